Context: an optimization exercise on an open-source flow, tuned for small area, a short achievable clock period and few clock cycles. The choices shown serve that exercise and are no tape-out recipe.
The RTL was checked by simulation tests, not by an equivalence proof against the original design.
The runs stand in the order in which they began. Some may have run side by side, so a run need not build on the results above it, and the first need not be the original design.
The series may have gaps, and a smaller design here may also do less where the tests do not look.

[config.mk]
export PLATFORM = sky130hd
export DESIGN_NAME = fce_engine
export DESIGN_NICKNAME = fce_engine
export VERILOG_FILES = /design/flow/design.v
export SDC_FILE = /design/flow/constraint.sdc
export NUM_CORES = 4
export LEC_CHECK = 0
export CAP_MARGIN = 20
export CORE_MARGIN = 2
export CORE_UTILIZATION = 40
export SLEW_MARGIN = 20
[design.v]
module fce_engine (
    input  wire         clk,
    input  wire         rst,         
    input  wire         start,       
    input  wire         dir,         
    input  wire         var_vb,      
    input  wire [5:0]   len,         
    input  wire [31:0]  rounds,      
    input  wire [127:0] key,         
    input  wire [255:0] buf_in,      
    output wire         busy,
    output reg          done,        
    output reg          err,
    output reg  [2:0]   errcode,
    output wire [255:0] buf_out
);
    localparam [31:0] DELTA   = 32'h9E3779B9;
    localparam [5:0]  BUF_CAP = 6'd32;
    localparam [2:0] ERR_NONE       = 3'd0;
    localparam [2:0] ERR_BLOCK_LEN  = 3'd2;
    localparam [2:0] ERR_TOO_LARGE  = 3'd3;
    localparam [2:0] ERR_BUFFER_LEN = 3'd5;
    localparam [1:0] S_IDLE = 2'd0;
    localparam [1:0] S_FB   = 2'd1;
    localparam [1:0] S_VB   = 2'd2;
    reg [1:0]   state;
    reg         dir_r;
    reg [31:0]  key_w [0:3];
    reg [31:0]  m_r;           
    reg [3:0]   nw_r;          
    reg [31:0]  acc;           
    reg [31:0]  acc_init;      
    reg [31:0]  iter;          
    reg [5:0]   q_r;           
    reg [1:0]   blk;           
    reg [2:0]   pos;           
    reg [31:0]  word [0:7];
    assign busy = (state != S_IDLE);
    genvar gi;
    generate
        for (gi = 0; gi < 8; gi = gi + 1) begin : g_out
            assign buf_out[32*gi +: 32] = word[gi];
        end
    endgenerate
    wire [3:0] nw_in = len[5:2];
    reg [2:0] chk_code;
    always @(*) begin
        if (len > BUF_CAP)
            chk_code = ERR_TOO_LARGE;
        else if (!var_vb && (len[2:0] != 3'd0))
            chk_code = ERR_BUFFER_LEN;
        else if (var_vb && (len[1:0] != 2'd0))
            chk_code = ERR_BUFFER_LEN;
        else if (var_vb && (nw_in < 4'd2))
            chk_code = ERR_BLOCK_LEN;
        else
            chk_code = ERR_NONE;
    end
    reg [5:0] q_in;
    always @(*) begin
        case (nw_in)
            4'd2:    q_in = 6'd32;
            4'd3:    q_in = 6'd23;
            4'd4:    q_in = 6'd19;
            4'd5:    q_in = 6'd16;
            4'd6:    q_in = 6'd14;
            4'd7:    q_in = 6'd13;
            default: q_in = 6'd12;
        endcase
    end
    wire [31:0] count_in  = var_vb ? {26'd0, q_in} : rounds;
    wire [31:0] acc_start = DELTA * count_in;
    wire fb_empty = (nw_in == 4'd0) || (rounds == 32'd0);
    function [31:0] mixf;
        input [31:0] a;
        begin
            mixf = ((a << 4) ^ (a >> 5)) + a;
        end
    endfunction
    wire [2:0]  fb_i0 = {blk, 1'b0};
    wire [2:0]  fb_i1 = {blk, 1'b1};
    wire [31:0] fb_v0 = word[fb_i0];
    wire [31:0] fb_v1 = word[fb_i1];
    wire [31:0] acc_up = acc + DELTA;
    wire [31:0] acc_dn = acc - DELTA;
    wire [31:0] enc_v0 = fb_v0 + (mixf(fb_v1) ^ (acc + key_w[acc[1:0]]));
    wire [31:0] enc_v1 = fb_v1 + (mixf(enc_v0) ^ (acc_up + key_w[acc_up[12:11]]));
    wire [31:0] dec_v1 = fb_v1 - (mixf(fb_v0) ^ (acc + key_w[acc[12:11]]));
    wire [31:0] dec_v0 = fb_v0 - (mixf(dec_v1) ^ (acc_dn + key_w[acc_dn[1:0]]));
    wire [31:0] fb_new0 = dir_r ? dec_v0 : enc_v0;
    wire [31:0] fb_new1 = dir_r ? dec_v1 : enc_v1;
    wire fb_last_iter = (iter == m_r - 32'd1);
    wire fb_last_blk  = ({1'b0, blk, 1'b0} + 4'd2 == nw_r);
    wire [2:0]  last_pos = nw_r[2:0] - 3'd1;
    wire [2:0]  pos_prev = (pos == 3'd0) ? last_pos : pos - 3'd1;
    wire [2:0]  pos_next = (pos == last_pos) ? 3'd0 : pos + 3'd1;
    wire [31:0] vb_z = word[pos_prev];
    wire [31:0] vb_y = word[pos_next];
    wire [31:0] vb_v = word[pos];
    wire [1:0]  vb_e = acc[3:2];
    wire [31:0] vb_mx = (((vb_z >> 5) ^ (vb_y << 2)) + ((vb_y >> 3) ^ (vb_z << 4)))
                      ^ ((acc ^ vb_y) + (key_w[pos[1:0] ^ vb_e] ^ vb_z));
    wire [31:0] vb_new = dir_r ? (vb_v - vb_mx) : (vb_v + vb_mx);
    wire vb_round_end = dir_r ? (pos == 3'd0) : (pos == last_pos);
    wire vb_last      = vb_round_end && (iter[5:0] == q_r - 6'd1);
    integer j;
    always @(posedge clk) begin
        if (rst) begin
            state   <= S_IDLE;
            done    <= 1'b0;
            err     <= 1'b0;
            errcode <= ERR_NONE;
        end else begin
            done <= 1'b0;
            case (state)
                S_IDLE: begin
                    if (start) begin
                        dir_r <= dir;
                        for (j = 0; j < 4; j = j + 1)
                            key_w[j] <= key[32*j +: 32];
                        m_r  <= rounds;
                        nw_r <= nw_in;
                        q_r  <= q_in;
                        blk  <= 2'd0;
                        iter <= 32'd0;
                        acc_init <= dir ? acc_start : 32'd0;
                        acc  <= dir ? acc_start : (var_vb ? DELTA : 32'd0);
                        pos  <= dir ? nw_in[2:0] - 3'd1 : 3'd0;
                        err     <= (chk_code != ERR_NONE);
                        errcode <= chk_code;
                        if (chk_code != ERR_NONE) begin
                            for (j = 0; j < 8; j = j + 1)
                                word[j] <= buf_in[32*j +: 32];
                            done <= 1'b1;
                        end else begin
                            for (j = 0; j < 8; j = j + 1)
                                word[j] <= (j < nw_in) ? buf_in[32*j +: 32] : 32'd0;
                            if (var_vb)
                                state <= S_VB;
                            else if (fb_empty)
                                done <= 1'b1;
                            else
                                state <= S_FB;
                        end
                    end
                end
                S_FB: begin
                    word[fb_i0] <= fb_new0;
                    word[fb_i1] <= fb_new1;
                    if (fb_last_iter) begin
                        iter <= 32'd0;
                        acc  <= acc_init;
                        blk  <= blk + 2'd1;
                        if (fb_last_blk) begin
                            state <= S_IDLE;
                            done  <= 1'b1;
                        end
                    end else begin
                        iter <= iter + 32'd1;
                        acc  <= dir_r ? acc_dn : acc_up;
                    end
                end
                S_VB: begin
                    word[pos] <= vb_new;
                    if (vb_round_end) begin
                        iter <= iter + 32'd1;
                        acc  <= dir_r ? acc_dn : acc_up;
                        pos  <= dir_r ? last_pos : 3'd0;
                        if (vb_last) begin
                            state <= S_IDLE;
                            done  <= 1'b1;
                        end
                    end else begin
                        pos <= dir_r ? pos - 3'd1 : pos + 3'd1;
                    end
                end
                default: state <= S_IDLE;
            endcase
        end
    end
endmodule
[constraint.sdc]
create_clock -name core_clock -period 13.0 [get_ports {clk}]
set_input_delay 2.6000 -clock core_clock [delete_from_list [all_inputs] [get_ports {clk}]]
set_output_delay 2.6000 -clock core_clock [all_outputs]
set_load 0.01 [all_outputs]
[run.sh]
#!/bin/bash
# synth_recipe.tcl (not shown) runs the flow's synth.tcl, then flattens the netlist and writes it again
# the make line also repeats each setting of config.mk as NAME=value (left out here)
make -C /OpenROAD-flow-scripts/flow DESIGN_CONFIG=/design/flow/config.mk WORK_HOME=/design/flow/orfs CLKGATE_MAP_FILE= SYNTH_SCRIPT=/design/flow/synth_recipe.tcl finish
==> results of run 1 <==
-- layout make-up --
type	instances	share of cell area [%]
inverters	512	2.28
diodes	10	0.0296
flip-flops and latches	540	19.1
clock buffers	83	2.18
repair buffers	845	9.57
multi-input cells	6255	62.7
well taps	2355	3.49
clock inverters	42	0.695
-- cell families (layout without fill, tap and decap cells) --
| kind of cell | Yosys count | count (layout) | synth area share, % |
|---|---|---|---|
| muxes | 483 | 483 | 11.7 |
| and+or+nand+nor | 1792 | 1792 | 11.4 |
| other | 0 | 10 | 0 |
| DFF | 540 | 540 | 22.4 |
| xor gates and xnor gates | 1033 | 1033 | 12.8 |
| buffers and inverters | 855 | 1482 | 4.49 |
| AOI/OAI and AO/OA | 2046 | 2046 | 19.2 |
| adders and majority gates | 901 | 901 | 17.9 |
-- layer usage --
layer,global-route usage [%],share of wire [%],routed length (microns)
met5,0,0.019,68
met4,31.1,10,36800
met3,9.74,11,39000
met2,58.0,43,156000
met1,45.4,36,130000
-- what timing repair did --
item	4_1_cts	5_1_grt
setup buffers	0	3
gates resized for setup	0	4
setup endpoints to repair	0	31
-- cells in the mapped netlist (75+ instances only) --
master,n,area (sq um)
ha_1,685,8570
xnor2_1,666,5830
a21oi_1,612,3060
nor2_1,587,2200
edfxtp_1,528,15900
inv_1,510,1910
nand2_1,498,1870
xor2_1,356,3120
mux4_2,283,6370
clkbuf_1,275,1030
a21o_1,249,1870
o21ai_0,227,1140
fa_1,216,4320
a221oi_1,176,1540
nand3_1,172,861
mux2i_1,148,1480
a211oi_1,132,991
nor3_1,130,651
a31oi_1,90,563
o21a_1,75,563
-- through the flow --
step / cells / setup slack, ns / util, % / area [sq um] / hold WS, ns
after floorplan: 7650 / 2.34 / - / 71900 / 0.504
after CTS: 10600 / 0.614 / 47.3 / 84300 / 0.502
after global routing: 10600 / 0.0643 / 47.3 / 84400 / 0.547
after detailed placement: 10500 / 0.773 / 45.9 / 81900 / 0.492
after global placement: 10500 / 0.948 / 45.9 / 81900 / 0.488
final: 10600 / 0.778 / 47.3 / 84500 / 0.502
-- flip-flops by register name (all words and copies together), names as in the netlist, 3 cells and up, named ones only --
name and flops:
word 256, key_w 128, acc 32, acc_init 32, iter 32, m_r 32, q_r 6, nw_r 4
errcode 3, pos 3
-- critical path: cells and delay by family, from the launching register on --
family	cells	cell delay, ns
flops	1	0.64
simple gates	8	1.10
compound gates	23	6.18
buf+inv	1	0.26
xor+xnor	8	1.72
mux	1	0.16
fa+ha+maj	6	2.01
-- placed cells by master, fill, tap and decap left out, drive strengths merged, types with 33 or more instances in the layout --
master         netlist  routed
fa                 216     216
a222oi              65      65
inv                512     519
nand3              172     172
a221oi             177     177
mux4               283     283
edfxtp             528     528
and3                57      57
a211oi             133     133
xnor2              668     668
a21oi              612     612
and2                33      33
o21ai              261     261
nand4               47      47
nor2               587     587
clkdlybuf4s50        0     688
o21bai              55      55
buf                 68     157
nand2              498     498
nor3               130     130
a31oi               90      90
nor2b               71      71
ha                 685     685
o21a                76      76
mux2i              148     148
mux2                52      52
o211ai              33      33
clkbuf             275      83
nand2b              72      72
xor2               359     359
a21o               256     256
-- path summary, 6_finish.rpt --
check,from,to,slack [ns]
min,err$_SDFFE_PP0P_,err$_SDFFE_PP0P_,0.50
min reg2reg,err$_SDFFE_PP0P_,err$_SDFFE_PP0P_,0.50
max,acc[0]$_DFFE_PP_,word[5][31]$_DFFE_PP_,0.78
max reg2reg,acc[0]$_DFFE_PP_,word[5][31]$_DFFE_PP_,0.78
==> notes.md, run 1 <==
result of the run no timing/DRC/antenna violations; post-layout net count 9552; cell with the largest stage delay on the worst path o21ai_0; type of origin of the critical path register; global-route wire length before repair 500 mm; via count of the first global-routing pass 65500; Clock Sinks 540; critical path start-end classification reg -> reg; clock insertion delay at the later pin of the skew report 0.77 ns; number of antenna violations at the first check in global routing 21; Slew Viols, Final 0; Via Count 69200; final hold violation count 0; worst hold path stage count 2; Max-slew headroom 12.8%; gate count after technology mapping 7650; routed wire length 361 mm; fmax 81.8 MHz; number of nets with antenna violations after routing 0; Top Ports 689; count of maximum capacitance violations 0; Clock H-tree levels 3; slew at the pin closest to its max-slew limit 1.30 ns; Warnings, synthesis 2; WL per Instance 34.0 microns; die area 183000 sq um; all-layer global routing usage 38.1%; number of nets in the synthesized netlist 8978; initial cell density of the core 40.3%; RSZ-0062 raised after global routing false; primary flip-flop cell chosen by synthesis mapping edfxtp_1; Area Overhead vs Synth 17.5%; DRC viols 0; CTS tree built; area of combinational cells with multiple inputs 52900 sq um; R2R depth 47; flip-flop and latch count after synthesis 540; clock-pin slew reported for the worst setup and hold paths after clock tree synthesis 0.06 ns; First-pass DRT Iterations 11; highest cell delay on the worst timing path 0.71 ns; unique cell type count in the Yosys netlist 99; min-delay worst type reg -> reg; Avg Cell Area, Syn 9.40 sq um; via density per instance 6.51; clock root buffer master clkbuf_16; maximum count of clock buffers along a single path 3; number of buffers added on ports 688; number of cell rows 155; fraction of layout instances using a drive strength above 1 8.92%; placer's final routability congestion estimate 1.06; standard cell core area 178000 sq um; data arrival at the endpoint of the critical path 12.80 ns; GR Overflow Total 0; number of enable flip-flop cells after synthesis 528; period utilization 94.0%; required time worst endpoint 13.57 ns; part of the Yosys area used for sequential elements 22.4%; largest net degree at the start of global routing 76; Reg area 16100 sq um; final setup violation count 0; worst clock skew 0.0657 ns; Post-DP HPWL 289 mm; Die Height 428 microns; DRC violation total after the first TritonRoute iteration 10100; minimum period implied by the final worst setup slack 12.22 ns; largest fanout of any net on the critical path 10; endpoint kind of the worst setup timing path register; share of synthesized flip-flops with an asynchronous set or reset 0%; Fill cells 17000; synthesized area 71900 sq um; clock buffer count from CTS 70; Final TNS setup 0 ns; cts hold-fix bufs 0; chip width 428 microns
Testbench counts, summed over its fixed seeds: cycles 117,486.
Power of run 1 is left out: the tool's default activity adds up to more than one toggle a clock period on the data nets, which glitch-free logic cannot reach.
==> run 2: changes to the inputs <==
==> design.v (replaced) <==
module fce_engine (
    input  wire         clk,
    input  wire         rst,         
    input  wire         start,       
    input  wire         dir,         
    input  wire         var_vb,      
    input  wire [5:0]   len,         
    input  wire [31:0]  rounds,      
    input  wire [127:0] key,         
    input  wire [255:0] buf_in,      
    output wire         busy,
    output reg          done,        
    output reg          err,
    output reg  [2:0]   errcode,
    output wire [255:0] buf_out
);
    localparam [31:0] DELTA   = 32'h9E3779B9;
    localparam [5:0]  BUF_CAP = 6'd32;
    localparam [2:0] ERR_NONE       = 3'd0;
    localparam [2:0] ERR_BLOCK_LEN  = 3'd2;
    localparam [2:0] ERR_TOO_LARGE  = 3'd3;
    localparam [2:0] ERR_BUFFER_LEN = 3'd5;
    localparam [1:0] S_IDLE = 2'd0;
    localparam [1:0] S_PREP = 2'd1;    
    localparam [1:0] S_RUN  = 2'd2;
    localparam [1:0] S_POST = 2'd3;    
    reg [1:0]   state;
    reg         dir_r;
    reg         vb_r;
    reg         ph;          
    reg         mf;          
    reg [3:0]   nw_r;        
    reg [2:0]   p;           
    reg [31:0]  acc;
    reg [31:0]  tgt;         
    reg [31:0]  rz;          
    reg [31:0]  nb;          
    reg [31:0]  kw [0:3];
    reg [31:0]  w  [0:7];
    assign busy = (state != S_IDLE);
    genvar gi;
    generate
        for (gi = 0; gi < 8; gi = gi + 1) begin : g_out
            assign buf_out[32*gi +: 32] = w[gi];
        end
    endgenerate
    wire [3:0] nw_in = len[5:2];
    reg [2:0] chk_code;
    always @(*) begin
        if (len > BUF_CAP)
            chk_code = ERR_TOO_LARGE;
        else if (!var_vb && (len[2:0] != 3'd0))
            chk_code = ERR_BUFFER_LEN;
        else if (var_vb && (len[1:0] != 2'd0))
            chk_code = ERR_BUFFER_LEN;
        else if (var_vb && (nw_in < 4'd2))
            chk_code = ERR_BLOCK_LEN;
        else
            chk_code = ERR_NONE;
    end
    reg [31:0] qd_in;
    always @(*) begin
        case (nw_in)
            4'd2:    qd_in = DELTA * 32'd32;
            4'd3:    qd_in = DELTA * 32'd23;
            4'd4:    qd_in = DELTA * 32'd19;
            4'd5:    qd_in = DELTA * 32'd16;
            4'd6:    qd_in = DELTA * 32'd14;
            4'd7:    qd_in = DELTA * 32'd13;
            default: qd_in = DELTA * 32'd12;
        endcase
    end
    wire fb_empty = (nw_in == 4'd0) || (rounds == 32'd0);
    wire [31:0] md = tgt * DELTA;    
    wire [2:0] last   = nw_r[2:0] - 3'd1;
    wire [2:0] p_inc  = (p == last) ? 3'd0 : p + 3'd1;
    wire [2:0] p_dec  = (p == 3'd0) ? last : p - 3'd1;
    wire [2:0] p_inc2 = (p_inc == last) ? 3'd0 : p_inc + 3'd1;
    wire [2:0] p_dec2 = (p_dec == 3'd0) ? last : p_dec - 3'd1;
    wire       prep = (state == S_PREP);
    wire [2:0] pv = prep ? (dir_r ? 3'd0 : last) : (vb_r ? p : 3'd0);
    wire [2:0] pf = prep ? (dir_r ? p_dec : p_inc) : (dir_r ? p_dec2 : p_inc2);
    wire [31:0] rd_v = w[pv];
    wire [31:0] rd_f = w[pf];
    wire        upd_v0 = (ph == dir_r);
    wire [1:0]  ksel = vb_r ? (p[1:0] ^ acc[3:2]) : (upd_v0 ? acc[1:0] : acc[12:11]);
    wire [31:0] kk   = kw[ksel];
    wire [31:0] dm   = {32{dir_r}};
    wire [31:0] z0 = (vb_r && dir_r) ? nb : rz;
    wire [31:0] y0 = (vb_r && dir_r) ? rz : nb;
    wire [31:0] a1 = (z0 >> 5) ^ (vb_r ? (y0 << 2) : (z0 << 4));
    wire [31:0] b1 = vb_r ? ((y0 >> 3) ^ (z0 << 4)) : z0;
    wire [31:0] s1, s2, new0;
    padd u_s1 (.a(a1), .b(b1), .ci(1'b0), .s(s1));
    padd u_s2 (.a(acc ^ (vb_r ? y0 : 32'd0)), .b(kk ^ (vb_r ? z0 : 32'd0)), .ci(1'b0), .s(s2));
    padd u_n0 (.a(rd_v), .b((s1 ^ s2) ^ dm), .ci(dir_r), .s(new0));
    wire [31:0] lnew [0:3];
    assign lnew[0] = new0;
    generate
        for (gi = 1; gi < 4; gi = gi + 1) begin : g_lane
            wire [31:0] wp = w[2*gi];
            wire [31:0] wq = w[2*gi+1];
            wire [31:0] f, sm;
            padd u_f (.a((wq << 4) ^ (wq >> 5)), .b(wq), .ci(1'b0), .s(f));
            padd u_n (.a(wp), .b((f ^ s2) ^ dm), .ci(dir_r), .s(sm));
            assign lnew[gi] = sm;
        end
    endgenerate
    wire [31:0] acc_step;
    padd u_acc (.a(acc), .b(DELTA ^ dm), .ci(dir_r), .s(acc_step));
    wire [31:0] cmp_v    = (!vb_r && dir_r) ? 32'd0 : tgt;
    wire        acc_hit  = (acc == cmp_v);
    wire vb_round_end = dir_r ? (p == 3'd0) : (p == last);
    integer j;
    always @(posedge clk) begin
        if (rst) begin
            state   <= S_IDLE;
            done    <= 1'b0;
            err     <= 1'b0;
            errcode <= ERR_NONE;
        end else begin
            done <= 1'b0;
            case (state)
                S_IDLE: begin
                    if (start) begin
                        dir_r <= dir;
                        vb_r  <= var_vb;
                        nw_r  <= nw_in;
                        for (j = 0; j < 4; j = j + 1)
                            kw[j] <= key[32*j +: 32];
                        ph <= 1'b0;
                        mf <= !dir;
                        p  <= dir ? nw_in[2:0] - 3'd1 : 3'd0;
                        rz <= buf_in[63:32];
                        if (var_vb) begin
                            acc <= dir ? qd_in : DELTA;
                            tgt <= dir ? DELTA : qd_in;
                        end else begin
                            acc <= 32'd0;
                            tgt <= rounds;
                        end
                        err     <= (chk_code != ERR_NONE);
                        errcode <= chk_code;
                        for (j = 0; j < 8; j = j + 1)
                            w[j] <= (chk_code != ERR_NONE || j < nw_in) ? buf_in[32*j +: 32] : 32'd0;
                        if (chk_code != ERR_NONE)
                            done <= 1'b1;
                        else if (var_vb)
                            state <= S_PREP;
                        else if (fb_empty)
                            done <= 1'b1;
                        else
                            state <= dir ? S_PREP : S_RUN;
                    end
                end
                S_PREP: begin
                    state <= S_RUN;
                    rz <= rd_v;
                    nb <= rd_f;
                    if (!vb_r) begin
                        acc <= md;
                        tgt <= md;
                        for (j = 0; j < 4; j = j + 1) begin
                            w[2*j]   <= w[2*j+1];
                            w[2*j+1] <= w[2*j];
                        end
                    end
                end
                S_POST: begin
                    state <= S_IDLE;
                    done  <= 1'b1;
                    for (j = 0; j < 4; j = j + 1) begin
                        w[2*j]   <= w[2*j+1];
                        w[2*j+1] <= w[2*j];
                    end
                end
                S_RUN: begin
                    rz <= new0;
                    if (vb_r) begin
                        w[p] <= new0;
                        nb   <= (nw_r == 4'd2) ? new0 : rd_f;
                        if (vb_round_end) begin
                            acc <= acc_step;
                            p   <= dir_r ? last : 3'd0;
                            if (acc_hit) begin
                                state <= S_IDLE;
                                done  <= 1'b1;
                            end
                        end else begin
                            p <= dir_r ? p - 3'd1 : p + 3'd1;
                        end
                    end else begin
                        for (j = 0; j < 4; j = j + 1) begin
                            if (2 * j < nw_r) begin
                                w[2*j]   <= w[2*j+1];
                                w[2*j+1] <= lnew[j];
                            end
                        end
                        mf <= 1'b0;
                        if (mf)
                            tgt <= md;
                        ph <= ~ph;
                        if (!ph) begin
                            acc <= acc_step;
                        end else if (acc_hit) begin
                            if (dir_r) begin
                                state <= S_POST;
                            end else begin
                                state <= S_IDLE;
                                done  <= 1'b1;
                            end
                        end
                    end
                end
                default: state <= S_IDLE;
            endcase
        end
    end
endmodule
module padd (
    input  wire [31:0] a,
    input  wire [31:0] b,
    input  wire        ci,
    output wire [31:0] s
);
    wire [31:0] g0 = a & b;
    wire [31:0] p0 = a ^ b;
    wire [31:0] g [0:5];
    wire [31:0] p [0:5];
    assign g[0] = {g0[31:1], g0[0] | (p0[0] & ci)};
    assign p[0] = p0;
    genvar l, i;
    generate
        for (l = 0; l < 5; l = l + 1) begin : lv
            for (i = 0; i < 32; i = i + 1) begin : bt
                if ((i >> l) & 1) begin : op
                    localparam integer J = ((i >> l) << l) - 1;
                    assign g[l+1][i] = g[l][i] | (p[l][i] & g[l][J]);
                    assign p[l+1][i] = p[l][i] & p[l][J];
                end else begin : pass
                    assign g[l+1][i] = g[l][i];
                    assign p[l+1][i] = p[l][i];
                end
            end
        end
    endgenerate
    assign s = p0 ^ {g[5][30:0], ci};
endmodule
==> run 2 against run 1 <==
  * Clock skew shrank 0.029 ns
  * Global-route usage grew 4.3 points
  * Via count shrank 20%
  * Cell area shrank 18%
  * Still clean
  * Core utilization grew 1.7 points
  * Critical path depth shrank 19
  * Register-to-register slack gained 1.8 ns
  * Sequential share of layout area grew 3.8 points
  * Non-clock buffer count grew 24
  * Cell count shrank 19%
==> notes.md, run 2 <==
result of the run no timing/DRC/antenna violations; minimum period implied by the final worst setup slack 10.42 ns; cell with the largest stage delay on the worst path xor2_2; worst clock skew 0.0367 ns; type of origin of the critical path register; flip-flop and latch count after synthesis 530; number of enable flip-flop cells after synthesis 523; post-synthesis simple-gate area fraction 11.7%; Hold EP errcode[2]$_SDFFE_PP0P_; period utilization 80.2%; global-route wire length before repair 430 mm; primary flip-flop cell chosen by synthesis mapping edfxtp_1; R2R depth 28; detailed-routed wire length on met2 136 mm; Top Ports 689; number of antenna violations at the first check in global routing 40; initial cell density of the core 40.3%; data arrival at the endpoint of the critical path 10.87 ns; slew at the pin closest to its max-slew limit 1.41 ns; Buf+Inv Stages, Crit Path 2; Avg Cell Area, Syn 9.42 sq um; highest cell delay on the worst timing path 0.75 ns; mux share of post-synthesis cell area 5.92%; worst hold path stage count 2; unique cell type count in the Yosys netlist 94; clock insertion delay at the later pin of the skew report 0.73 ns; synthesized-area fraction occupied by ao, oa, aoi and oai cells 16.9%; via count of the first global-routing pass 52700; Clock H-tree levels 3; critical register-to-register path startpoint ph$_SDFFCE_PN0P_; all-layer global routing usage 42.3%; buffers inserted during post-CTS setup optimization 0; fraction of layout instances using a drive strength above 1 7.81%; largest registers w (256), kw (128); Critical path origin ph$_SDFFCE_PN0P_; Final TNS setup 0 ns; Clock Sinks 530; Area Overhead vs Synth 21.7%; routed wire length 316 mm; DRC violation total after the first TritonRoute iteration 8575; fmax 96.0 MHz; library cell with the highest instance count after synthesis nand2_1; final setup violation count 0; total routed wire length on the met1 layer 114 mm; largest area contributor in the synthesized netlist edfxtp_1; biggest area contributors in the synthesized netlist edfxtp_1 28%, ha_1 11%, fa_1 9.8%; critical path start-end classification reg -> reg; share of synthesized flip-flops with an asynchronous set or reset 0%; number of nets in the synthesized netlist 7276; required time worst endpoint 13.45 ns; endpoint kind of the worst setup timing path register; Fill cells 13400; placer's final routability congestion estimate 1.05; number of buffers added on ports 688; source of the worst hold timing path errcode[2]$_SDFFE_PP0P_; chip width 381 microns; Post-DP HPWL 248 mm; First-pass DRT Iterations 10; WL per Instance 36.5 microns; commonest non-fill, non-tap cells in the layout 688 x clkdlybuf4s50_1, 551 x nand2_1, 523 x edfxtp_1; largest register by flop count w; reg-to-reg setup timing slack 2.58 ns; max FFs per register 256; final core utilization 49.0%; number of resized instances in the post-cts repair step 0; post-synthesis adder-cell area fraction 21.2%; post-layout net count 7919; number of cell rows 138; Die Height 381 microns; largest fanout of any net on the critical path 21; count of maximum capacitance violations 0; number of nets with antenna violations after routing 0; standard cell core area 141000 sq um; most frequent standard cell in the layout excluding fill and tap cells clkdlybuf4s50_1; part of the Yosys area used for sequential elements 27.8%; metal3 WL 38.7 mm; highest metal layer with signal wires met5; maximum count of clock buffers along a single path 3; synthesized area 57000 sq um; clock-pin slew reported for the worst setup and hold paths after clock tree synthesis 0.06 ns; Via Count 55300; cts hold-fix bufs 0; CTS tree built; DRC viols 0; post-synthesis xor/xnor area fraction 10.9%; min-delay worst type reg -> reg; GR Overflow Total 0; main combinational cell family by area after synthesis adder cells; clock root buffer master clkbuf_16; final hold violation count 0; Warnings, synthesis 3; via density per instance 6.38; leading post-synthesis cells by instance count 557 x nand2_1, 523 x edfxtp_1, 520 x inv_1, 519 x ha_1, 444 x a21oi_1; clock buffer count from CTS 72; Max-slew headroom 5.63%; RSZ-0062 raised after global routing false; die area 145000 sq um; CP delay by family, top compound AO/OA/AOI/OAI gates; end of the worst register-to-register path w[6][31]$_DFFE_PP_; top-area cell type share of the netlist area 27.6%; Slew Viols, Final 0; largest net degree at the start of global routing 107; gate count after technology mapping 6051
[run 2: logic make-up after synthesis]
| group | Yosys count |
|---|---|
| AOI/OAI and AO/OA | 1471 |
| and+or+nand+nor | 1508 |
| muxes | 214 |
| buffers and inverters | 825 |
| xor gates and xnor gates | 705 |
| DFF | 530 |
| adders and majority gates | 798 |
[run 2: worst min-delay path, cell delays in order, from the launching register on]
cell,delay [ns]
dfxtp_1,0.32
a22oi_1,0.08
nor2_1,0.08
[run 2: layout make-up]
type / count / area, sq um / area share [%]
Multi-Input combinational cell: 4696 / 38500 / 55.5
Sequential cell: 530 / 15800 / 22.9
Timing Repair Buffer: 869 / 8280 / 11.9
Tap cell: 1890 / 2360 / 3.41
Inverter: 525 / 1970 / 2.84
Clock buffer: 87 / 1860 / 2.68
Clock inverter: 42 / 443 / 0.639
Antenna cell: 28 / 70.1 / 0.101
[run 2: metrics by stage]
stage	hold WS, ns	setup slack [ns]	cell area [sq um]	std cells
6_report	0.518	2.58	69300	8667
5_1_grt	0.557	2.01	69300	8643
4_1_cts	0.528	2.55	69200	8638
3_5_place_dp	0.517	2.62	66900	8509
3_3_place_gp	0.495	2.32	66900	8509
2_1_floorplan	0.514	3.98	57000	6051
[run 2: per-layer routing]
metal | vias up | GRT usage (%)
li1 | 23000 | -
met1 | 27100 | 51.9
met2 | 4134 | 63.6
met3 | 1054 | 12.8
met4 | 18 | 29.4
met5 | - | 0
[run 2: worst max path at each step]
| stage | slack [ns] | endpoint | cells after the start |
|---|---|---|---|
| 4_1_cts | 2.55 | w[6][31]$_DFFE_PP_ | 28 |
| 3_5_place_dp | 2.62 | w[6][31]$_DFFE_PP_ | 28 |
| 2_1_floorplan | 3.98 | dir_r$_DFFE_PP_ | 2 |
| 5_1_grt | 2.01 | w[6][31]$_DFFE_PP_ | 28 |
| 6_report | 2.58 | w[6][31]$_DFFE_PP_ | 28 |
| 3_3_place_gp | 2.32 | w[6][31]$_DFFE_PP_ | 28 |
Testbench counts for the RTL of run 2, summed over its fixed seeds: cycles 105,087.
Power of run 2 is left out for the same reason.
==> run 3: changes to the inputs <==
--- a/design.v
+++ b/design.v
@@ -29,12 +29,12 @@
     reg         vb_r;
     reg         ph;          
-    reg         mf;          
     reg [3:0]   nw_r;        
     reg [2:0]   p;           
     reg [31:0]  acc;
     reg [31:0]  tgt;         
-    reg [31:0]  rz;          
-    reg [31:0]  nb;          
+    reg [31:0]  zr;          
+    reg [31:0]  yr;          
     reg [31:0]  kw [0:3];
+    reg [31:0]  kk;          
     reg [31:0]  w  [0:7];
     assign busy = (state != S_IDLE);
@@ -72,5 +72,25 @@
     end
     wire fb_empty = (nw_in == 4'd0) || (rounds == 32'd0);
-    wire [31:0] md = tgt * DELTA;    
+    reg [31:0] dd;
+    always @(*) begin
+        case (tgt[31:28])
+            4'h0: dd = 32'h00000000;
+            4'h1: dd = 32'h9e3779b9;
+            4'h2: dd = 32'h3c6ef372;
+            4'h3: dd = 32'hdaa66d2b;
+            4'h4: dd = 32'h78dde6e4;
+            4'h5: dd = 32'h1715609d;
+            4'h6: dd = 32'hb54cda56;
+            4'h7: dd = 32'h5384540f;
+            4'h8: dd = 32'hf1bbcdc8;
+            4'h9: dd = 32'h8ff34781;
+            4'ha: dd = 32'h2e2ac13a;
+            4'hb: dd = 32'hcc623af3;
+            4'hc: dd = 32'h6a99b4ac;
+            4'hd: dd = 32'h08d12e65;
+            4'he: dd = 32'ha708a81e;
+            default: dd = 32'h454021d7;
+        endcase
+    end
     wire [2:0] last   = nw_r[2:0] - 3'd1;
     wire [2:0] p_inc  = (p == last) ? 3'd0 : p + 3'd1;
@@ -83,16 +103,16 @@
     wire [31:0] rd_v = w[pv];
     wire [31:0] rd_f = w[pf];
-    wire        upd_v0 = (ph == dir_r);
-    wire [1:0]  ksel = vb_r ? (p[1:0] ^ acc[3:2]) : (upd_v0 ? acc[1:0] : acc[12:11]);
-    wire [31:0] kk   = kw[ksel];
     wire [31:0] dm   = {32{dir_r}};
-    wire [31:0] z0 = (vb_r && dir_r) ? nb : rz;
-    wire [31:0] y0 = (vb_r && dir_r) ? rz : nb;
-    wire [31:0] a1 = (z0 >> 5) ^ (vb_r ? (y0 << 2) : (z0 << 4));
-    wire [31:0] b1 = vb_r ? ((y0 >> 3) ^ (z0 << 4)) : z0;
-    wire [31:0] s1, s2, new0;
-    padd u_s1 (.a(a1), .b(b1), .ci(1'b0), .s(s1));
-    padd u_s2 (.a(acc ^ (vb_r ? y0 : 32'd0)), .b(kk ^ (vb_r ? z0 : 32'd0)), .ci(1'b0), .s(s2));
-    padd u_n0 (.a(rd_v), .b((s1 ^ s2) ^ dm), .ci(dir_r), .s(new0));
+    wire [31:0] s2;
+    padd u_s2 (.a(acc ^ yr), .b(kk ^ zr), .ci(1'b0), .s(s2));
+    wire [31:0] s2x = s2 ^ dm;
+    wire [31:0] w1 = w[1];
+    wire [31:0] s1, f0, new0;
+    padd u_s1 (.a((zr >> 5) ^ (yr << 2)), .b((yr >> 3) ^ (zr << 4)), .ci(1'b0), .s(s1));
+    padd u_f0 (.a((w1 << 4) ^ (w1 >> 5)), .b(w1), .ci(1'b0), .s(f0));
+    padd u_n0 (.a(rd_v), .b((vb_r ? s1 : f0) ^ s2x), .ci(dir_r), .s(new0));
+    wire        swz   = vb_r && dir_r;
+    wire [31:0] nx_a  = prep ? rd_v : new0;
+    wire [31:0] nx_b  = prep ? rd_f : ((nw_r == 4'd2) ? new0 : rd_f);
     wire [31:0] lnew [0:3];
     assign lnew[0] = new0;
@@ -103,13 +123,41 @@
             wire [31:0] f, sm;
             padd u_f (.a((wq << 4) ^ (wq >> 5)), .b(wq), .ci(1'b0), .s(f));
-            padd u_n (.a(wp), .b((f ^ s2) ^ dm), .ci(dir_r), .s(sm));
+            padd u_n (.a(wp), .b(f ^ s2x), .ci(dir_r), .s(sm));
             assign lnew[gi] = sm;
         end
     endgenerate
     wire [31:0] acc_step;
-    padd u_acc (.a(acc), .b(DELTA ^ dm), .ci(dir_r), .s(acc_step));
+    padd u_acc (.a(prep ? {acc[27:0], 4'd0} : acc), .b(prep ? dd : DELTA ^ dm),
+                .ci(dir_r && !prep), .s(acc_step));
     wire [31:0] cmp_v    = (!vb_r && dir_r) ? 32'd0 : tgt;
     wire        acc_hit  = (acc == cmp_v);
+    wire        tgt_one  = (tgt == 32'd1);
+    wire [31:0] tgt_dec  = tgt - 32'd1;
     wire vb_round_end = dir_r ? (p == 3'd0) : (p == last);
+    reg  [2:0]  p_n;
+    reg         ph_n;
+    reg  [31:0] acc_n;
+    always @(*) begin
+        p_n   = p;
+        ph_n  = ph;
+        acc_n = acc;
+        if (prep) begin
+            if (!vb_r)
+                acc_n = acc_step;
+        end else if (vb_r) begin
+            if (vb_round_end) begin
+                acc_n = acc_step;
+                p_n   = dir_r ? last : 3'd0;
+            end else begin
+                p_n   = dir_r ? p - 3'd1 : p + 3'd1;
+            end
+        end else begin
+            ph_n = ~ph;
+            if (!ph)
+                acc_n = acc_step;
+        end
+    end
+    wire [1:0] ksel_n = vb_r ? (p_n[1:0] ^ acc_n[3:2])
+                             : ((ph_n == dir_r) ? acc_n[1:0] : acc_n[12:11]);
     integer j;
     always @(posedge clk) begin
@@ -121,4 +169,6 @@
         end else begin
             done <= 1'b0;
+            if (state != S_IDLE)
+                kk <= kw[ksel_n];
             case (state)
                 S_IDLE: begin
@@ -129,8 +179,9 @@
                         for (j = 0; j < 4; j = j + 1)
                             kw[j] <= key[32*j +: 32];
+                        kk <= key[31:0];
+                        zr <= 32'd0;
+                        yr <= 32'd0;
                         ph <= 1'b0;
-                        mf <= !dir;
-                        p  <= dir ? nw_in[2:0] - 3'd1 : 3'd0;
-                        rz <= buf_in[63:32];
+                        p  <= (dir && var_vb) ? nw_in[2:0] - 3'd1 : 3'd0;
                         if (var_vb) begin
                             acc <= dir ? qd_in : DELTA;
@@ -155,13 +206,18 @@
                 end
                 S_PREP: begin
-                    state <= S_RUN;
-                    rz <= rd_v;
-                    nb <= rd_f;
-                    if (!vb_r) begin
-                        acc <= md;
-                        tgt <= md;
-                        for (j = 0; j < 4; j = j + 1) begin
-                            w[2*j]   <= w[2*j+1];
-                            w[2*j+1] <= w[2*j];
+                    if (vb_r) begin
+                        state <= S_RUN;
+                        zr <= swz ? nx_b : nx_a;
+                        yr <= swz ? nx_a : nx_b;
+                    end else begin
+                        acc <= acc_step;
+                        tgt <= {tgt[27:0], 4'd0};
+                        p   <= p + 3'd1;
+                        if (p == 3'd7) begin
+                            state <= S_RUN;
+                            for (j = 0; j < 4; j = j + 1) begin
+                                w[2*j]   <= w[2*j+1];
+                                w[2*j+1] <= w[2*j];
+                            end
                         end
                     end
@@ -176,8 +232,8 @@
                 end
                 S_RUN: begin
-                    rz <= new0;
                     if (vb_r) begin
                         w[p] <= new0;
-                        nb   <= (nw_r == 4'd2) ? new0 : rd_f;
+                        zr   <= swz ? nx_b : nx_a;
+                        yr   <= swz ? nx_a : nx_b;
                         if (vb_round_end) begin
                             acc <= acc_step;
@@ -197,14 +253,13 @@
                             end
                         end
-                        mf <= 1'b0;
-                        if (mf)
-                            tgt <= md;
                         ph <= ~ph;
                         if (!ph) begin
                             acc <= acc_step;
-                        end else if (acc_hit) begin
-                            if (dir_r) begin
+                        end else if (dir_r) begin
+                            if (acc_hit)
                                 state <= S_POST;
-                            end else begin
+                        end else begin
+                            tgt <= tgt_dec;
+                            if (tgt_one) begin
                                 state <= S_IDLE;
                                 done  <= 1'b1;
==> flow/run.sh (new file) <==
#!/bin/bash
set -euo pipefail
bash standard.sh SETUP_SLACK_MARGIN=7 \
    "BUFFER_PORTS_ARGS=-buffer_cell sky130_fd_sc_hd__buf_1" finish > orfs_make.log 2>&1
==> standard.sh (new file) <==
#!/bin/bash
# synth_recipe.tcl (not shown) runs the flow's synth.tcl, then flattens the netlist and writes it again
# the make line also repeats each setting of config.mk as NAME=value (left out here)
make -C /OpenROAD-flow-scripts/flow DESIGN_CONFIG=/design/flow/config.mk WORK_HOME=/design/flow/orfs CLKGATE_MAP_FILE= SYNTH_SCRIPT=/design/flow/synth_recipe.tcl "${@:-finish}"
removed: run.sh
==> run 3 against run 2 <==
  * Area after synthesis decreased by 9.5%
  * First-iteration DRC count increased by 3.3%
  * Global-route usage decreased by 3.0 points
  * Clock-buffer cell count increased by 13
  * Still clean
  * Register-to-register slack improved by 4.1 ns
  * Clock skew increased by 0.012 ns
  * Critical path depth decreased by 2
  * Synthesized cell count decreased by 8.3%
  * Critical path type unchanged
  * Non-clock buffer count increased by 147
  * Core utilization increased by 0.13 points
  * Maximum frequency increased by 65%
==> notes.md, run 3 <==
leading post-synthesis cells by instance count 659 x nand2_1, 554 x edfxtp_1, 444 x a21oi_1, 371 x o21ai_0, 365 x nor2_1; type of origin of the critical path register; Slew Viols, Final 0; largest fanout of any net on the critical path 3; top-area cell type share of the netlist area 32.3%; critical path start-end classification reg -> reg; Area Overhead vs Synth 21.7%; source of the worst hold timing path state[1]$_SDFFE_PP0P_; highest cell delay on the worst timing path 0.57 ns; standard cell core area 128000 sq um; die area 132000 sq um; number of nets in the synthesized netlist 6394; clock root buffer master clkbuf_16; cell with the largest stage delay on the worst path fa_2; clock buffer count from CTS 76; end of the worst register-to-register path w[3][31]$_DFFE_PP_; Top Ports 689; unique cell type count in the Yosys netlist 100; initial cell density of the core 40.4%; worst clock skew 0.0487 ns; largest registers w (256), kw (128); flip-flop and latch count after synthesis 588; Via Count 52700; minimum hold slack 0.497 ns; final setup violation count 0; First-pass DRT Iterations 9; number of cell rows 131; final core utilization 49.1%; post-layout net count 7149; max FFs per register 256; Fill cells 12100; CP delay by family, top adder cells; largest net degree at the start of global routing 79; most frequent standard cell in the layout excluding fill and tap cells buf_1; part of the Yosys area used for sequential elements 33.6%; Max-slew headroom 5.75%; library cell with the highest instance count after synthesis nand2_1; reg-to-reg setup timing slack 6.67 ns; worst hold path stage count 2; minimum period implied by the final worst setup slack 6.33 ns; biggest area contributors in the synthesized netlist edfxtp_1 32%, ha_1 8.7%, xnor2_1 5.9%; endpoint kind of the worst setup timing path register; required time worst endpoint 13.47 ns; slew at the pin closest to its max-slew limit 1.41 ns; global-route wire length before repair 366 mm; R2R depth 26; Warnings, synthesis 3; RSZ-0062 raised after global routing true; number of buffers added on ports 688; result of the run no timing/DRC/antenna violations; Final TNS setup 0 ns; cell mode on critical path xnor2_1; min-delay worst type reg -> reg; Clock Sinks 588; placer's final routability congestion estimate 1.09; GR Overflow Total 0; data arrival at the endpoint of the critical path 6.80 ns; all-layer global routing usage 39.4%; largest register by flop count w; Clock H-tree levels 3; clock-pin slew reported for the worst setup and hold paths after clock tree synthesis 0.07 ns; DRC violation total after the first TritonRoute iteration 8856; number of antenna violations at the first check in global routing 11; fmax 158 MHz; commonest non-fill, non-tap cells in the layout 685 x buf_1, 651 x nand2_1, 554 x edfxtp_1; final hold violation count 0; routed wire length 272 mm; synthesized area 51600 sq um; Post-DP HPWL 201 mm; chip width 363 microns; Avg Cell Area, Syn 9.29 sq um; number of nets with antenna violations after routing 0; maximum count of clock buffers along a single path 3; Die Height 363 microns; WL per Instance 33.9 microns; DRC viols 0; clock insertion delay at the later pin of the skew report 0.73 ns; share of synthesized flip-flops with an asynchronous set or reset 0%; primary flip-flop cell chosen by synthesis mapping edfxtp_1; CTS tree built; via density per instance 6.56; critical register-to-register path startpoint acc[0]$_DFFE_PP_; Buf+Inv Stages, Crit Path 4; gate count after technology mapping 5550; number of enable flip-flop cells after synthesis 554; via count of the first global-routing pass 47500; fraction of layout instances using a drive strength above 1 14.5%; Hold EP state[1]$_SDFFE_PP0P_; period utilization 48.7%; count of maximum capacitance violations 0; largest area contributor in the synthesized netlist edfxtp_1
==> run 3: worst max-delay path by stage <==
stage	from	endpoint	slack [ns]	depth (start not counted)
2_1_floorplan	rst	yr[0]$_SDFFCE_PP0P_	6.93	3
3_3_place_gp	acc[0]$_DFFE_PP_	w[1][19]$_DFFE_PP_	4.76	25
3_5_place_dp	state[1]$_SDFFE_PP0P_	w[1][19]$_DFFE_PP_	5.05	25
4_1_cts	acc[0]$_DFFE_PP_	w[6][30]$_DFFE_PP_	6.94	28
5_1_grt	acc[0]$_DFFE_PP_	w[6][30]$_DFFE_PP_	6.52	28
6_report	acc[0]$_DFFE_PP_	w[3][31]$_DFFE_PP_	6.67	26
==> run 3: worst register-to-register path: stages (launching register included) <==
cell       delay (ns)
edfxtp_1         0.54
xor2_1           0.24
ha_2             0.20
inv_2            0.04
fa_2             0.39
nor2b_2          0.16
o31ai_2          0.09
a31o_2           0.27
buf_4            0.15
fa_2             0.57
xor2_4           0.20
buf_6            0.16
buf_4            0.19
xnor2_1          0.18
ha_1             0.32
nand2_1          0.09
nor4_2           0.32
o31ai_4          0.17
o2111ai_4        0.27
a31oi_2          0.15
or2_4            0.27
a31oi_4          0.18
a21oi_1          0.11
xnor2_1          0.14
xnor2_1          0.23
nor3_1           0.07
or3b_1           0.39
==> run 3: per-layer routing <==
metal	track usage (%)	vias to the layer above	share of wire, %
met3	13.3	856	14
li1	-	22100	-
met2	56.7	4227	42
met4	23.1	4	7.1
met1	51.0	25500	37
met5	0	-	0.0099
==> run 3: logic make-up after synthesis <==
kind of cell | Yosys count | share of synthesized area, %
compound gates | 1577 | 19.7
simple gates | 1550 | 13.4
xor+xnor | 692 | 11.8
flops | 588 | 33.6
buf+inv | 504 | 3.77
fa+ha+maj | 417 | 11.0
mux | 222 | 6.77
==> run 3: per-stage QoR <==
step | cell area (sq um) | cells | worst slack [ns]
CTS | 61100 | 7955 | 6.94
global route | 62700 | 8029 | 6.52
finish | 62800 | 8035 | 6.67
detailed placement | 56900 | 7721 | 5.05
floorplan | 51600 | 5550 | 6.93
global placement | 56800 | 7718 | 4.76
==> run 3: layout make-up <==
type / instances / area [sq um] / share of cell area [%]
tap: 1662 / 2080 / 3.31
clock buffer: 100 / 2070 / 3.30
inverter: 162 / 612 / 0.975
clock inverter: 39 / 418 / 0.666
timing repair buffer: 1016 / 5610 / 8.94
sequential: 588 / 17300 / 27.6
multi-input combinational: 4461 / 34600 / 55.2
antenna: 7 / 17.5 / 0.0279
==> run 3: repair_timing <==
item | in CTS | in global routing
pin swaps | 60 | 98
gates resized for setup | 157 | 219
endpoints found under the setup margin | 332 | 257
hold buffers | 0 | 0
setup buffers | 92 | 72
gates cloned | 3 | 1
Testbench counts for the RTL of run 3, summed over its fixed seeds: cycles 107,159.
Power of run 3 is left out for the same reason.
==> run 4: changes to the inputs <==
==> run.sh (new file) <==
#!/bin/bash
# synth_recipe.tcl (not shown) runs the flow's synth.tcl, then flattens the netlist and writes it again
# the make line also repeats each setting of config.mk as NAME=value (left out here)
make -C /OpenROAD-flow-scripts/flow DESIGN_CONFIG=/design/flow/config.mk WORK_HOME=/design/flow/orfs CLKGATE_MAP_FILE= SYNTH_SCRIPT=/design/flow/synth_recipe.tcl finish
--- a/config.mk
+++ b/config.mk
@@ -9,3 +9,4 @@
 export CORE_MARGIN = 2
 export CORE_UTILIZATION = 40
+export SETUP_SLACK_MARGIN = 5
 export SLEW_MARGIN = 20
removed: flow/run.sh
removed: standard.sh
==> run 4 against run 3 <==
  * First-iteration DRC count decreased by 7.7%
  * Die area unchanged
  * Core utilization is 0.90 points higher
  * Cell count shrank 1.7%
  * Clock skew fell by 0.0089 ns
  * Synthesized cell count did not move
  * Global-route usage rose by 1.9 points
  * Via count fell by 2.5%
  * Maximum frequency is 19% lower
  * Routed wire length rose by 3.2%
  * Highest routed layer unchanged
==> notes.md, run 4 <==
cts hold-fix bufs 0; clock-pin slew reported for the worst setup and hold paths after clock tree synthesis 0.06 ns; Post-DP HPWL 213 mm; die area 132000 sq um; DRC violation total after the first TritonRoute iteration 8175; data arrival at the endpoint of the critical path 8.23 ns; Warnings, synthesis 3; fraction of layout instances using a drive strength above 1 9.33%; top-area cell type share of the netlist area 32.3%; cell mode on critical path a21oi_1; slew at the pin closest to its max-slew limit 1.20 ns; Slew Viols, Final 0; minimum period implied by the final worst setup slack 7.84 ns; clock insertion delay at the later pin of the skew report 0.70 ns; max FFs per register 256; Top Ports 689; Reg area 17300 sq um; Fill cells 11900; largest fanout of any net on the critical path 68; type of origin of the critical path register; all-layer global routing usage 41.2%; count of maximum capacitance violations 0; buffers inserted during post-CTS setup optimization 0; critical path start-end classification reg -> reg; largest register by flop count w; clock buffer count from CTS 74; final setup violation count 0; clock root buffer master clkbuf_16; endpoint kind of the worst setup timing path register; Avg Cell Area, Syn 9.29 sq um; cell chain of the critical path inv_1, ha_4, nand2_1, o22ai_4, buf_4, nand3_1, nand3_1, o21ai_0, ha_1, a21o_1, a21oi_1, nor2b_1, a211oi_2, a21oi_1, a21oi_1, nor2b_1, nor2_1, xor2_4, nor2_1, a21oi_1, o22ai_1; Clock Sinks 588; GR Overflow Total 0; number of nets in the synthesized netlist 6394; final hold violation count 0; period utilization 60.3%; First-pass DRT Iterations 8; highest cell delay on the worst timing path 0.88 ns; largest area contributor in the synthesized netlist edfxtp_1; number of resized instances in the post-cts repair step 0; number of enable flip-flop cells after synthesis 554; WL per Instance 35.5 microns; RSZ-0062 raised after global routing false; initial cell density of the core 40.4%; number of nets with antenna violations after routing 0; largest registers w (256), kw (128); Max-slew headroom 19.2%; synthesized area 51600 sq um; leading post-synthesis cells by instance count 659 x nand2_1, 554 x edfxtp_1, 444 x a21oi_1, 371 x o21ai_0, 365 x nor2_1; commonest non-fill, non-tap cells in the layout 687 x clkdlybuf4s50_1, 658 x nand2_1, 554 x edfxtp_1; flip-flop and latch count after synthesis 588; primary flip-flop cell chosen by synthesis mapping edfxtp_1; gate count after technology mapping 5550; via count of the first global-routing pass 48000; cell with the largest stage delay on the worst path xor2_4; via density per instance 6.51; required time worst endpoint 13.39 ns; largest net degree at the start of global routing 120; unique cell type count in the Yosys netlist 100; DRC viols 0; Final TNS setup 0 ns; biggest area contributors in the synthesized netlist edfxtp_1 32%, ha_1 8.7%, xnor2_1 5.9%; minimum hold slack 0.516 ns; fmax 128 MHz; library cell with the highest instance count after synthesis nand2_1; share of synthesized flip-flops with an asynchronous set or reset 0%; final core utilization 50.0%; CTS tree built; standard cell core area 128000 sq um; min-delay worst type reg -> reg; placer's final routability congestion estimate 1.08; number of cell rows 131; result of the run no timing/DRC/antenna violations; Via Count 51400; maximum count of clock buffers along a single path 3; Die Height 363 microns; Area Overhead vs Synth 23.9%; routed wire length 281 mm; post-layout net count 7009; most frequent standard cell in the layout excluding fill and tap cells clkdlybuf4s50_1; worst clock skew 0.0397 ns; number of antenna violations at the first check in global routing 18; area of combinational cells with multiple inputs 33000 sq um; global-route wire length before repair 382 mm; number of buffers added on ports 688; part of the Yosys area used for sequential elements 33.6%; Clock H-tree levels 3; chip width 363 microns
-- run 4: changes by cell type in the layout (fill, tap and decap cells not counted), moves of 14 or more --
cell             before  now
a21oi_2              33    2
o21ai_0             341  371
nor2_1              336  357
o21ai_1              33   16
buf_4               261  186
a21oi_1             395  439
xnor2_1             293  313
buf_1               685    0
buf_12               27    1
clkdlybuf4s50_1       0  687
buf_6                30    4
nor2_2               19    5
xnor2_4              21    5
-- run 4: per-stage QoR --
| step | cells | instance area (sq um) | worst slack [ns] |
|---|---|---|---|
| finish | 7895 | 63900 | 5.16 |
| detailed placement | 7750 | 61300 | 5.38 |
| floorplan | 5550 | 51600 | 5.03 |
| global placement | 7746 | 61300 | 5.20 |
| global route | 7887 | 63900 | 5.01 |
| CTS | 7886 | 63800 | 5.33 |
-- run 4: cell type report --
class                      instances  share of cell area (%)
multi-input combinational       4458                    51.7
sequential                       588                    27.1
timing repair buffer             881                    13.1
tap                             1662                    3.25
clock buffer                      87                    3.01
inverter                         162                   0.952
clock inverter                    49                   0.871
antenna                            8                  0.0313
-- run 4: kinds of logic (layout without fill, tap and decap cells) --
family	count (synthesis)	count (layout)	synth area share [%]
compound gates	1577	1577	19.7
xor+xnor	692	692	11.8
fa+ha+maj	417	417	11.0
buf+inv	504	1179	3.77
flops	588	588	33.6
mux	222	222	6.77
other cells	0	8	0
simple gates	1550	1550	13.4
-- run 4: path summary, 6_finish.rpt --
kind,from,end,slack [ns],cells after the start
setup / recovery,state[1]$_SDFFE_PP0P_,zr[15]$_SDFFCE_PP0P_,5.16,21
hold / removal,state[1]$_SDFFE_PP0P_,state[1]$_SDFFE_PP0P_,0.52,2
setup reg to reg,state[1]$_SDFFE_PP0P_,zr[15]$_SDFFCE_PP0P_,5.16,21
hold reg to reg,state[1]$_SDFFE_PP0P_,state[1]$_SDFFE_PP0P_,0.52,2
-- run 4: layer usage --
| metal | global-route usage (%) | wire (microns) | vias up | part of all wire [%] |
|---|---|---|---|---|
| li1 | - | - | 21800 | - |
| met1 | 54.2 | 109000 | 25200 | 39 |
| met2 | 59.4 | 116000 | 3640 | 41 |
| met3 | 12.2 | 34800 | 756 | 12 |
| met4 | 25.1 | 20600 | 20 | 7.3 |
| met5 | 0 | 151 | - | 0.054 |
-- run 4: worst max-delay path: cells and delay by family (launching register included) --
| kind | cells | cell delay (ns) |
|---|---|---|
| compound gates | 9 | 3.11 |
| flops | 1 | 0.34 |
| simple gates | 7 | 1.16 |
| xor+xnor | 1 | 0.88 |
| fa+ha+maj | 2 | 1.02 |
| buf+inv | 2 | 0.98 |
Power of run 4 is left out for the same reason.
==> run 5: changes to the inputs <==
--- a/design.v
+++ b/design.v
@@ -72,4 +72,6 @@
     end
     wire fb_empty = (nw_in == 4'd0) || (rounds == 32'd0);
+    wire        m_lt16 = (rounds[31:16] == 16'd0);
+    wire        m_lt8  = m_lt16 && (rounds[15:8] == 8'd0);
     reg [31:0] dd;
     always @(*) begin
@@ -183,5 +185,8 @@
                         yr <= 32'd0;
                         ph <= 1'b0;
-                        p  <= (dir && var_vb) ? nw_in[2:0] - 3'd1 : 3'd0;
+                        if (var_vb)
+                            p <= dir ? nw_in[2:0] - 3'd1 : 3'd0;
+                        else
+                            p <= !dir ? 3'd0 : m_lt8 ? 3'd6 : m_lt16 ? 3'd4 : 3'd0;
                         if (var_vb) begin
                             acc <= dir ? qd_in : DELTA;
@@ -189,5 +194,10 @@
                         end else begin
                             acc <= 32'd0;
-                            tgt <= rounds;
+                            if (dir && m_lt8)
+                                tgt <= {rounds[7:0], 24'd0};
+                            else if (dir && m_lt16)
+                                tgt <= {rounds[15:0], 16'd0};
+                            else
+                                tgt <= rounds;
                         end
                         err     <= (chk_code != ERR_NONE);
==> flow/run.sh (new file) <==
#!/bin/bash
set -euo pipefail
bash standard.sh SETUP_SLACK_MARGIN=7 \
    "BUFFER_PORTS_ARGS=-buffer_cell sky130_fd_sc_hd__buf_1" finish > orfs_make.log 2>&1
==> standard.sh (new file) <==
#!/bin/bash
# synth_recipe.tcl (not shown) runs the flow's synth.tcl, then flattens the netlist and writes it again
# the make line also repeats each setting of config.mk as NAME=value (left out here)
make -C /OpenROAD-flow-scripts/flow DESIGN_CONFIG=/design/flow/config.mk WORK_HOME=/design/flow/orfs CLKGATE_MAP_FILE= SYNTH_SCRIPT=/design/flow/synth_recipe.tcl "${@:-finish}"
--- a/config.mk
+++ b/config.mk
@@ -9,4 +9,3 @@
 export CORE_MARGIN = 2
 export CORE_UTILIZATION = 40
-export SETUP_SLACK_MARGIN = 5
 export SLEW_MARGIN = 20
removed: run.sh
==> run 5 against run 4 <==
  * Synthesized cell count is 3.1% higher
  * Sequential cell count did not move
  * Maximum frequency grew 26%
  * Critical endpoint is now w[7][31]$_DFFE_PP_
==> notes.md, run 5 <==
Clock Sinks 588; Avg Cell Area, Syn 9.20 sq um; critical path start-end classification reg -> reg; Top Ports 689; unique cell type count in the Yosys netlist 112; most frequent standard cell in the layout excluding fill and tap cells buf_1; placer's final routability congestion estimate 1.10; synthesized area 52600 sq um; number of nets with antenna violations after routing 0; leading post-synthesis cells by instance count 662 x nand2_1, 554 x edfxtp_1, 470 x nor2_1, 357 x ha_1, 348 x a21oi_1; final setup violation count 0; WL per Instance 33.3 microns; endpoint kind of the worst setup timing path register; Area Overhead vs Synth 22.1%; DRC viols 0; largest registers w (256), kw (128); number of buffers added on ports 688; primary flip-flop cell chosen by synthesis mapping edfxtp_1; clock buffer count from CTS 74; DRC violation total after the first TritonRoute iteration 8065; final hold violation count 0; chip width 367 microns; R2R depth 24; Via Count 54000; standard cell core area 131000 sq um; slew at the pin closest to its max-slew limit 1.22 ns; via count of the first global-routing pass 49800; count of maximum capacitance violations 0; clock root buffer master clkbuf_16; die area 135000 sq um; flip-flop and latch count after synthesis 588; Clock H-tree levels 3; global-route wire length before repair 379 mm; critical register-to-register path startpoint state[1]$_SDFFE_PP0P_; minimum period implied by the final worst setup slack 6.23 ns; part of the Yosys area used for sequential elements 32.9%; number of antenna violations at the first check in global routing 19; fmax 161 MHz; cts hold-fix bufs 0; via density per instance 6.47; largest register by flop count w; end of the worst register-to-register path w[7][31]$_DFFE_PP_; clock-pin slew reported for the worst setup and hold paths after clock tree synthesis 0.06 ns; Fill cells 12500; data arrival at the endpoint of the critical path 6.65 ns; top-area cell type share of the netlist area 31.6%; maximum count of clock buffers along a single path 3; type of origin of the critical path register; GR Overflow Total 0; library cell with the highest instance count after synthesis nand2_1; max FFs per register 256; largest area contributor in the synthesized netlist edfxtp_1; CTS tree built; Die Height 367 microns; biggest area contributors in the synthesized netlist edfxtp_1 32%, ha_1 8.5%, xor2_1 5.8%; First-pass DRT Iterations 8; RSZ-0062 raised after global routing true; Warnings, synthesis 3; Final TNS setup 0 ns; post-layout net count 7353; source of the worst hold timing path errcode[2]$_SDFFE_PP0P_; result of the run no timing/DRC/antenna violations; Max-slew headroom 18.5%; worst clock skew 0.0486 ns; number of enable flip-flop cells after synthesis 554; Slew Viols, Final 0; period utilization 47.9%; largest net degree at the start of global routing 91; all-layer global routing usage 39.5%; Post-DP HPWL 205 mm; reg-to-reg setup timing slack 6.77 ns; required time worst endpoint 13.43 ns; commonest non-fill, non-tap cells in the layout 684 x buf_1, 653 x nand2_1, 554 x edfxtp_1; number of cell rows 133; Hold EP errcode[2]$_SDFFE_PP0P_; fraction of layout instances using a drive strength above 1 14.9%; clock insertion delay at the later pin of the skew report 0.72 ns; routed wire length 278 mm; number of nets in the synthesized netlist 6566; worst hold path stage count 2; share of synthesized flip-flops with an asynchronous set or reset 0%; largest fanout of any net on the critical path 46; gate count after technology mapping 5722; min-delay worst type reg -> reg; initial cell density of the core 40.2%
## run 5: changes by cell type after synthesis, moves of 18 or more
| cell | before | now |
|---|---|---|
| a21oi_1 | 444 | 348 |
| a221oi_1 | 140 | 171 |
| a31oi_1 | 33 | 51 |
| mux2i_1 | 83 | 173 |
| mux4_2 | 96 | 64 |
| nand3_1 | 218 | 248 |
| nor2_1 | 365 | 470 |
| o211ai_1 | 23 | 59 |
| o21ai_0 | 371 | 301 |
| o21ai_1 | 20 | 59 |
| xnor2_1 | 347 | 323 |
## run 5: what timing repair did
action,CTS,global route
setup buffers,119,79
pin swaps,69,124
gates cloned,3,2
setup endpoints to repair,342,275
gates resized for setup,189,246
## run 5: cells by family after synthesis
kind of cell             Yosys count  share of synthesized area [%]
AND/OR/NAND/NOR                 1704                           14.5
buffers and inverters            499                           3.81
flip-flops                       588                           32.9
multiplexers                     275                           6.88
AO/OA/AOI/OAI                   1561                           19.7
XOR/XNOR                         678                           11.5
adder cells (fa/ha/maj)          417                           10.8
## run 5: worst max-delay path by stage
stage	from	to	slack (ns)
2_1_floorplan	acc[0]$_DFFE_PP_	zr[31]$_SDFFCE_PP0P_	7.00
3_3_place_gp	acc[0]$_DFFE_PP_	w[5][27]$_DFFE_PP_	5.48
3_5_place_dp	acc[0]$_DFFE_PP_	w[5][27]$_DFFE_PP_	5.35
4_1_cts	acc[0]$_DFFE_PP_	w[3][31]$_DFFE_PP_	6.94
5_1_grt	zr[5]$_SDFFCE_PP0P_	w[7][31]$_DFFE_PP_	6.67
6_report	state[1]$_SDFFE_PP0P_	w[7][31]$_DFFE_PP_	6.77
## run 5: layout make-up
type	count	area (sq um)	area share [%]
multi-input cells	4638	35800	55.8
flip-flops and latches	588	17300	26.9
repair buffers	1058	5950	9.25
well taps	1755	2200	3.42
clock buffers	92	2040	3.17
inverters	148	564	0.878
clock inverters	39	313	0.487
diodes	17	42.5	0.0662
repair inverters	1	7.51	0.0117
## run 5: worst max-delay path, cell delays in order, from the launching register on
cell,delay (ns)
dfxtp_1,0.34
inv_1,0.16
ha_4,0.30
nand2b_2,0.25
o22ai_4,0.26
buf_12,0.17
buf_4,0.44
nand2_1,0.11
and3_1,0.22
a311oi_1,0.60
a31oi_1,0.36
inv_1,0.15
ha_2,0.19
a21o_1,0.11
a21o_1,0.10
a21o_1,0.17
nor2_2,0.06
nor2_2,0.10
a31o_2,0.26
nand3_4,0.13
and3_4,0.19
or4_4,0.52
a21o_4,0.30
a21oi_4,0.25
o22ai_1,0.11
## run 5: metal layers
layer  track usage [%]  share of wire, %
met1              49.0                36
met2              58.4                42
met3              14.3                14
met4              23.9               7.5
met5                 0              0.11
## run 5: metrics by stage
step	util [%]	hold slack (ns)	cells	worst slack [ns]	instance area, sq um
after global routing	49.0	0.541	8319	6.67	64200
after detailed placement	44.2	0.489	7985	5.35	57900
final	49.1	0.519	8336	6.77	64300
after floorplan	-	0.514	5722	7.00	52700
after global placement	44.2	0.492	7985	5.48	57900
after CTS	47.6	0.513	8238	6.94	62300
Testbench counts for the RTL of run 5, summed over its fixed seeds: cycles 105,383.
Power of run 5 is left out for the same reason.
==> run 6: changes to the inputs <==
--- a/config.mk
+++ b/config.mk
@@ -8,4 +8,4 @@
 export CAP_MARGIN = 20
 export CORE_MARGIN = 2
-export CORE_UTILIZATION = 40
+export CORE_UTILIZATION = 50
 export SLEW_MARGIN = 20
==> run 6 against run 5 <==
  * Cell area is 0.54% lower
  * Critical path depth is 3 higher
  * Cell count fell by 4.7%
  * Maximum frequency up 0.72%
  * Critical endpoint unchanged
  * Highest routed layer unchanged
  * Synthesized cell count stayed put
  * Setup slack improved by 0.045 ns
  * Global-route usage is 8.3 points higher
==> notes.md, run 6 <==
synthesized-area fraction occupied by ao, oa, aoi and oai cells 19.7%; R2R depth 27; count of maximum capacitance violations 0; Clock H-tree levels 3; slew at the pin closest to its max-slew limit 1.34 ns; Final TNS setup 0 ns; WL per Instance 33.7 microns; critical path start-end classification reg -> reg; end of the worst register-to-register path w[7][31]$_DFFE_PP_; Clock Sinks 588; number of buffers added on ports 688; number of nets with antenna violations after routing 0; period utilization 47.5%; number of antenna violations at the first check in global routing 18; post-synthesis xor/xnor area fraction 11.5%; leading post-synthesis cells by instance count 662 x nand2_1, 554 x edfxtp_1, 470 x nor2_1, 357 x ha_1, 348 x a21oi_1; DRC violation total after the first TritonRoute iteration 7711; clock buffer count from CTS 71; largest area contributor in the synthesized netlist edfxtp_1; required time worst endpoint 13.40 ns; Warnings, synthesis 3; max FFs per register 256; via count of the first global-routing pass 49300; largest fanout of any net on the critical path 5; largest register by flop count w; commonest non-fill, non-tap cells in the layout 685 x buf_1, 657 x nand2_1, 554 x edfxtp_1; type of origin of the critical path register; via density per instance 6.74; cts hold-fix bufs 0; placer's final routability congestion estimate 1.10; minimum period implied by the final worst setup slack 6.18 ns; CTS tree built; largest registers w (256), kw (128); part of the Yosys area used for sequential elements 32.9%; reg-to-reg setup timing slack 6.82 ns; global-route wire length before repair 365 mm; RSZ-0062 raised after global routing true; number of nets in the synthesized netlist 6566; most frequent standard cell in the layout excluding fill and tap cells buf_1; mux share of post-synthesis cell area 6.88%; result of the run no timing/DRC/antenna violations; Die Height 328 microns; maximum count of clock buffers along a single path 3; post-synthesis adder-cell area fraction 10.8%; number of enable flip-flop cells after synthesis 554; share of synthesized flip-flops with an asynchronous set or reset 0%; largest net degree at the start of global routing 78; Slew Viols, Final 0; final setup violation count 0; post-synthesis simple-gate area fraction 14.5%; library cell with the highest instance count after synthesis nand2_1; gate count after technology mapping 5722; synthesized area 52600 sq um; chip width 328 microns; biggest area contributors in the synthesized netlist edfxtp_1 32%, ha_1 8.5%, xor2_1 5.8%; critical register-to-register path startpoint kk[0]$_DFFE_PN_; primary flip-flop cell chosen by synthesis mapping edfxtp_1; main combinational cell family by area after synthesis compound AO/OA/AOI/OAI gates; all-layer global routing usage 47.8%; final hold violation count 0; DRC viols 0; Area Overhead vs Synth 21.4%; fmax 162 MHz; die area 108000 sq um; Top Ports 689; source of the worst hold timing path errcode[2]$_SDFFE_PP0P_; Post-DP HPWL 195 mm; flip-flop and latch count after synthesis 588; standard cell core area 105000 sq um; clock-pin slew reported for the worst setup and hold paths after clock tree synthesis 0.06 ns; Critical path origin kk[0]$_DFFE_PN_; initial cell density of the core 50.2%; Max-slew headroom 10.3%; min-delay worst type reg -> reg; routed wire length 268 mm; top-area cell type share of the netlist area 31.6%; data arrival at the endpoint of the critical path 6.58 ns; worst clock skew 0.0654 ns; Avg Cell Area, Syn 9.20 sq um; clock root buffer master clkbuf_16; GR Overflow Total 0; endpoint kind of the worst setup timing path register; CP endpoint w[7][31]$_DFFE_PP_; First-pass DRT Iterations 8; Fill cells 9239; post-layout net count 7341; clock insertion delay at the later pin of the skew report 0.71 ns; unique cell type count in the Yosys netlist 112; number of cell rows 119; Via Count 53500; fraction of layout instances using a drive strength above 1 14.5%
-- run 6: timing repair --
item | CTS | global route
setup endpoints to repair | 330 | 241
setup buffers | 121 | 100
endpoints found under the hold margin | 0 | 0
resized for setup | 228 | 208
cloned | 5 | 2
pin swaps | 93 | 122
-- run 6: how the worst min path moves through the flow --
stage | endpoint | slack, ns | cells after the start
finish | errcode[2]$_SDFFE_PP0P_ | 0.50 | 2
global route | errcode[2]$_SDFFE_PP0P_ | 0.53 | 2
CTS | errcode[2]$_SDFFE_PP0P_ | 0.51 | 2
detailed placement | errcode[2]$_SDFFE_PP0P_ | 0.49 | 2
global placement | errcode[1]$_SDFFE_PP0P_ | 0.49 | 2
floorplan | state[1]$_SDFFE_PP0P_ | 0.51 | 2
-- run 6: cells by family (layout without fill, tap and decap cells) --
family / Yosys count / in the layout
xor+xnor: 678 / 678
fa+ha+maj: 417 / 417
simple gates: 1704 / 1706
flops: 588 / 588
mux: 275 / 275
buf+inv: 499 / 1323
other cells: 0 / 7
compound gates: 1561 / 1563
-- run 6: routing by layer --
metal  up-vias  global-route usage [%]  part of all wire [%]
li1      22800                       -                     -
met1     25700                    58.6                    36
met2      4055                    67.9                    41
met3       973                    21.0                    15
met4        16                    31.2                   8.2
met5         -                       0                 0.050
-- run 6: cell type report --
cell class | instances | area [sq um] | share of cell area (%)
Tap cell | 1391 | 1740 | 2.72
Sequential cell | 588 | 17300 | 27.1
Clock inverter | 38 | 477 | 0.746
Clock buffer | 88 | 1920 | 3.01
Antenna cell | 7 | 17.5 | 0.0274
Inverter | 148 | 564 | 0.883
Timing Repair Buffer | 1049 | 6060 | 9.48
Multi-Input combinational cell | 4639 | 35800 | 56.0
-- run 6: metrics by stage --
stage	hold slack (ns)	setup slack, ns	std cells	util, %	area, sq um
after floorplan	0.514	7.00	5722	-	52700
after global placement	0.495	5.22	7585	54.5	57200
after detailed placement	0.493	5.23	7586	54.6	57200
after CTS	0.508	6.88	7838	59.1	61900
after global routing	0.531	6.65	7942	61.0	63900
final	0.503	6.82	7948	61.0	63900
-- run 6: worst max-delay path: stages, from the launching register on --
cell and delay [ns]:
edfxtp_1 0.41, xor2_1 0.19, ha_2 0.19, inv_2 0.06
fa_2 0.23, nor2b_4 0.05, o31a_1 0.27, o41a_4 0.42
a311oi_4 0.28, buf_6 0.18, a31oi_4 0.13, a21o_1 0.22
nor3_2 0.17, o21bai_2 0.12, a21o_4 0.27, xnor2_4 0.23
xnor2_1 0.15, ha_2 0.32, inv_2 0.07, o21ai_1 0.07
a21oi_1 0.20, nor2_1 0.08, a211oi_2 0.32, a21oi_2 0.13
or4_4 0.52, a21o_4 0.30, a21oi_4 0.19, o22ai_1 0.12
Power of run 6 is left out for the same reason.
==> run 7: changes to the inputs <==
--- a/design.v
+++ b/design.v
@@ -31,4 +31,5 @@
     reg [3:0]   nw_r;        
     reg [2:0]   p;           
+    reg [2:0]   pv;          
     reg [31:0]  acc;
     reg [31:0]  tgt;         
@@ -101,5 +102,4 @@
     wire [2:0] p_dec2 = (p_dec == 3'd0) ? last : p_dec - 3'd1;
     wire       prep = (state == S_PREP);
-    wire [2:0] pv = prep ? (dir_r ? 3'd0 : last) : (vb_r ? p : 3'd0);
     wire [2:0] pf = prep ? (dir_r ? p_dec : p_inc) : (dir_r ? p_dec2 : p_inc2);
     wire [31:0] rd_v = w[pv];
@@ -171,6 +171,8 @@
         end else begin
             done <= 1'b0;
-            if (state != S_IDLE)
+            if (state != S_IDLE) begin
                 kk <= kw[ksel_n];
+                pv <= vb_r ? p_n : 3'd0;
+            end
             case (state)
                 S_IDLE: begin
@@ -185,4 +187,5 @@
                         yr <= 32'd0;
                         ph <= 1'b0;
+                        pv <= (var_vb && !dir) ? nw_in[2:0] - 3'd1 : 3'd0;
                         if (var_vb)
                             p <= dir ? nw_in[2:0] - 3'd1 : 3'd0;
--- a/config.mk
+++ b/config.mk
@@ -8,4 +8,4 @@
 export CAP_MARGIN = 20
 export CORE_MARGIN = 2
-export CORE_UTILIZATION = 50
+export CORE_UTILIZATION = 40
 export SLEW_MARGIN = 20
==> run 7 against run 6 <==
  * Critical path type unchanged
  * Register-to-register slack worse by 0.28 ns
  * Sequential cell count is 6 higher
  * Die area is 23% higher
  * Core utilization is 12 points lower
  * Routed wire length is 4.5% lower
  * Setup slack worse by 0.28 ns
==> notes.md, run 7 <==
result of the run no timing/DRC/antenna violations; CP delay by family, top compound AO/OA/AOI/OAI gates; maximum count of clock buffers along a single path 3; placer's final routability congestion estimate 1.02; fraction of layout instances using a drive strength above 1 15.1%; largest registers w (256), kw (128); max FFs per register 256; required time worst endpoint 13.43 ns; DRC violation total after the first TritonRoute iteration 6878; number of buffers added on ports 688; Final TNS setup 0 ns; clock-pin slew reported for the worst setup and hold paths after clock tree synthesis 0.06 ns; count of maximum capacitance violations 0; worst clock skew 0.0341 ns; Avg Cell Area, Syn 9.85 sq um; global-route wire length before repair 350 mm; DRC viols 0; cell with the largest stage delay on the worst path or4b_4; clock insertion delay at the later pin of the skew report 0.72 ns; standard cell core area 129000 sq um; most frequent standard cell in the layout excluding fill and tap cells buf_1; chip width 365 microns; Slew Viols, Final 0; largest net degree at the start of global routing 135; Max-slew headroom 18.1%; clock buffer count from CTS 77; fmax 155 MHz; GR Overflow Total 0; final setup violation count 0; Clock Sinks 594; cell mode on critical path buf_6; part of the Yosys area used for sequential elements 33.5%; number of cell rows 132; data arrival at the endpoint of the critical path 6.89 ns; synthesized area 52100 sq um; share of synthesized flip-flops with an asynchronous set or reset 0%; highest cell delay on the worst timing path 0.50 ns; final hold violation count 0; Buf+Inv Stages, Crit Path 5; post-layout net count 6829; via count of the first global-routing pass 47400; RSZ-0062 raised after global routing true; slew at the pin closest to its max-slew limit 1.22 ns; leading post-synthesis cells by instance count 557 x edfxtp_1, 456 x nor2_1, 382 x nand2_1, 356 x ha_1, 354 x a21oi_1; type of origin of the critical path register; library cell with the highest instance count after synthesis edfxtp_1; number of nets in the synthesized netlist 6134; period utilization 49.7%; largest fanout of any net on the critical path 5; number of enable flip-flop cells after synthesis 557; routed wire length 256 mm; Via Count 50600; gate count after technology mapping 5291; Top Ports 689; Fill cells 12100; Clock H-tree levels 3; number of antenna violations at the first check in global routing 14; primary flip-flop cell chosen by synthesis mapping edfxtp_1; largest register by flop count w; WL per Instance 32.8 microns; CTS tree built; min-delay worst type reg -> reg; Post-DP HPWL 193 mm; Die Height 365 microns; number of nets with antenna violations after routing 0; Area Overhead vs Synth 20.5%; reg-to-reg setup timing slack 6.54 ns; flip-flop and latch count after synthesis 594; minimum period implied by the final worst setup slack 6.46 ns; clock root buffer master clkbuf_16; biggest area contributors in the synthesized netlist edfxtp_1 32%, ha_1 8.5%, xnor2_1 5.7%; First-pass DRT Iterations 8; commonest non-fill, non-tap cells in the layout 687 x buf_1, 557 x edfxtp_1, 397 x nor2_1; largest area contributor in the synthesized netlist edfxtp_1; all-layer global routing usage 36.8%; endpoint kind of the worst setup timing path register; critical path start-end classification reg -> reg; via density per instance 6.49; Warnings, synthesis 3; top-area cell type share of the netlist area 32.1%; unique cell type count in the Yosys netlist 88; die area 133000 sq um; initial cell density of the core 40.3%
-- run 7: logic make-up (layout without fill, tap and decap cells) --
| group | count (synthesis) | count (layout) | share of synthesized area [%] |
|---|---|---|---|
| AO/OA/AOI/OAI | 1494 | 1494 | 19.2 |
| flip-flops | 594 | 594 | 33.5 |
| XOR/XNOR | 674 | 674 | 11.4 |
| buffers and inverters | 462 | 1217 | 3.39 |
| AND/OR/NAND/NOR | 1282 | 1283 | 11.2 |
| adder cells (fa/ha/maj) | 416 | 416 | 10.9 |
| multiplexers | 369 | 369 | 10.4 |
| other | 0 | 8 | 0 |
-- run 7: area by class of cell --
cell class                      count  area (sq um)  area share (%)
Clock buffer                       97          2050            3.26
Inverter                          145           554           0.883
Antenna cell                        8          20.0          0.0319
Sequential cell                   594         17500            27.8
Tap cell                         1742          2180            3.47
Multi-Input combinational cell   4236         35100            55.9
Timing Repair Buffer              932          4880            7.77
Clock inverter                     43           505           0.805
-- run 7: final timing paths --
check | to | start | cells after the start
worst max register to register | w[7][30]$_DFFE_PP_ | kk[0]$_DFFE_PN_ | 30
worst min-delay path | register | pv[2]$_DFFE_PN_ | 1
worst min register to register | register | pv[2]$_DFFE_PN_ | 1
worst max-delay path | w[7][30]$_DFFE_PP_ | kk[0]$_DFFE_PN_ | 30
-- run 7: per-layer routing --
| metal | vias up | routed length, microns | global-route usage (%) |
|---|---|---|---|
| li1 | 21400 | - | - |
| met1 | 24800 | 99900 | 49.4 |
| met2 | 3753 | 108000 | 54.8 |
| met3 | 656 | 31600 | 9.16 |
| met4 | 12 | 15500 | 18.9 |
| met5 | - | 133 | 0.290 |
-- run 7: worst reg2reg max path: cells and delay by family, from the launching register on --
kind	cells	cell delay, ns
DFF	1	0.46
buffers and inverters	5	0.67
and+or+nand+nor	8	1.53
xor gates and xnor gates	4	1.02
AOI/OAI and AO/OA	10	1.76
adders and majority gates	3	0.76
-- run 7: stage by stage --
stage	instances	hold WS, ns	util [%]	instance area [sq um]	worst slack [ns]
global route	7792	0.527	48.5	62800	6.33
global placement	7526	0.482	44.1	57000	5.81
CTS	7728	0.500	47.2	61100	6.67
floorplan	5291	0.443	-	52200	6.99
finish	7797	0.500	48.5	62800	6.54
detailed placement	7526	0.478	44.1	57000	5.69
-- run 7: timing repair --
action / CTS / global route
setup endpoints to repair: 256 / 336
resized for setup: 156 / 253
setup buffers: 61 / 60
pin swaps: 67 / 124
hold buffers: 0 / 0
gates cloned: 1 / 1
Testbench counts for the RTL of run 7, summed over its fixed seeds: cycles 105,383.
Power of run 7 is left out for the same reason.
==> run 8: changes to the inputs <==
--- a/config.mk
+++ b/config.mk
@@ -8,4 +8,4 @@
 export CAP_MARGIN = 20
 export CORE_MARGIN = 2
-export CORE_UTILIZATION = 40
+export CORE_UTILIZATION = 50
 export SLEW_MARGIN = 20
==> run 8 against run 7 <==
  * Clock skew decreased by 0.011 ns
  * Area after synthesis unchanged
  * Global-route usage increased by 7.9 points
  * First-iteration DRC count increased by 7.5%
  * Die area decreased by 20%
  * Register-to-register slack about the same
  * Synthesized cell count unchanged
  * Cell count decreased by 4.2%
  * Core utilization increased by 12 points
==> notes.md, run 8 <==
Die Height 327 microns; part of the Yosys area used for sequential elements 33.5%; Clock H-tree levels 3; highest cell delay on the worst timing path 0.49 ns; Max-slew headroom 12.0%; count of maximum capacitance violations 0; largest fanout of any net on the critical path 6; cell with the largest stage delay on the worst path edfxtp_1; global-route wire length before repair 345 mm; Final TNS setup 0 ns; routed wire length 249 mm; clock root buffer master clkbuf_16; DRC violation total after the first TritonRoute iteration 7395; minimum hold slack 0.498 ns; synthesized area 52100 sq um; type of origin of the critical path register; library cell with the highest instance count after synthesis edfxtp_1; Avg Cell Area, Syn 9.85 sq um; period utilization 49.6%; final hold violation count 0; flip-flop and latch count after synthesis 594; fmax 155 MHz; Top Ports 689; largest registers w (256), kw (128); synthesized-area fraction occupied by ao, oa, aoi and oai cells 19.2%; biggest area contributors in the synthesized netlist edfxtp_1 32%, ha_1 8.5%, xnor2_1 5.7%; clock-pin slew reported for the worst setup and hold paths after clock tree synthesis 0.06 ns; cts hold-fix bufs 0; post-synthesis xor/xnor area fraction 11.4%; placer's final routability congestion estimate 1.04; Slew Viols, Final 0; GR Overflow Total 0; Warnings, synthesis 3; WL per Instance 33.3 microns; result of the run no timing/DRC/antenna violations; CP delay by family, top compound AO/OA/AOI/OAI gates; final setup violation count 0; worst clock skew 0.0230 ns; post-synthesis simple-gate area fraction 11.2%; gate count after technology mapping 5291; leading post-synthesis cells by instance count 557 x edfxtp_1, 456 x nor2_1, 382 x nand2_1, 356 x ha_1, 354 x a21oi_1; min-delay worst type reg -> reg; DRC viols 0; post-layout net count 6862; setup ws final 6.55 ns; primary flip-flop cell chosen by synthesis mapping edfxtp_1; max FFs per register 256; commonest non-fill, non-tap cells in the layout 687 x buf_1, 557 x edfxtp_1, 406 x nor2_1; critical path start-end classification reg -> reg; Post-Place Worst Slack 5.51 ns; mux share of post-synthesis cell area 10.4%; die area 107000 sq um; data arrival at the endpoint of the critical path 6.88 ns; unique cell type count in the Yosys netlist 88; main combinational cell family by area after synthesis compound AO/OA/AOI/OAI gates; slew at the pin closest to its max-slew limit 1.32 ns; all-layer global routing usage 44.8%; Post-DP HPWL 187 mm; post-synthesis adder-cell area fraction 10.9%; share of synthesized flip-flops with an asynchronous set or reset 0%; number of antenna violations at the first check in global routing 16; largest area contributor in the synthesized netlist edfxtp_1; largest register by flop count w; number of nets in the synthesized netlist 6134; Clock Sinks 594; number of buffers added on ports 688; Via Count 51200; number of nets with antenna violations after routing 0; RSZ-0062 raised after global routing true; standard cell core area 103000 sq um; required time worst endpoint 13.43 ns; minimum period implied by the final worst setup slack 6.45 ns; largest net degree at the start of global routing 75; endpoint kind of the worst setup timing path register; most frequent standard cell in the layout excluding fill and tap cells buf_1; CTS tree built; via density per instance 6.85; maximum count of clock buffers along a single path 3; First-pass DRT Iterations 9; clock buffer count from CTS 75; top-area cell type share of the netlist area 32.1%; number of enable flip-flop cells after synthesis 557; final core utilization 60.4%; fraction of layout instances using a drive strength above 1 15.5%; cell mode on critical path buf_6; via count of the first global-routing pass 47600; number of cell rows 118; Area Overhead vs Synth 20.1%; initial cell density of the core 50.3%; clock insertion delay at the later pin of the skew report 0.70 ns; chip width 327 microns; Buf+Inv Stages, Crit Path 5
==> run 8: cells by family (layout without fill, tap and decap cells) <==
| kind of cell | count (synthesis) | count (layout) |
|---|---|---|
| flip-flops | 594 | 594 |
| XOR/XNOR | 674 | 674 |
| adder cells (fa/ha/maj) | 416 | 416 |
| AND/OR/NAND/NOR | 1282 | 1283 |
| AO/OA/AOI/OAI | 1494 | 1494 |
| buffers and inverters | 462 | 1246 |
| other | 0 | 10 |
| multiplexers | 369 | 369 |
==> run 8: metal layers <==
layer | global-route usage [%] | wire [microns]
met3 | 11.7 | 33800
met5 | 0 | 34
met4 | 22.8 | 15500
met2 | 65.0 | 104000
met1 | 61.5 | 95400
==> run 8: area by class of cell <==
type	instances	area, sq um
fillers	8927	40900
multi-input cells	4236	35100
flip-flops and latches	594	17500
repair buffers	967	5150
clock buffers	82	1910
well taps	1380	1730
clock inverters	52	576
inverters	145	553
diodes	10	25.0
==> run 8: timing repair <==
| action | in CTS | in global routing |
|---|---|---|
| gates resized for setup | 182 | 250 |
| pin swaps | 81 | 144 |
| cloned | 1 | 2 |
| setup buffers | 74 | 84 |
| setup endpoints to repair | 257 | 323 |
==> run 8: final timing paths <==
| check | start | endpoint | slack, ns | cells past startpoint |
|---|---|---|---|---|
| setup / recovery | acc[3]$_DFFE_PP_ | w[6][28]$_DFFE_PP_ | 6.55 | 30 |
| setup reg to reg | acc[3]$_DFFE_PP_ | w[6][28]$_DFFE_PP_ | 6.55 | 30 |
| hold / removal | pv[2]$_DFFE_PN_ | register | 0.50 | 1 |
| hold reg to reg | pv[2]$_DFFE_PN_ | register | 0.50 | 1 |
==> run 8: worst reg2reg max path: cells and delay by family (launching register included) <==
| family | cells | cell delay, ns |
|---|---|---|
| AOI/OAI and AO/OA | 12 | 2.32 |
| DFF | 1 | 0.49 |
| xor gates and xnor gates | 4 | 0.66 |
| and+or+nand+nor | 7 | 1.33 |
| adders and majority gates | 2 | 0.66 |
| buffers and inverters | 5 | 0.70 |
==> run 8: stage by stage <==
step	area (sq um)	std cells
6_report	62600	7466
2_1_floorplan	52200	5291
3_5_place_dp	56500	7160
5_1_grt	62600	7462
3_3_place_gp	56500	7159
4_1_cts	60700	7369
Power of run 8 is left out for the same reason.
==> run 9: changes to the inputs <==
==> flow/run.sh (replaced) <==
#!/bin/bash
set -euo pipefail
bash standard.sh SETUP_SLACK_MARGIN=6.5 \
    "BUFFER_PORTS_ARGS=-buffer_cell sky130_fd_sc_hd__buf_1" finish > orfs_make.log 2>&1
==> run 9 against run 8 <==
  * Non-clock buffer count fell by 91
  * Critical endpoint is now yr[30]$_SDFFCE_PP0P_
  * Routed wire length up 0.10%
  * Hold slack barely moved
  * Core utilization is 1.9 points lower
  * Cell count is 1.2% lower
  * Sequential cell count unchanged
  * Sequential share of layout area grew 0.92 points
  * Critical path depth is 1 lower
  * Clock skew rose by 0.0054 ns
==> notes.md, run 9 <==
Die Height 327 microns; commonest non-fill, non-tap cells in the layout 687 x buf_1, 557 x edfxtp_1, 437 x nor2_1; number of antenna violations at the first check in global routing 12; flip-flop and latch count after synthesis 594; Warnings, synthesis 3; number of cell rows 118; WL per Instance 33.8 microns; GR Overflow Total 0; largest register by flop count w; Clock Sinks 594; Top Ports 689; clock root buffer master clkbuf_16; endpoint kind of the worst setup timing path register; library cell with the highest instance count after synthesis edfxtp_1; post-layout net count 6770; largest net degree at the start of global routing 83; Post-DP HPWL 190 mm; Fill cells 9262; largest registers w (256), kw (128); largest fanout of any net on the critical path 5; Via Count 50500; min-delay worst type reg -> reg; critical register-to-register path startpoint acc[0]$_DFFE_PP_; largest area contributor in the synthesized netlist edfxtp_1; Area Overhead vs Synth 16.2%; final hold violation count 0; initial cell density of the core 50.3%; primary flip-flop cell chosen by synthesis mapping edfxtp_1; global-route wire length before repair 344 mm; data arrival at the endpoint of the critical path 7.04 ns; worst clock skew 0.0283 ns; count of maximum capacitance violations 0; Max-slew headroom 20.4%; gate count after technology mapping 5291; max FFs per register 256; leading post-synthesis cells by instance count 557 x edfxtp_1, 456 x nor2_1, 382 x nand2_1, 356 x ha_1, 354 x a21oi_1; period utilization 50.4%; number of buffers added on ports 688; chip width 327 microns; unique cell type count in the Yosys netlist 88; critical path start-end classification reg -> reg; DRC violation total after the first TritonRoute iteration 7399; part of the Yosys area used for sequential elements 33.5%; required time worst endpoint 13.49 ns; most frequent standard cell in the layout excluding fill and tap cells buf_1; clock-pin slew reported for the worst setup and hold paths after clock tree synthesis 0.07 ns; standard cell core area 103000 sq um; top-area cell type share of the netlist area 32.1%; slew at the pin closest to its max-slew limit 1.19 ns; number of nets with antenna violations after routing 0; clock buffer count from CTS 74; result of the run no timing/DRC/antenna violations; all-layer global routing usage 44.9%; number of nets in the synthesized netlist 6134; CTS tree built; number of enable flip-flop cells after synthesis 557; Slew Viols, Final 0; First-pass DRT Iterations 9; source of the worst hold timing path pv[0]$_DFFE_PN_; biggest area contributors in the synthesized netlist edfxtp_1 32%, ha_1 8.5%, xnor2_1 5.7%; final setup violation count 0; via density per instance 6.85; synthesized area 52100 sq um; highest cell delay on the worst timing path 0.51 ns; routed wire length 249 mm; clock insertion delay at the later pin of the skew report 0.70 ns; minimum period implied by the final worst setup slack 6.55 ns; RSZ-0062 raised after global routing true; fraction of layout instances using a drive strength above 1 11.9%; share of synthesized flip-flops with an asynchronous set or reset 0%; Critical path origin acc[0]$_DFFE_PP_; Final TNS setup 0 ns; fmax 153 MHz; maximum count of clock buffers along a single path 3; DRC viols 0; via count of the first global-routing pass 46900; Avg Cell Area, Syn 9.85 sq um; type of origin of the critical path register; Clock H-tree levels 3; cell with the largest stage delay on the worst path edfxtp_1; placer's final routability congestion estimate 1.00; die area 107000 sq um
run 9: cell counts after synthesis:
No cell type changed its count.
run 9: worst paths after layout:
| path | end | cells past startpoint | slack (ns) |
|---|---|---|---|
| min reg2reg | register | 2 | 0.50 |
| min | register | 2 | 0.50 |
| max | yr[30]$_SDFFCE_PP0P_ | 29 | 6.45 |
| max reg2reg | yr[30]$_SDFFCE_PP0P_ | 29 | 6.45 |
run 9: per-layer routing:
metal	wire length [microns]	vias up	track usage, %	share of wire, %
li1	-	21200	-	-
met1	95900	24800	61.4	38
met2	104000	3785	65.0	42
met3	33600	670	12.4	13
met4	15200	10	22.9	6.1
met5	73	-	0	0.029
run 9: kinds of logic after synthesis:
kind of cell | count (synthesis) | share of synthesized area [%]
AO/OA/AOI/OAI | 1494 | 19.2
XOR/XNOR | 674 | 11.4
adder cells (fa/ha/maj) | 416 | 10.9
buffers and inverters | 462 | 3.39
flip-flops | 594 | 33.5
multiplexers | 369 | 10.4
AND/OR/NAND/NOR | 1282 | 11.2
run 9: final cells by class:
class,instances,area (sq um),share of cell area (%)
Antenna cell,7,17.5,0.0289
Sequential cell,594,17500,28.9
Clock buffer,95,1960,3.24
Tap cell,1380,1730,2.85
Clock inverter,42,594,0.981
Inverter,145,544,0.899
Timing Repair Buffer,876,4120,6.80
Multi-Input combinational cell,4236,34100,56.3
run 9: per-stage QoR:
stage          hold WS (ns)  util (%)  area (sq um)  cells  setup slack (ns)
3_3_place_gp          0.472      54.6         56500   7174              5.06
3_5_place_dp          0.483      54.6         56500   7175              5.01
6_report              0.499      58.5         60600   7375              6.45
4_1_cts               0.497      57.8         59900   7333              6.46
2_1_floorplan         0.443         -         52100   5291              6.50
5_1_grt               0.510      58.5         60600   7373              6.25
run 9: critical path: cells and delay by family, from the launching register on:
kind,cells,cell delay [ns]
compound gates,9,2.01
xor+xnor,4,0.87
fa+ha+maj,3,0.78
buf+inv,5,0.69
flops,1,0.51
simple gates,8,1.46
run 9: timing repair:
item,4_1_cts,5_1_grt
setup buffers,21,33
endpoints found under the setup margin,185,140
hold buffers,0,0
hold endpoints to repair,0,0
gates resized for setup,95,72
cloned,0,2
pin swaps,34,34
Power of run 9 is left out for the same reason.

## separate check: timing with driven ports
Ports are ideal in the flow. The routed layouts listed here were re-timed in OpenROAD. Step 1, drivers: a clkbuf_16 drives clk and a buf_2 each remaining input, both assumed. Step 2 moves the port delays by t, midway between the first and last clock arrival at a register: inputs arrive t later, outputs are due t later. That takes back most of the time a late clock gives input paths. a / b / c = ideal ports / drivers / drivers and shift; a / b = the first two.
| run | t, ns | setup slack, ns | slew at the worst register clock pin (ns) |
|---|---|---|---|
| run 1 | 0.827 | 0.778 / 0.778 / 0.778 | 0.10 / 0.10 |
| run 2 | 0.784 | 2.580 / 2.580 / 2.580 | 0.08 / 0.08 |
| run 3 | 0.780 | 6.670 / 6.670 / 5.977 | 0.07 / 0.07 |
| run 4 | 0.765 | 5.164 / 5.164 / 5.164 | 0.07 / 0.07 |
| run 5 | 0.782 | 6.775 / 6.775 / 6.164 | 0.08 / 0.08 |
| run 6 | 0.768 | 6.819 / 6.819 / 6.328 | 0.07 / 0.07 |
| run 7 | 0.786 | 6.538 / 6.538 / 6.395 | 0.07 / 0.07 |
| run 8 | 0.768 | 6.550 / 6.550 / 6.377 | 0.07 / 0.07 |
| run 9 | 0.767 | 6.449 / 6.449 / 5.880 | 0.07 / 0.07 |
After both steps setup and hold are still met in every run listed. For run 3, which loses most, drivers alone change the setup slack by 0.000 ns; drivers and shift together by -0.693 ns.
